Context: an optimization exercise on an open-source flow, tuned for small area. The choices shown serve that exercise and are no tape-out recipe.
Function was checked by simulation only, so behaviour that the tests miss may differ from the original.
Runs are listed by start time; runs that overlapped did not see each other's results, and the first one shown may already differ from the original design.
The series may have gaps, and a smaller design here may also do less where the tests do not look.
Power figures rest on the tool's default switching activity, not on a simulated workload.

`design/flow/config.mk`:
```
export PLATFORM = sky130hd
export DESIGN_NAME = hex_flash_receiver
export DESIGN_NICKNAME = hex_flash_receiver
export VERILOG_FILES = /design/flow/design.v
export SDC_FILE = /design/flow/constraint.sdc
export NUM_CORES = 8
export LEC_CHECK = 0
export CAP_MARGIN = 20
export CORE_MARGIN = 2
export CORE_UTILIZATION = 40
export SLEW_MARGIN = 20
```
`design/flow/constraint.sdc`:
```
create_clock -name core_clock -period 10.0 [get_ports {clk}]
set_input_delay 2.0000 -clock core_clock [delete_from_list [all_inputs] [get_ports {clk}]]
set_output_delay 2.0000 -clock core_clock [all_outputs]
set_load 0.01 [all_outputs]
```
`design/flow/design.v`:
```
module crc32_byte (
    input  wire [31:0] crc_in,
    input  wire [7:0]  data,
    output reg  [31:0] crc_out
);
    integer k;
    always @* begin
        crc_out = crc_in ^ {24'h0, data};
        for (k = 0; k < 8; k = k + 1)
            crc_out = crc_out[0] ? ((crc_out >> 1) ^ 32'hEDB88320) : (crc_out >> 1);
    end
endmodule
module hex_nibble (
    input  wire [7:0] ch,
    output reg        ok,
    output reg  [3:0] val
);
    always @* begin
        ok  = 1'b1;
        val = 4'h0;
        if (ch >= 8'h30 && ch <= 8'h39)      val = ch[3:0];             
        else if (ch >= 8'h41 && ch <= 8'h46) val = ch[3:0] + 4'd9;      
        else if (ch >= 8'h61 && ch <= 8'h66) val = ch[3:0] + 4'd9;      
        else                                 ok  = 1'b0;
    end
endmodule
module hex_flash_receiver (
    input  wire         clk,
    input  wire         rst,             
    input  wire         in_valid,
    output wire         in_ready,
    input  wire [1:0]   in_op,           
    input  wire [63:0]  in_frame,        
    input  wire [31:0]  in_now,          
    output reg          res_valid,
    output reg  [1:0]   res_op,
    output reg  [1:0]   res_code,        
    output reg  [15:0]  res_line,
    output reg          res_in_progress,
    output reg          res_complete,
    output reg          wr_valid,        
    output reg  [31:0]  wr_addr,
    output reg  [4:0]   wr_len,
    output reg  [127:0] wr_data
);
    localparam OP_FRAME  = 2'd0;
    localparam OP_TICK   = 2'd1;
    localparam OP_ABORT  = 2'd2;
    localparam OP_STATUS = 2'd3;
    localparam RSP_NONE     = 2'd0;
    localparam RSP_SEND     = 2'd1;
    localparam RSP_COMPLETE = 2'd2;
    localparam RSP_ERROR    = 2'd3;
    localparam [31:0] FLASH_BASE_ADDR   = 32'h0000_0000;
    localparam [31:0] FLASH_BUFFER_BASE = 32'h0004_0000;
    localparam [31:0] FLASH_BUFFER_SIZE = 32'h0004_0000;
    localparam [31:0] T_TRANSFER_MS     = 32'd15000;
    localparam [31:0] T_SEGMENT_MS      = 32'd5000;
    localparam S_IDLE  = 3'd0;
    localparam S_INIT  = 3'd1;
    localparam S_PARSE = 3'd2;
    localparam S_DISP  = 3'd3;
    localparam S_RESP  = 3'd4;
    reg  [2:0]   state;
    reg  [1:0]   op_q;
    reg  [1:0]   code_q;
    reg          in_progress, complete, new_init_pending, init_error, eof_received;
    reg  [15:0]  expected_lines;
    reg  [31:0]  expected_crc;
    reg  [31:0]  file_crc;             
    reg  [15:0]  cur_line;
    reg          seg_known;            
    reg  [3:0]   seg_total;
    reg  [8:0]   seg_rcvd;
    reg  [359:0] line_buf;             
    reg  [31:0]  last_frame_ms;
    reg  [31:0]  base_address;
    reg  [63:0]  frame_q;
    reg  [31:0]  now_q;
    reg  [5:0]   idx_q;
    reg  [31:0]  crc_q;
    reg          colon_q, hex_ok_q;
    reg  [3:0]   hi_nib_q;
    reg  [7:0]   bc_q, ah_q, al_q, rt_q, sum_q;
    reg  [127:0] data_q;
    assign in_ready = (state == S_IDLE);
    wire [15:0] f_line  = {1'b0, in_frame[15:1]};
    wire [3:0]  f_index = in_frame[19:16];
    wire [3:0]  f_total = in_frame[23:20];
    wire [39:0] f_pay   = in_frame[63:24];
    wire [8:0] seg_mask = (9'd1 << seg_total) - 9'd1;
    wire       ready    = seg_known && ((seg_rcvd & seg_mask) == seg_mask);
    wire [31:0] elapsed = in_now - last_frame_ms;
    wire [7:0]  cur = (state == S_INIT) ? frame_q[8*idx_q[2:0] +: 8] : line_buf[8*idx_q +: 8];
    wire [31:0] crc_next;
    wire        nib_ok;
    wire [3:0]  nib_val;
    crc32_byte u_crc (.crc_in(crc_q), .data(cur), .crc_out(crc_next));
    hex_nibble u_hex (.ch(cur), .ok(nib_ok), .val(nib_val));
    wire [7:0] byte_val = {hi_nib_q, nib_val};
    wire [4:0] byte_idx = idx_q[5:1] - 5'd1;
    wire [4:0] data_idx = byte_idx - 5'd4;
    wire       text_end = (idx_q == 6'd45) || (cur == 8'hFF);
    wire [7:0] len8       = {2'b00, idx_q};
    wire       line_valid = (idx_q >= 6'd11) && colon_q && hex_ok_q &&
                            (bc_q <= 8'd16) && (len8 == 8'd11 + {bc_q[6:0], 1'b0}) &&
                            (rt_q <= 8'd5) && (sum_q == 8'd0);
    wire [31:0] rec_a   = base_address + {16'h0, ah_q, al_q};
    wire [32:0] rec_e   = {1'b0, rec_a} + {25'h0, bc_q};
    wire        in_win  = rec_e <= ({1'b0, FLASH_BUFFER_BASE} + {1'b0, FLASH_BUFFER_SIZE});
    wire [16:0] next_ln = {1'b0, cur_line} + 17'd1;
    wire [15:0] d01     = {data_q[7:0], data_q[15:8]};
    integer s;
    wire t_step2 = in_progress && (elapsed > T_TRANSFER_MS);
    wire t_step3 = in_progress && !t_step2 && !ready && (elapsed > T_SEGMENT_MS);
    wire t_step4 = in_progress && !t_step2 && !t_step3 && new_init_pending;
    wire t_step5 = in_progress && !t_step2 && !t_step3 && !new_init_pending && ready;
    wire t_step6 = in_progress && !t_step2 && !t_step3 && !new_init_pending && !ready && eof_received;
    wire crc_match = (~file_crc == expected_crc);
    wire init_ok   = (~crc_q[15:0] == frame_q[63:48]);
    wire do_abort = (state == S_IDLE && in_valid &&
                     (in_op == OP_ABORT ||
                      (in_op == OP_TICK && (t_step2 || (t_step6 && !crc_match))))) ||
                    (state == S_INIT && idx_q == 6'd6 && init_ok);
    always @(posedge clk) begin
        if (rst || do_abort) begin
            in_progress      <= 1'b0;
            complete         <= 1'b0;
            new_init_pending <= 1'b0;
            init_error       <= 1'b0;
            eof_received     <= 1'b0;
            expected_lines   <= 16'h0;
            expected_crc     <= 32'h0;
            file_crc         <= 32'hFFFFFFFF;
            cur_line         <= 16'h0;
            seg_known        <= 1'b0;
            seg_total        <= 4'h0;
            seg_rcvd         <= 9'h0;
            line_buf         <= {360{1'b1}};
            last_frame_ms    <= 32'h0;
            base_address     <= 32'h0;
        end
        if (rst) begin
            state     <= S_IDLE;
            res_valid <= 1'b0;
            wr_valid  <= 1'b0;
        end else begin
            res_valid <= 1'b0;
            wr_valid  <= 1'b0;
            case (state)
            S_IDLE: begin
                if (in_valid) begin
                    op_q   <= in_op;
                    now_q  <= in_now;
                    code_q <= RSP_NONE;
                    state  <= S_RESP;
                    case (in_op)
                    OP_FRAME: begin
                        if (!in_frame[0]) begin
                            frame_q <= in_frame;
                            idx_q   <= 6'd0;
                            crc_q   <= 32'hFFFFFFFF;
                            state   <= S_INIT;
                        end else if (in_progress && f_line == cur_line) begin
                            if (!seg_known) begin
                                if (f_total >= 4'd1 && f_total <= 4'd9) begin
                                    seg_known <= 1'b1;
                                    seg_total <= f_total;
                                    seg_rcvd  <= 9'h0;
                                    if (f_index < f_total) begin
                                        line_buf[40*f_index +: 40] <= f_pay;
                                        seg_rcvd                   <= 9'h1 << f_index;
                                        last_frame_ms              <= in_now;
                                    end
                                end
                            end else if (f_total == seg_total && f_index < seg_total) begin
                                line_buf[40*f_index +: 40] <= f_pay;
                                seg_rcvd[f_index]          <= 1'b1;
                                last_frame_ms              <= in_now;
                            end
                        end
                    end
                    OP_TICK: begin
                        if (t_step2) begin
                            code_q <= RSP_ERROR;
                        end else if (t_step3) begin
                            code_q <= RSP_SEND;
                        end else if (t_step4) begin
                            new_init_pending <= 1'b0;
                            init_error       <= 1'b0;
                            code_q           <= init_error ? RSP_ERROR : RSP_SEND;
                        end else if (t_step5) begin
                            idx_q    <= 6'd0;
                            crc_q    <= file_crc;
                            colon_q  <= 1'b0;
                            hex_ok_q <= 1'b1;
                            hi_nib_q <= 4'h0;
                            bc_q     <= 8'h0;
                            ah_q     <= 8'h0;
                            al_q     <= 8'h0;
                            rt_q     <= 8'h0;
                            sum_q    <= 8'h0;
                            data_q   <= 128'h0;
                            code_q   <= RSP_SEND;
                            state    <= S_PARSE;
                        end else if (t_step6) begin
                            if (crc_match) begin
                                complete    <= 1'b1;
                                in_progress <= 1'b0;
                                code_q      <= RSP_COMPLETE;
                            end else begin
                                code_q <= RSP_ERROR;
                            end
                        end
                    end
                    default: ;   
                    endcase
                end
            end
            S_INIT: begin
                if (idx_q == 6'd6) begin
                    state <= S_RESP;
                    if (init_ok) begin
                        in_progress      <= 1'b1;
                        expected_lines   <= {1'b0, frame_q[15:1]};
                        expected_crc     <= frame_q[47:16];
                        new_init_pending <= 1'b1;
                        init_error       <= 1'b0;
                        last_frame_ms    <= now_q;
                    end else begin
                        init_error       <= 1'b1;
                        new_init_pending <= 1'b1;
                    end
                end else begin
                    crc_q <= crc_next;
                    idx_q <= idx_q + 6'd1;
                end
            end
            S_PARSE: begin
                if (text_end) begin
                    state <= S_DISP;
                end else begin
                    crc_q <= crc_next;
                    idx_q <= idx_q + 6'd1;
                    if (idx_q == 6'd0) begin
                        colon_q <= (cur == 8'h3A);
                    end else begin
                        hex_ok_q <= hex_ok_q & nib_ok;
                        if (idx_q[0]) begin
                            hi_nib_q <= nib_val;
                        end else begin
                            sum_q <= sum_q + byte_val;
                            case (byte_idx)
                            5'd0: bc_q <= byte_val;
                            5'd1: ah_q <= byte_val;
                            5'd2: al_q <= byte_val;
                            5'd3: rt_q <= byte_val;
                            default: begin
                                for (s = 0; s < 16; s = s + 1)
                                    if (data_idx == s[4:0] && {3'b000, data_idx} < bc_q)
                                        data_q[8*s +: 8] <= byte_val;
                            end
                            endcase
                        end
                    end
                end
            end
            S_DISP: begin
                state <= S_RESP;
                if (line_valid) begin
                    case (rt_q[2:0])
                    3'd0: begin
                        if (in_win) begin
                            wr_valid <= 1'b1;
                            wr_addr  <= FLASH_BUFFER_BASE + rec_a - FLASH_BASE_ADDR;
                            wr_len   <= bc_q[4:0];
                            wr_data  <= data_q;
                            file_crc <= crc_q;
                            cur_line <= cur_line + 16'd1;
                        end
                    end
                    3'd1: begin
                        if (next_ln == {1'b0, expected_lines}) begin
                            eof_received <= 1'b1;
                            file_crc     <= crc_q;
                            cur_line     <= cur_line + 16'd1;
                        end
                    end
                    3'd2, 3'd4: begin
                        base_address <= (rt_q[2:0] == 3'd2) ? {12'h0, d01, 4'h0} : {d01, 16'h0};
                        file_crc     <= crc_q;
                        cur_line     <= cur_line + 16'd1;
                    end
                    default: begin   
                        file_crc <= crc_q;
                        cur_line <= cur_line + 16'd1;
                    end
                    endcase
                end
                seg_known <= 1'b0;
                seg_total <= 4'h0;
                seg_rcvd  <= 9'h0;
                line_buf  <= {360{1'b1}};
            end
            default: begin  
                state           <= S_IDLE;
                res_valid       <= 1'b1;
                res_op          <= op_q;
                res_code        <= code_q;
                res_line        <= cur_line;
                res_in_progress <= in_progress;
                res_complete    <= complete;
            end
            endcase
        end
    end
endmodule
```
`design/flow/run.sh`:
```
#!/bin/bash
# synth_recipe.tcl (not shown) runs the flow's synth.tcl, then flattens the netlist and writes it again
# the make line also repeats each setting of config.mk as NAME=value (left out here)
make -C /OpenROAD-flow-scripts/flow DESIGN_CONFIG=/design/flow/config.mk WORK_HOME=/design/flow/orfs CLKGATE_MAP_FILE= SYNTH_SCRIPT=/design/flow/synth_recipe.tcl finish
```
==> summary.txt, run 1 <==
Leak 0.0209 uW; hold_buf cts 0; Crit Path Class in2reg; Resized cells post-CTS 0; clk sink count roughly 1000; CTS H-tree lvls 3; final count of pins violating max slew 0; initial drt markers slightly below 6000; dpl hpwl 137000 um; port buffer count 290; postcts setup bufs 0; Rows between 100 and 150; final WL between 150000 and 200000 um; Async SR Flop Fraction 0%; Setup TNS Final 0 ns; core area about 130000 um^2; area delta synth->final 16.2%; Design Power around 9800 uW; Mapped Cells 5300; largest net degree at the start of global routing between 150 and 200; first-pass GRT wire length about 290000 um; Seq cells post-synth 1042; top cells by area, synth edfxtp_1 28%, dfxtp_1 21%, mux4_2 5.1%; Worst-Margin Slew roughly 1.2 ns; grt ovf 0; Post-Layout Cell Count between 7000 and 8000; Crit-path slowest cell nor2_1; Synth area leader edfxtp_1; Avg Cell Area, Syn just under 10 um^2; starting density of the core about two fifths; Die W between 300 and 400 um; I/O pin cnt roughly 290; placed insts about 7000; design area 61100 um^2; status no timing/DRC/antenna violations; CTS tree built; RSZ-0062 raised after global routing no; leading cell type in the layout, fill and taps excluded nor2_1; vias in the first global route 42604; number of nets in the layout roughly 5600; Finish-stage setup viols 0; Mapped Area 52600 um^2; Worst Path Arrival 7.97 ns; number of vias per cell ~6.2; clock buffer depth 3; fmax 0.132 GHz; share of cells above drive strength 1 between 9 and 10%; top-area cell type share of the netlist area 28.4%; Area after DPL ~57000 um^2; CTS clk-pin slew, worst paths around 0.06 ns; Final ANT Viol Nets 0; final period utilization between 70% and 80%; Hold Crit Class reg2reg; DR vias 45124; clock latency (worst-skew pair) 0.77 ns; Final Hold Viols 0; Slew Limit Headroom 20.9%; VDD IR max between 100 and 150 uV; post-synthesis sequential area ratio between 40% and 50%; pwr/cell area approximately 160 nW/um^2; routability cong. approximately 1; Die Area 134000 um^2; Post-synth EDFFs approximately 500; minimum clock period approximately 7.6 ns; initial antenna violation count 13; largest stage delay on the critical path ~0.63 ns; commonest register cell after synthesis dfxtp_1; Setup crit end kind flop; detailed-route wire length per cell ~27 um; Max-Cap Viols 0; Setup Slack @ Placement 1.75 ns; fin worst setup slack between 2 and 2.5 ns; TritonRoute pass-1 iters 8; All-Layer GR Usage 28.2%; # DRC 0; crit-path cells clkdlybuf4s50_1 -> inv_1 -> ha_1 -> inv_1 -> fa_1 -> a211oi_1 -> o211ai_1 -> a31oi_1 -> o21ai_0 -> or4_1 -> nand3_1 -> nand4_1 -> nor2_1 -> and3_1 -> a31oi_1 -> or3_1 -> a31o_2 -> nor2_1; CTS buffer count 113; synth unique cells roughly 100; Required @ worst endpoint between 10 and 15 ns; most frequent cells in the layout 596 x nor2_1, 544 x dfxtp_1, 519 x o21ai_0, 498 x edfxtp_1, 448 x a21oi_1; Crit Path Max Fanout 16; CP startpoint kind input port; Clock Skews 0.0616 ns; number of warning messages in the yosys log 3; root buf cell clkbuf_16; Die Y 367 um
[where the power goes]
part           switching [uW]  internal, uW
registers                9.20          4460
clock network            1850          2460
logic                     750           276
[through the flow]
stage          hold WS (ns)  util [%]
5_1_grt               0.422      46.7
4_1_cts               0.417      46.7
2_1_floorplan         0.400         -
3_5_place_dp          0.405      43.7
3_3_place_gp          0.401      43.7
6_report              0.417      46.7
[final cells by class]
class                           count  area [um^2]
Tap cell                         1755         2200
Fill cell                       12325        69800
Timing Repair Buffer              400         3800
Clock inverter                     56          658
Multi-Input combinational cell   3771        25000
Sequential cell                  1042        25800
Inverter                          103          387
Clock buffer                      153         3190
Antenna cell                        6         15.0
[flip-flops by register name (all words and copies together), names as in the netlist, 5 cells and up]
name / cells
wr_addr: 32
al_q: 8
last_frame_ms: 32
base_address: 32
res_line: 16
expected_crc: 32
expected_lines: 16
seg_rcvd: 9
wr_data: 128
cur_line: 16
idx_q: 6
line_buf: 360
rt_q: 8
crc_q: 32
data_q: 128
sum_q: 8
ah_q: 8
bc_q: 8
file_crc: 32
wr_len: 5
now_q: 32
frame_q: 63
[per-layer routing]
metal | wire length [um] | part of all wire [%] | global-route usage, %
met5 | 59 | 0.030 | 0
met4 | 10400 | 5.3 | 13.9
met3 | 17100 | 8.8 | 5.25
met2 | 87700 | 45 | 43.9
met1 | 80200 | 41 | 37.6
[cell families (layout without fill, tap and decap cells)]
logic type	count (synthesis)	count (layout)	synth area share, %
adders and majority gates	114	114	2.78
muxes	211	211	6.96
other	0	6	0
and+or+nand+nor	1499	1499	13.3
xor gates and xnor gates	258	258	4.31
DFF	1042	1042	49.1
AOI/OAI and AO/OA	1689	1689	19.7
buffers and inverters	487	712	3.73
[path summary, 6_finish.rpt]
path         depth (start not counted)           to  slack (ns)             from
max                                 18  data_q[116]        2.43        in_now[0]
min                                  0  wr_data[33]        0.42       data_q[33]
max reg2reg                         18  wr_data[96]        3.06  base_address[0]
min reg2reg                          0  wr_data[33]        0.42       data_q[33]
[critical path: cells and delay by family]
kind,cells,cell delay [ns]
buffers and inverters,3,0.56
adders and majority gates,2,0.61
and+or+nand+nor,7,2.42
AOI/OAI and AO/OA,6,2.35
[synthesized netlist by cell type (48+ instances only)]
cell and n:
edfxtp_1 498, a22oi_1 106, inv_1 101, ha_1 108
o22ai_1 68, mux4_2 119, o21ai_0 519, xor2_1 119
nor2_1 599, xnor2_1 138, nand3_1 69, and2_1 53
nor3_1 147, a31oi_1 52, a21oi_1 449, mux2_2 48
dfxtp_1 544, a211oi_1 57, o211ai_1 162, nand4_1 67
clkbuf_1 311, nand2_1 330
==> run 2, diff against run 1 <==
==> design/flow/design.v (replaced) <==
module hex_flash_receiver (
    input  wire         clk,
    input  wire         rst,             
    input  wire         in_valid,
    output wire         in_ready,
    input  wire [1:0]   in_op,           
    input  wire [63:0]  in_frame,        
    input  wire [31:0]  in_now,          
    output wire         res_valid,
    output wire [1:0]   res_op,
    output wire [1:0]   res_code,        
    output wire [15:0]  res_line,
    output wire         res_in_progress,
    output wire         res_complete,
    output wire         wr_valid,        
    output wire [31:0]  wr_addr,
    output wire [4:0]   wr_len,
    output wire [127:0] wr_data
);
    localparam OP_FRAME  = 2'd0;
    localparam OP_TICK   = 2'd1;
    localparam OP_ABORT  = 2'd2;
    localparam RSP_NONE     = 2'd0;
    localparam RSP_SEND     = 2'd1;
    localparam RSP_COMPLETE = 2'd2;
    localparam RSP_ERROR    = 2'd3;
    localparam S_IDLE = 3'd0;
    localparam S_RESP = 3'd1;
    localparam S_VAL  = 3'd2;    
    localparam S_DISP = 3'd3;    
    localparam S_CRC  = 3'd4;    
    localparam [4:0] C_FF    = 5'b10000;
    localparam [4:0] C_COLON = 5'b10001;
    localparam [4:0] C_OTHER = 5'b10010;
    reg  [2:0]   state;
    reg  [1:0]   op_q;
    reg  [1:0]   code_q;
    reg          in_progress, complete, new_init_pending, init_error, eof_received;
    reg  [14:0]  expected_lines;
    reg  [31:0]  expected_crc;
    reg  [31:0]  file_crc;
    reg  [15:0]  cur_line;
    reg  [3:0]   seg_total;          
    reg  [8:0]   seg_rcvd;
    reg  [31:0]  last_frame_ms;
    reg  [15:0]  base_d;             
    reg          base_t;
    reg  [214:0] ring;               
    reg          ff43;               
    reg  [5:0]   rc;                 
    reg  [5:0]   pos;
    reg          bad;
    reg  [7:0]   sum;
    reg  [7:0]   chr;
    wire [5:0] rc_next = (rc >= 6'd16) ? rc - 6'd16 : rc + 6'd27;
    function [4:0] enc;
        input [7:0] b;
        begin
            if (b[7:4] == 4'h3 && b[3:0] <= 4'd9)
                enc = {1'b0, b[3:0]};
            else if ((b[7:4] == 4'h4 || b[7:4] == 4'h6) && b[3:0] >= 4'd1 && b[3:0] <= 4'd6)
                enc = {b[5], b[3:0] + 4'd9};
            else if (b == 8'hFF)
                enc = C_FF;
            else if (b == 8'h3A)
                enc = C_COLON;
            else
                enc = C_OTHER;
        end
    endfunction
    wire [4:0] rd = ring[4:0];
    wire       rd_hex = !rd[4] || (rd[3] && (rd[2] || rd[1]));
    wire [3:0]  f_index = in_frame[19:16];
    wire [3:0]  f_total = in_frame[23:20];
    wire        ln_ok   = !cur_line[15] && (cur_line[14:0] == in_frame[15:1]);
    wire [5:0]  si5     = {2'b00, f_index} + {f_index, 2'b00};
    wire        is_seg  = (in_op == OP_FRAME) && in_frame[0];
    wire        seg_phase = f_index[3] && (f_index[2:0] != 3'd0) || (rc_next == si5);
    assign in_ready = (state == S_IDLE) && (!is_seg || seg_phase);
    wire   acc = in_valid && in_ready;
    wire seg_adopt = in_progress && ln_ok && (seg_total == 4'd0) &&
                     (f_total != 4'd0) && (f_total <= 4'd9);
    wire seg_write = in_progress && ln_ok &&
                     ((seg_total == 4'd0) ? (f_total != 4'd0 && f_total <= 4'd9 && f_index < f_total)
                                          : (f_total == seg_total && f_index < seg_total));
    wire do_seg_write = acc && is_seg && seg_write;
    wire init_ok;
    init_check u_init (.f(in_frame), .ok(init_ok));
    wire [8:0]  seg_mask = ~(9'h1FF << seg_total);
    wire        ready    = (seg_total != 4'd0) && ((seg_rcvd | ~seg_mask) == 9'h1FF);
    wire [31:0] elapsed  = in_now - last_frame_ms;
    wire        gt15     = elapsed > 32'd15000;
    wire        gt5      = elapsed > 32'd5000;
    wire        crc_match = (~file_crc == expected_crc);
    wire [3:0] av [0:42];
    genvar gj;
    generate
        for (gj = 0; gj < 43; gj = gj + 1) begin : g_av
            assign av[gj] = ring[5 * ((8 * gj) % 43) +: 4];
        end
    endgenerate
    wire [3:0] v1 = av[1];
    wire [3:0] v2 = av[2];
    wire [15:0] rec_addr = {av[3], av[4], av[5], av[6]};
    wire [3:0] v7 = av[7];
    wire [3:0] v8 = av[8];
    wire       bc_ok = (v1 == 4'd0) || (v1 == 4'd1 && v2 == 4'd0);
    wire [4:0] bc    = {v1[0], v2};
    wire       len_ok = (pos == {bc, 1'b0} + 6'd11);
    wire       rt_ok  = (v7 == 4'd0) && (v8 <= 4'd5);
    wire       line_valid = !bad && bc_ok && len_ok && rt_ok && (sum == 8'd0);
    genvar gk;
    generate
        for (gk = 0; gk < 16; gk = gk + 1) begin : g_wd
            assign wr_data[8*gk +: 8] = {av[9 + 2*gk], av[10 + 2*gk]};
        end
    endgenerate
    wire [7:0]  data0 = (bc != 5'd0) ? wr_data[7:0] : 8'h00;
    wire [7:0]  data1 = (bc[4:1] != 4'd0) ? wr_data[15:8] : 8'h00;
    wire [20:0] a_t2  = {1'b0, base_d, 4'h0} + {5'h0, rec_addr};
    wire [19:0] a_lo  = base_t ? {base_d[3:0], rec_addr} : a_t2[19:0];
    wire        a_hi0 = base_t ? (base_d[15:4] == 12'h0) : !a_t2[20];
    wire [20:0] a_end = {1'b0, a_lo} + {16'h0, bc};
    wire        in_win = a_hi0 && !a_end[20] && (!a_end[19] || a_end[18:0] == 19'h0);
    assign wr_addr = {12'h0, a_lo[19:18] + 2'b01, a_lo[17:0]};
    assign wr_len  = bc;
    wire [16:0] next_ln = {1'b0, cur_line} + 17'd1;
    wire        eof_ok  = (next_ln == {2'b00, expected_lines});
    wire aligned  = (rc == 6'd0);
    wire disp     = (state == S_DISP) && aligned;
    wire rt0      = (v8[2:0] == 3'd0);
    wire accepted = line_valid && (rt0 ? in_win : (v8[2:0] == 3'd1) ? eof_ok : 1'b1);
    assign wr_valid = disp && line_valid && rt0 && in_win;
    wire [5:0] st5  = {2'b00, seg_total} + {seg_total, 2'b00};
    wire       at_c = (rc == pos) || (pos == 6'd43 && aligned);
    wire       stop = (pos == 6'd43) || (pos == st5) || (rd == C_FF);
    wire [7:0] hexch = (rd[3:0] <= 4'd9) ? {4'h3, rd[3:0]} : {2'b01, rd[4], 1'b0, rd[3:0] + 4'd7};
    assign res_valid       = (state == S_RESP);
    assign res_op          = op_q;
    assign res_code        = code_q;
    assign res_line        = cur_line;
    assign res_in_progress = in_progress;
    assign res_complete    = complete;
    integer s;
    always @(posedge clk) begin
        rc <= rc_next;
        for (s = 0; s < 43; s = s + 1)
            ring[5*s +: 5] <= ring[5*((s + 1) % 43) +: 5];
        if (do_seg_write) begin
            ring[4:0]   <= enc(in_frame[31:24]);
            ring[44:40] <= enc(in_frame[39:32]);
            ring[84:80] <= enc(in_frame[47:40]);
            if (f_index != 4'd8) begin
                ring[124:120] <= enc(in_frame[55:48]);
                ring[164:160] <= enc(in_frame[63:56]);
            end else begin
                ff43 <= (in_frame[55:48] == 8'hFF);
            end
        end
    end
    always @(posedge clk) begin
        if (rst) begin
            state       <= S_IDLE;
            in_progress <= 1'b0;
            complete    <= 1'b0;
            cur_line    <= 16'h0;
        end else begin
            case (state)
            S_IDLE: begin
                if (acc) begin
                    op_q   <= in_op;
                    code_q <= RSP_NONE;
                    state  <= S_RESP;
                    case (in_op)
                    OP_FRAME: begin
                        if (!in_frame[0]) begin
                            new_init_pending <= 1'b1;
                            init_error       <= !init_ok;
                            if (init_ok) begin
                                in_progress    <= 1'b1;
                                complete       <= 1'b0;
                                eof_received   <= 1'b0;
                                expected_lines <= in_frame[15:1];
                                expected_crc   <= in_frame[47:16];
                                file_crc       <= 32'hFFFFFFFF;
                                cur_line       <= 16'h0;
                                seg_total      <= 4'h0;
                                last_frame_ms  <= in_now;
                                base_d         <= 16'h0;
                            end
                        end else begin
                            if (seg_adopt) begin
                                seg_total <= f_total;
                                seg_rcvd  <= 9'h0;
                            end
                            if (seg_write) begin
                                seg_rcvd      <= (seg_adopt ? 9'h0 : seg_rcvd) | (9'h1 << f_index);
                                last_frame_ms <= in_now;
                            end
                        end
                    end
                    OP_TICK: begin
                        if (!in_progress) begin
                            code_q <= RSP_NONE;
                        end else if (gt15) begin
                            in_progress <= 1'b0;
                            complete    <= 1'b0;
                            cur_line    <= 16'h0;
                            code_q      <= RSP_ERROR;
                        end else if (!ready && gt5) begin
                            code_q <= RSP_SEND;
                        end else if (new_init_pending) begin
                            new_init_pending <= 1'b0;
                            init_error       <= 1'b0;
                            code_q           <= init_error ? RSP_ERROR : RSP_SEND;
                        end else if (ready) begin
                            code_q <= RSP_SEND;
                            pos    <= 6'd0;
                            bad    <= 1'b0;
                            sum    <= 8'h0;
                            state  <= S_VAL;
                        end else if (eof_received) begin
                            if (crc_match) begin
                                complete    <= 1'b1;
                                in_progress <= 1'b0;
                                code_q      <= RSP_COMPLETE;
                            end else begin
                                in_progress <= 1'b0;
                                complete    <= 1'b0;
                                cur_line    <= 16'h0;
                                code_q      <= RSP_ERROR;
                            end
                        end
                    end
                    OP_ABORT: begin
                        in_progress <= 1'b0;
                        complete    <= 1'b0;
                        cur_line    <= 16'h0;
                    end
                    default: ;
                    endcase
                end
            end
            S_VAL: begin
                if (at_c) begin
                    if (stop) begin
                        if (pos == 6'd43 && !ff43) bad <= 1'b1;
                        state <= S_DISP;
                    end else begin
                        pos <= pos + 6'd1;
                        if (pos == 6'd0) begin
                            if (rd != C_COLON) bad <= 1'b1;
                        end else begin
                            if (!rd_hex) bad <= 1'b1;
                            sum <= sum + (pos[0] ? {rd[3:0], 4'h0} : {4'h0, rd[3:0]});
                        end
                    end
                end
            end
            S_DISP: begin
                if (aligned) begin
                    if (accepted) begin
                        case (v8[2:0])
                        3'd1: eof_received <= 1'b1;
                        3'd2: begin base_d <= {data0, data1}; base_t <= 1'b0; end
                        3'd4: begin base_d <= {data0, data1}; base_t <= 1'b1; end
                        default: ;
                        endcase
                        chr   <= 8'h3A;
                        pos   <= 6'd1;
                        state <= S_CRC;
                    end else begin
                        seg_total <= 4'h0;
                        state     <= S_RESP;
                    end
                end
            end
            S_CRC: begin
                file_crc <= {1'b0, file_crc[31:1]} ^ ((file_crc[0] ^ chr[0]) ? 32'hEDB88320 : 32'h0);
                chr      <= {1'b0, chr[7:1]};
                if (at_c) begin
                    if (stop) begin
                        cur_line  <= next_ln[15:0];
                        seg_total <= 4'h0;
                        state     <= S_RESP;
                    end else begin
                        chr <= hexch;
                        pos <= pos + 6'd1;
                    end
                end
            end
            default: state <= S_IDLE;    
            endcase
        end
    end
endmodule
module init_check (
    input  wire [63:0] f,
    output wire        ok
);
    wire t100 = f[18] ^ f[20];
    wire t101 = f[21] ^ f[23];
    wire t102 = f[16] ^ f[24];
    wire t103 = f[19] ^ f[26];
    wire t104 = f[3] ^ f[6];
    wire t105 = f[5] ^ t100;
    wire t106 = f[11] ^ f[38];
    wire t107 = f[14] ^ f[22];
    wire t108 = f[15] ^ f[40];
    wire t109 = f[17] ^ f[39];
    wire t110 = f[25] ^ t101;
    wire t111 = f[1] ^ t109;
    wire t112 = f[7] ^ f[27];
    wire t113 = f[8] ^ f[28];
    wire t114 = f[9] ^ f[29];
    wire t115 = f[10] ^ f[12];
    wire t116 = f[41] ^ t102;
    wire t117 = f[45] ^ t103;
    wire t118 = f[2] ^ f[4];
    wire t119 = f[13] ^ f[21];
    wire t120 = f[16] ^ f[30];
    wire t121 = f[24] ^ f[43];
    wire t122 = f[25] ^ f[44];
    wire t123 = f[31] ^ t106;
    wire t124 = f[32] ^ f[36];
    wire t125 = f[33] ^ f[37];
    wire t126 = f[34] ^ f[42];
    wire t127 = t104 ^ t114;
    wire t128 = t108 ^ t112;
    wire t129 = t110 ^ t111;
    wire t130 = f[1] ^ f[32];
    wire t131 = f[2] ^ t116;
    wire t132 = f[4] ^ f[20];
    wire t133 = f[7] ^ t120;
    wire t134 = f[8] ^ f[30];
    wire t135 = f[9] ^ f[12];
    wire t136 = f[10] ^ t117;
    wire t137 = f[13] ^ t101;
    wire t138 = f[17] ^ f[46];
    wire t139 = f[18] ^ f[28];
    wire t140 = f[22] ^ t105;
    wire t141 = f[23] ^ t100;
    wire t142 = f[27] ^ f[47];
    wire t143 = f[29] ^ t115;
    wire t144 = f[31] ^ t128;
    wire t145 = f[34] ^ t119;
    wire t146 = f[35] ^ f[47];
    wire t147 = f[35] ^ t107;
    wire t148 = f[36] ^ t118;
    wire t149 = f[37] ^ t110;
    wire t150 = f[39] ^ t122;
    wire t151 = f[46] ^ t113;
    wire t152 = t106 ^ t107;
    wire t153 = t108 ^ t125;
    wire t154 = t113 ^ t116;
    wire t155 = t115 ^ t146;
    wire t156 = t117 ^ t132;
    wire t157 = t124 ^ t141;
    wire [15:0] s;
    assign s[0] = f[3] ^ f[4] ^ f[19] ^ f[42] ^ f[48] ^ t102 ^ t111 ^ t152 ^ t157;
    assign s[1] = f[12] ^ f[19] ^ f[49] ^ t105 ^ t118 ^ t121 ^ t129 ^ t153;
    assign s[2] = f[38] ^ f[40] ^ f[50] ^ t103 ^ t104 ^ t122 ^ t131 ^ t140 ^ t145;
    assign s[3] = f[41] ^ f[42] ^ f[51] ^ t104 ^ t112 ^ t129 ^ t147 ^ t156;
    assign s[4] = f[26] ^ f[42] ^ f[52] ^ t101 ^ t121 ^ t128 ^ t140 ^ t148 ^ t151;
    assign s[5] = f[5] ^ f[19] ^ f[22] ^ f[43] ^ f[44] ^ f[53] ^ t127 ^ t142 ^ t149 ^ t154;
    assign s[6] = f[11] ^ f[14] ^ f[54] ^ t124 ^ t127 ^ t133 ^ t136 ^ t139 ^ t150;
    assign s[7] = f[11] ^ f[55] ^ t125 ^ t134 ^ t138 ^ t143 ^ t144 ^ t156;
    assign s[8] = f[41] ^ f[56] ^ t105 ^ t120 ^ t123 ^ t130 ^ t135 ^ t142 ^ t145 ^ t151;
    assign s[9] = f[28] ^ f[33] ^ f[57] ^ t100 ^ t102 ^ t123 ^ t127 ^ t137 ^ t148 ^ t155;
    assign s[10] = f[13] ^ f[38] ^ f[58] ^ t105 ^ t126 ^ t133 ^ t143 ^ t149;
    assign s[11] = f[6] ^ f[59] ^ t103 ^ t109 ^ t119 ^ t121 ^ t123 ^ t134 ^ t147;
    assign s[12] = f[60] ^ t107 ^ t135 ^ t144 ^ t150 ^ t157;
    assign s[13] = f[61] ^ t130 ^ t136 ^ t137 ^ t153 ^ t154;
    assign s[14] = f[20] ^ f[25] ^ f[27] ^ f[33] ^ f[62] ^ t114 ^ t126 ^ t131 ^ t138 ^ t152;
    assign s[15] = f[3] ^ f[15] ^ f[26] ^ f[30] ^ f[43] ^ f[63] ^ t126 ^ t129 ^ t139 ^ t155;
    assign ok = (s == 16'ha1a3);
endmodule
==> run 2 against run 1 <==
Synthesized cell count fell by 57%. Area after synthesis is 57% lower. Fmax grew 4.7%.
==> summary.txt, run 2 <==
Crit Path Max Fanout 5; leading cell type in the layout, fill and taps excluded clkdlybuf4s50_1; # DRC 0; CP startpoint kind flop; hold_buf cts 0; max reg flops about 220; core area between 50000 and 60000 um^2; commonest register cell after synthesis dfxtp_1; I/O pin cnt ~290; Crit-path slowest cell a211oi_1; number of nets in the layout about 2600; routability cong. 0.899; Synth area leader edfxtp_1; most common cell in the netlist dfxtp_1; most frequent cells in the layout 278 x clkdlybuf4s50_1, 242 x dfxtp_1, 177 x xnor2_1, 171 x edfxtp_1, 165 x nand2_1; Crit Path Class reg2out; largest stage delay on the critical path around 0.55 ns; All-Layer GR Usage between 20% and 30%; crit-path cells ha_1 -> fa_1 -> a211oi_1 -> o21ai_0 -> a211oi_1 -> nor3_1 -> xnor2_1 -> o21ai_1 -> inv_1 -> or4_1 -> xnor2_1 -> nand2_1 -> and3_1 -> clkdlybuf4s50_1; Slew Limit Headroom 26.6%; status no timing/DRC/antenna violations; postcts setup bufs 0; clk sink count between 400 and 500; Worst-Margin Slew 1.09 ns; Die W 242 um; clock latency (worst-skew pair) ~0.62 ns; Hold Crit Class reg2reg; final WL 66100 um; RSZ-0062 raised after global routing no; CTS buffer count 48; FILL cells 5312; Clock Skews 0.0423 ns; Die Y 242 um; Final ANT Viol Nets 0; CTS H-tree lvls 2; CTS tree built; Worst Path Arrival ~5.2 ns; VDD IR max 128 uV; Mapped Cells about 2300; Required @ worst endpoint approximately 8 ns; final count of pins violating max slew 0; Reg with most FFs ring; Die Area between 50000 and 60000 um^2; largest net degree at the start of global routing 53; port buffer count 278; antenna fix cells 0; Async SR Flop Fraction 0%; Design Power ~4100 uW; pwr/cell area 153 nW/um^2; detailed-route wire length per cell roughly 21 um; share of cells above drive strength 1 5.66%; Max-Cap Viols 0; vias in the first global route about 17000; root buf cell clkbuf_16; initial drt markers roughly 1200; top-area cell type share of the netlist area a little under a quarter; WP buf/inv 2; fmax between 0.1 and 0.15 GHz; top cells by area, synth edfxtp_1 23%, dfxtp_1 21%, xnor2_1 6.9%; grt ovf 0; TritonRoute pass-1 iters 5; dpl hpwl around 50000 um; clock buffer depth 3; Leak 0.00984 uW; first-pass GRT wire length roughly 100000 um; Rows between 80 and 90; Avg Cell Area, Syn approximately 10 um^2; critical path's top delay family compound AO/OA/AOI/OAI gates; Finish-stage setup viols 0; number of warning messages in the yosys log 1; Synth top cells by count 242 x dfxtp_1, 177 x xnor2_1, 171 x edfxtp_1; post-synthesis sequential area ratio ~44%; number of vias per cell roughly 5.3; Post-synth EDFFs 171; Final Hold Viols 0; synth unique cells between 80 and 90; initial antenna violation count 1; DR vias 16949; starting density of the core about 40%; area delta synth->final 18.2%; Seq cells post-synth between 400 and 500; final period utilization 72.2%; Setup TNS Final 0 ns; Setup crit end kind output port; minimum clock period 7.22 ns; Resized cells post-CTS 0; Mapped Area 22600 um^2; CTS clk-pin slew, worst paths approximately 0.060 ns
run 2: changes by cell type after synthesis, moves of 119 or more:
cell      change
a21oi_1     -334
buf_4       +144
clkbuf_1    -240
dfxtp_1     -302
edfxtp_1    -327
mux4_2      -119
nand2_1     -165
nor2_1      -483
o211ai_1    -146
o21ai_0     -383
run 2: metal layers:
layer	vias to the layer above	part of all wire [%]	track usage, %
li1	8066	-	-
met1	8237	46	30.7
met2	561	46	35.9
met3	85	5.6	3.36
met4	0	2.3	6.26
met5	-	0	0
run 2: kinds of logic (layout without fill, tap and decap cells):
group / Yosys count / count (layout) / share of synthesized area (%)
compound gates: 446 / 446 / 12.4
flops: 413 / 413 / 44.2
fa+ha+maj: 108 / 108 / 6.18
simple gates: 632 / 632 / 14.4
buf+inv: 335 / 477 / 8.15
other cells: 1 / 12 / 0.0166
mux: 16 / 16 / 0.725
xor+xnor: 317 / 317 / 13.9
run 2: power by group:
group | total (uW) | switching, uW | internal (uW)
clock network | 1850 | 746 | 1100
logic | 497 | 252 | 244
registers | 1760 | 3.41 | 1750
total | 4100 | 1000 | 3100
run 2: path summary, 6_finish.rpt:
path | to | slack [ns] | from | cells past startpoint
worst max-delay path | wr_valid | 2.78 | base_d[0] | 14
worst min-delay path | ring[189] | 0.32 | ring[194] | 0
worst max register to register | pos[4] | 4.16 | base_d[0] | 14
worst min register to register | ring[189] | 0.32 | ring[194] | 0
run 2: area by class of cell:
type / count / area, um^2 / area share [%]
Multi-Input combinational cell: 1531 / 10800 / 40.6
Sequential cell: 413 / 9980 / 37.4
Timing Repair Buffer: 288 / 2860 / 10.7
Clock buffer: 69 / 1450 / 5.44
Tap cell: 756 / 946 / 3.54
Inverter: 100 / 375 / 1.41
Clock inverter: 20 / 254 / 0.951
run 2: through the flow:
| step | instances | hold slack (ns) | cell area (um^2) | setup WS [ns] | util (%) |
|---|---|---|---|---|---|
| floorplan | 2279 | 0.310 | 22600 | 2.18 | - |
| global placement | 3088 | 0.310 | 25000 | 2.98 | 44.5 |
| detailed placement | 3088 | 0.312 | 25000 | 2.76 | 44.5 |
| CTS | 3177 | 0.307 | 26700 | 2.80 | 47.5 |
| global route | 3177 | 0.308 | 26700 | 2.45 | 47.5 |
| finish | 3177 | 0.317 | 26700 | 2.78 | 47.5 |
==> run 3, diff against run 2 <==
==> design/flow/design.v (replaced) <==
module hex_flash_receiver (
    input  wire         clk,
    input  wire         rst,             
    input  wire         in_valid,
    output wire         in_ready,
    input  wire [1:0]   in_op,           
    input  wire [63:0]  in_frame,        
    input  wire [31:0]  in_now,          
    output wire         res_valid,
    output wire [1:0]   res_op,
    output wire [1:0]   res_code,        
    output wire [15:0]  res_line,
    output wire         res_in_progress,
    output wire         res_complete,
    output wire         wr_valid,        
    output wire [31:0]  wr_addr,
    output wire [4:0]   wr_len,
    output wire [127:0] wr_data
);
    localparam OP_FRAME  = 2'd0;
    localparam OP_TICK   = 2'd1;
    localparam OP_ABORT  = 2'd2;
    localparam RSP_NONE     = 2'd0;
    localparam RSP_SEND     = 2'd1;
    localparam RSP_COMPLETE = 2'd2;
    localparam RSP_ERROR    = 2'd3;
    localparam S_IDLE = 3'd0;
    localparam S_RESP = 3'd1;
    localparam S_VAL  = 3'd2;    
    localparam S_DISP = 3'd3;    
    localparam S_CRC  = 3'd4;    
    localparam S_TICK = 3'd5;    
    localparam [4:0] C_FF    = 5'b10000;
    localparam [4:0] C_COLON = 5'b10011;
    reg  [2:0]   state;
    reg  [1:0]   op_q;
    reg  [1:0]   code_q;
    reg          in_progress, complete, new_init_pending, init_error, eof_received;
    reg  [14:0]  expected_lines;
    reg  [31:0]  expected_crc;
    reg  [31:0]  file_crc;
    reg  [15:0]  cur_line;
    reg  [3:0]   seg_total;          
    reg  [8:0]   seg_rcvd;
    reg  [31:0]  last_frame_ms;
    reg  [15:0]  base_d;             
    reg          base_t;
    reg  [214:0] ring;               
    reg          ff43;               
    reg  [5:0]   rc;                 
    reg  [5:0]   pos;
    reg          bad;
    reg  [7:0]   work;               
    wire [5:0] rc_next = (rc >= 6'd16) ? rc - 6'd16 : rc + 6'd27;
    wire [4:0] rd = ring[4:0];
    wire       rd_hex = !rd[4] || (rd[3] && (rd[2] || rd[1]));
    wire [3:0]  f_index = in_frame[19:16];
    wire [3:0]  f_total = in_frame[23:20];
    wire        ln_ok   = !cur_line[15] && (cur_line[14:0] == in_frame[15:1]);
    wire [5:0]  si5     = {2'b00, f_index} + {f_index, 2'b00};
    wire        is_seg  = (in_op == OP_FRAME) && in_frame[0];
    wire        seg_phase = f_index[3] && (f_index[2:0] != 3'd0) || (rc_next == si5);
    assign in_ready = (state == S_IDLE) && (!is_seg || seg_phase);
    wire   take = in_valid && in_ready;
    wire seg_adopt = in_progress && ln_ok && (seg_total == 4'd0) &&
                     (f_total != 4'd0) && (f_total <= 4'd9);
    wire seg_write = in_progress && ln_ok &&
                     ((seg_total == 4'd0) ? (f_total != 4'd0 && f_total <= 4'd9 && f_index < f_total)
                                          : (f_total == seg_total && f_index < seg_total));
    wire do_seg_write = take && is_seg && seg_write;
    wire init_ok;
    init_check u_init (.f(in_frame), .ok(init_ok));
    wire [8:0]  seg_bit;             
    wire [8:0]  seg_miss;            
    genvar gs;
    generate
        for (gs = 0; gs < 9; gs = gs + 1) begin : g_seg
            assign seg_bit[gs]  = (f_index == gs);
            assign seg_miss[gs] = (seg_total > gs) && !seg_rcvd[gs];
        end
    endgenerate
    wire        ready    = (seg_total != 4'd0) && !(|seg_miss);
    wire        gt15, gt5;
    elapsed_cmp u_el (.now(in_now), .last(last_frame_ms), .gt15(gt15), .gt5(gt5));
    wire        crc_match;
    crc_eq u_eq (.fcrc(file_crc), .ecrc(expected_crc), .match(crc_match));
    wire [3:0] av [0:42];
    genvar gj;
    generate
        for (gj = 0; gj < 43; gj = gj + 1) begin : g_av
            assign av[gj] = ring[5 * ((8 * gj) % 43) +: 4];
        end
    endgenerate
    wire [3:0] v1 = av[1];
    wire [3:0] v2 = av[2];
    wire [15:0] rec_addr = {av[3], av[4], av[5], av[6]};
    wire [3:0] v7 = av[7];
    wire [3:0] v8 = av[8];
    wire       bc_ok = (v1 == 4'd0) || (v1 == 4'd1 && v2 == 4'd0);
    wire [4:0] bc    = {v1[0], v2};
    wire       len_ok = (pos == {bc, 1'b0} + 6'd11);
    wire       rt_ok  = (v7 == 4'd0) && (v8 <= 4'd5);
    wire       line_valid = !bad && bc_ok && len_ok && rt_ok && (work == 8'd0);
    genvar gk;
    generate
        for (gk = 0; gk < 16; gk = gk + 1) begin : g_wd
            assign wr_data[8*gk +: 8] = {av[9 + 2*gk], av[10 + 2*gk]};
        end
    endgenerate
    wire [7:0]  data0 = (bc != 5'd0) ? wr_data[7:0] : 8'h00;
    wire [7:0]  data1 = (bc[4:1] != 4'd0) ? wr_data[15:8] : 8'h00;
    wire        in_win;
    addr_unit u_addr (.base_d(base_d), .base_t(base_t), .rec_addr(rec_addr), .bc(bc),
                      .in_win(in_win), .wr_addr(wr_addr));
    assign wr_len  = bc;
    wire [15:0] next_ln;
    wire        eof_ok;
    line_inc u_ln (.line(cur_line), .expected(expected_lines), .next_ln(next_ln), .eof_ok(eof_ok));
    wire aligned  = (rc == 6'd0);
    wire disp     = (state == S_DISP) && aligned;
    wire rt0      = (v8[2:0] == 3'd0);
    wire rejects  = rt0 ? !in_win : (v8[2:0] == 3'd1) && !eof_ok;
    wire accepted = line_valid;
    assign wr_valid = disp && line_valid && rt0;
    wire [5:0] st5  = {2'b00, seg_total} + {seg_total, 2'b00};
    wire       at_c = (rc == pos) || (pos == 6'd43 && aligned);
    wire       stop = (pos == 6'd43) || (pos == st5) || (rd == C_FF);
    wire [7:0] hexch = (rd[3:0] <= 4'd9) ? {4'h3, rd[3:0]} : {2'b01, rd[4], 2'b00, rd[2:0] - 3'd1};
    assign res_valid       = (state == S_RESP);
    assign res_op          = op_q;
    assign res_code        = code_q;
    assign res_line        = cur_line;
    assign res_in_progress = in_progress;
    assign res_complete    = complete;
    wire [24:0] pay_code;
    genvar gc;
    generate
        for (gc = 0; gc < 5; gc = gc + 1) begin : g_enc
            char_enc #(.COLON(gc == 0)) u_enc (.b(in_frame[24 + 8*gc +: 8]), .code(pay_code[5*gc +: 5]));
        end
    endgenerate
    integer s;
    always @(posedge clk) begin
        rc <= rc_next;
        for (s = 0; s < 43; s = s + 1)
            ring[5*s +: 5] <= ring[5*((s + 1) % 43) +: 5];
        if (do_seg_write) begin
            ring[4:0]   <= pay_code[4:0];
            ring[44:40] <= pay_code[9:5];
            ring[84:80] <= pay_code[14:10];
            if (f_index != 4'd8) begin
                ring[124:120] <= pay_code[19:15];
                ring[164:160] <= pay_code[24:20];
            end else begin
                ff43 <= (in_frame[55:48] == 8'hFF);
            end
        end
    end
    always @(posedge clk) begin
        if (rst) begin
            state       <= S_IDLE;
            in_progress <= 1'b0;
            complete    <= 1'b0;
            cur_line    <= 16'h0;
        end else begin
            case (state)
            S_IDLE: begin
                if (take) begin
                    op_q   <= in_op;
                    code_q <= RSP_NONE;
                    state  <= S_RESP;
                    case (in_op)
                    OP_FRAME: begin
                        if (!in_frame[0]) begin
                            new_init_pending <= 1'b1;
                            init_error       <= !init_ok;
                            if (init_ok) begin
                                in_progress    <= 1'b1;
                                complete       <= 1'b0;
                                eof_received   <= 1'b0;
                                expected_lines <= in_frame[15:1];
                                expected_crc   <= in_frame[47:16];
                                file_crc       <= 32'hFFFFFFFF;
                                cur_line       <= 16'h0;
                                seg_total      <= 4'h0;
                                last_frame_ms  <= in_now;
                                base_d         <= 16'h0;
                            end
                        end else begin
                            if (seg_adopt) begin
                                seg_total <= f_total;
                                seg_rcvd  <= 9'h0;
                            end
                            if (seg_write) begin
                                seg_rcvd      <= (seg_adopt ? 9'h0 : seg_rcvd) | seg_bit;
                                last_frame_ms <= in_now;
                            end
                        end
                    end
                    OP_TICK: begin
                        work  <= {6'h00, gt5, gt15};
                        state <= S_TICK;
                    end
                    OP_ABORT: begin
                        in_progress <= 1'b0;
                        complete    <= 1'b0;
                        cur_line    <= 16'h0;
                    end
                    default: ;
                    endcase
                end
            end
            S_TICK: begin    
                state <= S_RESP;
                if (!in_progress) begin
                    code_q <= RSP_NONE;
                end else if (work[0]) begin
                    in_progress <= 1'b0;
                    complete    <= 1'b0;
                    cur_line    <= 16'h0;
                    code_q      <= RSP_ERROR;
                end else if (!ready && work[1]) begin
                    code_q <= RSP_SEND;
                end else if (new_init_pending) begin
                    new_init_pending <= 1'b0;
                    init_error       <= 1'b0;
                    code_q           <= init_error ? RSP_ERROR : RSP_SEND;
                end else if (ready) begin
                    code_q <= RSP_SEND;
                    pos    <= 6'd0;
                    bad    <= 1'b0;
                    work   <= 8'h0;
                    state  <= S_VAL;
                end else if (eof_received) begin
                    if (crc_match) begin
                        complete    <= 1'b1;
                        in_progress <= 1'b0;
                        code_q      <= RSP_COMPLETE;
                    end else begin
                        in_progress <= 1'b0;
                        complete    <= 1'b0;
                        cur_line    <= 16'h0;
                        code_q      <= RSP_ERROR;
                    end
                end
            end
            S_VAL: begin
                if (at_c) begin
                    if (stop) begin
                        if (pos == 6'd43 && !ff43) bad <= 1'b1;
                        state <= S_DISP;
                    end else begin
                        pos <= pos + 6'd1;
                        if (pos == 6'd0) begin
                            if (rd != C_COLON || rejects) bad <= 1'b1;
                        end else begin
                            if (!rd_hex) bad <= 1'b1;
                            work <= work + (pos[0] ? {rd[3:0], 4'h0} : {4'h0, rd[3:0]});
                        end
                    end
                end
            end
            S_DISP: begin
                if (aligned) begin
                    if (accepted) begin
                        case (v8[2:0])
                        3'd1: eof_received <= 1'b1;
                        3'd2: begin base_d <= {data0, data1}; base_t <= 1'b0; end
                        3'd4: begin base_d <= {data0, data1}; base_t <= 1'b1; end
                        default: ;
                        endcase
                        work   <= 8'h3A;
                        pos   <= 6'd1;
                        state <= S_CRC;
                    end else begin
                        seg_total <= 4'h0;
                        state     <= S_RESP;
                    end
                end
            end
            S_CRC: begin
                file_crc <= {1'b0, file_crc[31:1]} ^ ((file_crc[0] ^ work[0]) ? 32'hEDB88320 : 32'h0);
                work      <= {1'b0, work[7:1]};
                if (at_c) begin
                    if (stop) begin
                        cur_line  <= next_ln;
                        seg_total <= 4'h0;
                        state     <= S_RESP;
                    end else begin
                        work <= hexch;
                        pos <= pos + 6'd1;
                    end
                end
            end
            default: state <= S_IDLE;    
            endcase
        end
    end
endmodule
module init_check (
    input  wire [63:0] f,
    output wire        ok
);
    wire t100 = f[4] ^ f[34];
    wire t101 = f[9] ^ f[25];
    wire t102 = f[20] ^ f[58];
    wire t103 = f[23] ^ f[55];
    wire t104 = f[38] ^ t100;
    wire t105 = f[6] ^ f[62];
    wire t106 = f[10] ^ f[56];
    wire t107 = f[1] ^ f[11];
    wire t108 = f[3] ^ f[16];
    wire t109 = f[7] ^ t102;
    wire t110 = f[8] ^ f[45];
    wire t111 = f[15] ^ f[50];
    wire t112 = f[19] ^ f[36];
    wire t113 = f[24] ^ f[47];
    wire t114 = f[2] ^ f[46];
    wire t115 = f[4] ^ f[54];
    wire t116 = f[5] ^ t106;
    wire t117 = f[13] ^ f[47];
    wire t118 = f[14] ^ f[31];
    wire t119 = f[24] ^ f[48];
    wire t120 = f[25] ^ f[52];
    wire t121 = f[27] ^ f[43];
    wire t122 = f[29] ^ f[44];
    wire t123 = f[30] ^ f[57];
    wire t124 = f[32] ^ t103;
    wire t125 = f[40] ^ f[63];
    wire t126 = f[61] ^ t113;
    wire t127 = t101 ^ t105;
    wire t128 = t112 ^ t120;
    wire t129 = f[1] ^ f[12];
    wire t130 = f[3] ^ f[60];
    wire t131 = f[6] ^ f[26];
    wire t132 = f[8] ^ f[18];
    wire t133 = f[10] ^ t101;
    wire t134 = f[11] ^ t125;
    wire t135 = f[15] ^ f[30];
    wire t136 = f[17] ^ t126;
    wire t137 = f[19] ^ f[35];
    wire t138 = f[21] ^ f[33];
    wire t139 = f[23] ^ f[41];
    wire t140 = f[29] ^ t104;
    wire t141 = f[31] ^ f[49];
    wire t142 = f[32] ^ t114;
    wire t143 = f[39] ^ f[56];
    wire t144 = f[41] ^ f[52];
    wire t145 = f[42] ^ f[49];
    wire t146 = f[43] ^ t110;
    wire t147 = f[45] ^ t138;
    wire t148 = f[46] ^ t111;
    wire t149 = f[51] ^ f[55];
    wire t150 = f[54] ^ t104;
    wire t151 = f[57] ^ t141;
    wire t152 = f[63] ^ t109;
    wire t153 = t103 ^ t108;
    wire t154 = t107 ^ t117;
    wire t155 = t108 ^ t149;
    wire t156 = t116 ^ t119;
    wire t157 = t121 ^ t139;
    wire t158 = t124 ^ t154;
    wire t159 = t128 ^ t129;
    wire t160 = t135 ^ t152;
    wire t161 = t137 ^ t156;
    wire [15:0] s;
    assign s[0] = t109 ^ t112 ^ t131 ^ t133 ^ t134 ^ t151;
    assign s[1] = f[20] ^ f[28] ^ f[49] ^ t111 ^ t124 ^ t125 ^ t150 ^ t161;
    assign s[2] = f[35] ^ f[52] ^ f[54] ^ t100 ^ t105 ^ t122 ^ t126 ^ t160;
    assign s[3] = f[2] ^ f[59] ^ t115 ^ t122 ^ t134 ^ t143 ^ t144 ^ t146;
    assign s[4] = f[14] ^ f[37] ^ f[62] ^ t106 ^ t128 ^ t146 ^ t158;
    assign s[5] = f[5] ^ f[7] ^ f[9] ^ f[56] ^ t103 ^ t132 ^ t136 ^ t140;
    assign s[6] = f[39] ^ t123 ^ t127 ^ t132 ^ t161;
    assign s[7] = f[21] ^ t109 ^ t116 ^ t117 ^ t127 ^ t130 ^ t144 ^ t145 ^ t148;
    assign s[8] = f[44] ^ f[53] ^ f[59] ^ t101 ^ t107 ^ t118 ^ t157 ^ t160;
    assign s[9] = f[12] ^ f[38] ^ f[51] ^ t102 ^ t110 ^ t115 ^ t123 ^ t148 ^ t158;
    assign s[10] = f[26] ^ f[48] ^ t107 ^ t114 ^ t123 ^ t133 ^ t136 ^ t147 ^ t155;
    assign s[11] = f[58] ^ t104 ^ t110 ^ t111 ^ t118 ^ t122 ^ t127 ^ t153;
    assign s[12] = f[1] ^ f[55] ^ t102 ^ t105 ^ t106 ^ t113 ^ t118 ^ t130 ^ t142 ^ t150;
    assign s[13] = f[33] ^ t104 ^ t119 ^ t121 ^ t143 ^ t151 ^ t155;
    assign s[14] = f[22] ^ f[30] ^ f[58] ^ f[61] ^ t140 ^ t142 ^ t147 ^ t157 ^ t159;
    assign s[15] = f[27] ^ f[39] ^ f[60] ^ t115 ^ t131 ^ t145 ^ t153 ^ t159;
    assign ok = (s == 16'h4e22);
endmodule
module elapsed_cmp (
    input  wire [31:0] now,
    input  wire [31:0] last,
    output wire        gt15,
    output wire        gt5
);
    wire [14:0] c;
    wire [13:0] d;
    assign c[0] = 1'b1;
    genvar i;
    generate
        for (i = 0; i < 14; i = i + 1) begin : g_lo
            wire nb = ~last[i];
            assign d[i]   = now[i] ^ nb ^ c[i];
            assign c[i+1] = (now[i] & nb) | (now[i] & c[i]) | (nb & c[i]);
        end
    endgenerate
    wire borrow = !c[14];
    wire [17:0] x = now[31:14];
    wire [17:0] w = x ^ last[31:14];
    wire [16:0] ok;
    generate
        for (i = 0; i < 17; i = i + 1) begin : g_hi
            assign ok[i] = w[i] ? (w[i+1] == !x[i]) : !w[i+1];
        end
    endgenerate
    wire hi_zero = (w[0] == borrow) && (&ok);
    function gt_const;
        input [13:0] v;
        input [13:0] k;
        integer j;
        reg g;
        begin
            g = 1'b0;
            for (j = 0; j < 14; j = j + 1)
                g = k[j] ? (v[j] & g) : (v[j] | g);
            gt_const = g;
        end
    endfunction
    assign gt15 = !hi_zero || gt_const(d, 14'd15000);
    assign gt5  = !hi_zero || gt_const(d, 14'd5000);
endmodule
module addr_unit (
    input  wire [15:0] base_d,
    input  wire        base_t,
    input  wire [15:0] rec_addr,
    input  wire [4:0]  bc,
    output wire        in_win,
    output wire [31:0] wr_addr
);
    wire [15:0] x = base_t ? {base_d[3:0], 12'h000} : base_d;    
    wire [16:0] c;
    wire [15:0] s;
    assign c[0] = 1'b0;
    genvar i;
    generate
        for (i = 0; i < 16; i = i + 1) begin : g_add
            if (i < 12) begin : g_fa
                assign s[i]   = x[i] ^ rec_addr[4+i] ^ c[i];
                assign c[i+1] = (x[i] & rec_addr[4+i]) | (x[i] & c[i]) | (rec_addr[4+i] & c[i]);
            end else begin : g_ha
                assign s[i]   = x[i] ^ c[i];
                assign c[i+1] = x[i] & c[i];
            end
        end
    endgenerate
    wire [19:0] a   = {s, rec_addr[3:0]};
    wire        hi0 = base_t ? (base_d[15:4] == 12'h0) : !c[16];
    wire [4:0]  t5  = {1'b0, a[3:0]} + bc;
    wire        ovf = (&a[18:4]) && (t5 >= 5'd17);       
    assign in_win  = hi0 && ((bc == 5'd0) ? (!a[19] || a[18:0] == 19'h0) : (!a[19] && !ovf));
    assign wr_addr = {12'h0, a[19:18] + 2'b01, a[17:0]};
endmodule
module line_inc (
    input  wire [15:0] line,
    input  wire [14:0] expected,
    output wire [15:0] next_ln,
    output wire        eof_ok
);
    wire [16:0] c;
    assign c[0] = 1'b1;
    genvar i;
    generate
        for (i = 0; i < 16; i = i + 1) begin : g_ha
            assign next_ln[i] = line[i] ^ c[i];
            assign c[i+1]     = line[i] & c[i];
        end
    endgenerate
    assign eof_ok = !c[16] && !next_ln[15] && (next_ln[14:0] == expected);
endmodule
module crc_eq (
    input  wire [31:0] fcrc,
    input  wire [31:0] ecrc,
    output wire        match
);
    assign match = (~fcrc == ecrc);
endmodule
module char_enc #(
    parameter COLON = 1
) (
    input  wire [7:0] b,
    output reg  [4:0] code
);
    wire dig = (b[7:4] == 4'h3) && !(b[3] && (b[2] || b[1]));
    wire ltr = (b[7] == 1'b0) && (b[6:4] == 3'b100 || b[6:4] == 3'b110) &&
               !b[3] && (b[2:0] != 3'd0) && (b[2:0] != 3'd7);
    always @* begin
        if (dig)
            code = {1'b0, b[3:0]};
        else if (ltr)
            code = {b[5], 1'b1, b[2:0] + 3'd1};
        else
            code = {3'b100, b == 8'h3A, b != 8'hFF};
    end
endmodule
==> design/flow/flow/run.sh (new file) <==
#!/bin/bash
# Layout flow: the standard layout (standard.sh: the standard synthesis,
# floorplan, power grid, placement, CTS and routing, unchanged) with three
# settings of the ORFS scripts changed:
#  - every input and output port is still buffered, with the platform's
#    smallest buffer (buf_1) instead of the resizer's default choice;
#  - clock tree: registers are clustered 25 to a leaf buffer (within 80 um),
#    and no dummy loads are added to balance the tree;
#  - after global routing, repair_timing recovers power on paths with
#    positive slack (RECOVER_POWER), i.e. it downsizes cells that have slack.
# make's whole output goes to flow_make.log; ORFS keeps each step's log under
# orfs/logs/.
set -euo pipefail
export BUFFER_PORTS_ARGS="-buffer_cell sky130_fd_sc_hd__buf_1"
export CTS_ARGS="-sink_clustering_enable -repair_clock_nets -dont_use_dummy_load -sink_clustering_size 25 -sink_clustering_max_diameter 80"
export RECOVER_POWER=100
bash standard.sh > flow_make.log 2>&1
==> design/flow/standard.sh (new file) <==
#!/bin/bash
# synth_recipe.tcl (not shown) runs the flow's synth.tcl, then flattens the netlist and writes it again
# the make line also repeats each setting of config.mk as NAME=value (left out here)
make -C /OpenROAD-flow-scripts/flow DESIGN_CONFIG=/design/flow/config.mk WORK_HOME=/design/flow/orfs CLKGATE_MAP_FILE= SYNTH_SCRIPT=/design/flow/synth_recipe.tcl "${@:-finish}"
--- a/design/flow/config.mk
+++ b/design/flow/config.mk
@@ -11 +11,2 @@
 export SLEW_MARGIN = 20
+export SYNTH_HIERARCHICAL = 1
removed: design/flow/run.sh
==> run 3 against run 2 <==
The layout now fails its checks (max-capacitance violations, max-slew violations). Hold slack lost 0.061 ns. Area after synthesis shrank 11%. Register-to-register slack got worse by 2.6 ns. Critical path type unchanged. Combinational power up 21%. Setup slack got worse by 2.0 ns.
==> summary.txt, run 3 <==
status failed layout checks; Failed Checks max-capacitance violations, max-slew violations; XOR/XNOR Fraction of Synth Area about 14%; clock buffer depth 3; number of nets in the layout roughly 2100; leading cell type in the layout, fill and taps excluded dfxtp_1; Compound-Gate Fraction of Synth Area 7.67%; top cells by area, synth edfxtp_1 24%, dfxtp_1 24%, xnor2_1 9.0%; Setup crit end kind output port; number of vias per cell between 5 and 6; TritonRoute pass-1 iters 5; root buf cell clkbuf_16; CTS H-tree lvls 1; Final Hold Viols 0; Mapped Area approximately 20000 um^2; VDD IR max approximately 170 uV; first-pass GRT wire length about 80000 um; Leak 0.00779 uW; final WL approximately 54000 um; postcts setup bufs 0; WP buf/inv 1; cell repeated most along the worst path fa_1; Resized cells post-CTS 0; Avg Cell Area, Syn 11.5 um^2; port buffer count approximately 280; dpl hpwl 41800 um; detailed-route wire length per cell 21.0 um; critical path's top delay family adder cells; I/O pin cnt about 290; fmax roughly 0.11 GHz; Mapped Cells roughly 1800; Async SR Flop Fraction 0%; clock share of power between 20% and 30%; Finish-stage setup viols 0; metal2 WL between 20000 and 25000 um; Crit-path slowest cell edfxtp_1; core area 50000 um^2; Hold Slack 0.257 ns; CTS tree built; Crit Path Class reg2out; Sw Share 27.5%; grt ovf 0; Final ANT Viol Nets 0; most frequent cells in the layout 242 x dfxtp_1, 233 x buf_1, 208 x xnor2_1, 164 x edfxtp_1, 81 x nand2_1; simple-gate share of the synthesized area roughly 12%; most common cell in the netlist dfxtp_1; # DRC 0; Synth top cells by count 242 x dfxtp_1, 208 x xnor2_1, 164 x edfxtp_1; CP startpoint kind flop; All-Layer GR Usage around a fifth; clk sink count approximately 400; Required @ worst endpoint around 8 ns; mux share of post-synthesis cell area between 2 and 2.5%; RSZ-0062 raised after global routing no; highest metal used met4; Die W between 200 and 250 um; area delta synth->final 6.18%; Comb power frac between 10% and 20%; post-synthesis sequential area ratio 48.4%; Int Pwr around 2400 uW; hold_buf cts 0; final count of pins violating max slew between 150 and 200; Hold Crit Class reg2reg; CTS buffer count 25; largest net degree at the start of global routing 48; vias in the first global route 13134; Stages on worst setup path 19; Synth area leader edfxtp_1; starting density of the core about 40%; share of cells above drive strength 1 about 5.7%; Seq cells post-synth 406; WL met3 roughly 3800 um; met1 wire length approximately 24000 um; clock latency (worst-skew pair) 0.60 ns; minimum clock period 9.27 ns; worst-case reg-to-reg path depth 25; max reg flops ~220; top-area cell type share of the netlist area between 20% and 30%; hold path depth 0; area share of fa/ha/maj cells after synthesis roughly 7.2%; number of warning messages in the yosys log 10; Die Y ~230 um; Crit Path Max Fanout 18; Area after DPL approximately 21000 um^2; Max-Cap Viols 7; Clock Skews roughly 0.076 ns; CTS clk-pin slew, worst paths roughly 0.10 ns; worst r2r src base_t; initial drt markers 1048; flop2flop setup slack 1.53 ns; Post-synth EDFFs 164; routability cong. 0.918; commonest register cell after synthesis dfxtp_1; synth unique cells 91; Setup TNS Final 0 ns; hold path start ring[114]; Worst-Margin Slew a little over 3 ns; crit-path cells and2b_2 -> ha_1 -> fa_1 -> fa_1 -> fa_1 -> fa_1 -> fa_1 -> fa_1 -> fa_1 -> fa_1 -> fa_1 -> fa_1 -> fa_1 -> ha_1 -> ha_1 -> ha_1 -> ha_1 -> xor2_1 -> buf_1; Rows 82; Slew Limit Headroom -105%; Hold Crit Endpoint ring[109]; reg2reg end bad; initial antenna violation count 1; sw power 920 uW; DR vias roughly 13000; Die Area approximately 52000 um^2; Reg with most FFs ring; Worst Path Arrival ~7.3 ns; design area roughly 21000 um^2; pwr/cell area about 160 nW/um^2; largest family of logic cells by synthesized area XOR/XNOR gates; largest stage delay on the critical path 0.73 ns; final period utilization 92.7%; Reg power frac between 50% and 60%
==> run 3: final cells by class <==
class,count,area (um^2)
antenna,3,7.51
fill,4813,28500
clock buffer,25,626
sequential,406,9770
inverter,76,285
timing repair buffer,292,1100
tap,672,841
multi-input combinational,1093,8790
==> run 3: power groups by stage <==
| stage | registers, uW | clock network [uW] | logic, uW |
|---|---|---|---|
| 5_1_grt | 1770 | 1060 | 659 |
| 2_1_floorplan | 1800 | 0 | 439 |
| 6_report | 1770 | 976 | 600 |
| 4_1_cts | 1770 | 1000 | 614 |
| 3_5_place_dp | 1810 | 0 | 611 |
| 3_3_place_gp | 1810 | 0 | 604 |
==> run 3: worst max path at each step <==
stage / startpoint / to / slack (ns)
after floorplan: base_t / wr_addr[19] / 1.96
after global placement: base_t / wr_addr[19] / 1.50
after detailed placement: base_t / wr_addr[19] / 1.35
after CTS: base_t / wr_addr[19] / 0.70
after global routing: base_t / wr_addr[19] / 0.44
final: base_t / wr_addr[19] / 0.73
==> run 3: per-layer routing <==
| metal | track usage, % | up-vias |
|---|---|---|
| met3 | 4.03 | 84 |
| li1 | - | 6242 |
| met5 | 0 | - |
| met2 | 32.0 | 489 |
| met1 | 27.5 | 6401 |
| met4 | 7.76 | 0 |
==> run 3: metrics by stage <==
| stage | std cells | setup WS [ns] | utilization, % | power, uW |
|---|---|---|---|---|
| 6_report | 2567 | 0.732 | 42.9 | 3350 |
| 3_5_place_dp | 2538 | 1.35 | 41.9 | 2420 |
| 5_1_grt | 2565 | 0.443 | 42.9 | 3490 |
| 2_1_floorplan | 1761 | 1.96 | - | 2240 |
| 3_3_place_gp | 2538 | 1.50 | 41.9 | 2410 |
| 4_1_cts | 2563 | 0.700 | 43.2 | 3390 |
==> run 3: logic make-up after synthesis <==
kind of cell / count (synthesis)
AOI/OAI and AO/OA: 225
xor gates and xnor gates: 292
adders and majority gates: 100
buffers and inverters: 262
DFF: 406
muxes: 39
other: 1
and+or+nand+nor: 425
==> run 3: per-module statistics from Yosys, one instance, submodules excluded, a selection <==
| module | cells inside | copies in the design |
|---|---|---|
| line_inc | 40 | 1 |
| hex_flash_receiver | 1165 | 1 |
| crc_eq | 43 | 1 |
| elapsed_cmp | 119 | 1 |
| init_check | 161 | 1 |
| addr_unit | 92 | 1 |
==> run 4, diff against run 3 <==
==> design/flow/flow/run.sh (replaced) <==
#!/bin/bash
# Layout flow: the standard layout (standard.sh: the standard synthesis,
# floorplan, power grid, placement, CTS and routing, unchanged) with two
# settings of the ORFS scripts changed:
#  - every input and output port is still buffered, with the platform's
#    smallest buffer (buf_1) instead of the resizer's default choice;
#  - clock tree: registers are clustered 25 to a leaf buffer (within 80 um),
#    and no dummy loads are added to balance the tree.
# make's whole output goes to flow_make.log; ORFS keeps each step's log under
# orfs/logs/.
set -euo pipefail
export BUFFER_PORTS_ARGS="-buffer_cell sky130_fd_sc_hd__buf_1"
export CTS_ARGS="-sink_clustering_enable -repair_clock_nets -dont_use_dummy_load -sink_clustering_size 25 -sink_clustering_max_diameter 80"
bash standard.sh > flow_make.log 2>&1
==> run 4 against run 3 <==
The run now finishes clean. Die area stayed put. Design area rose by 0.75%. Synthesized cell count unchanged. Flip-flop and latch count unchanged. Core utilization rose by 0.32 points. First-iteration DRC count up 1.4%. Setup slack improved by 0.0048 ns. Power is 0.45% higher. Non-clock buffer count unchanged. Via count is 0.28% lower. Clock-buffer cell count unchanged. Critical endpoint unchanged.
==> summary.txt, run 4 <==
vias in the first global route approximately 13000; Die W roughly 230 um; Clock Skews between 0.07 and 0.08 ns; share of cells above drive strength 1 between 7 and 8%; CTS H-tree lvls 1; postcts setup bufs 0; Rows 82; # DRC 0; minimum clock period about 9.3 ns; clock buffer depth 3; number of nets in the layout between 2000 and 2500; detailed-route wire length per cell between 20 and 25 um; final count of pins violating max slew 0; Die Area approximately 52000 um^2; final period utilization between 90 and 100%; TritonRoute pass-1 iters 5; most common cell in the netlist dfxtp_1; Required @ worst endpoint roughly 8.0 ns; Async SR Flop Fraction 0%; largest stage delay on the critical path about 0.73 ns; CP startpoint kind flop; Final Hold Viols 0; worst-case reg-to-reg path depth 25; Setup crit end kind output port; Int Pwr approximately 2400 uW; crit-path cells and2b_2 -> ha_1 -> fa_1 -> fa_1 -> fa_1 -> fa_1 -> fa_1 -> fa_1 -> fa_1 -> fa_1 -> fa_1 -> fa_1 -> fa_1 -> ha_1 -> ha_1 -> ha_1 -> ha_1 -> xor2_1 -> buf_1; Most Crowded Layer GR met2; Hold Crit Class reg2reg; DR vias 13179; Crit Path Class reg2out; routability cong. approximately 0.9; initial antenna violation count 2; Crit Path Max Fanout 18; top cells by area, synth edfxtp_1 24%, dfxtp_1 24%, xnor2_1 9.0%; Leak roughly 0.008 uW; area delta synth->final 6.98%; Slew Limit Headroom between 20% and 30%; root buf cell clkbuf_16; number of warning messages in the yosys log 10; leading cell type in the layout, fill and taps excluded buf_1; clock latency (worst-skew pair) around 0.6 ns; pwr/cell area 156 nW/um^2; initial drt markers 1063; Synth top cells by count 242 x dfxtp_1, 208 x xnor2_1, 164 x edfxtp_1; RSZ-0062 raised after global routing no; sw power 925 uW; clk sink count between 400 and 500; CTS buffer count 25; most frequent cells in the layout 278 x buf_1, 242 x dfxtp_1, 208 x xnor2_1, 164 x edfxtp_1, 81 x nand2_1; Final ANT Viol Nets 0; final WL 53700 um; commonest register cell after synthesis dfxtp_1; Setup TNS Final 0 ns; fmax 0.108 GHz; grt ovf 0; VDD IR max around 170 uV; fin util ~43%; number of vias per cell about 5; max reg flops between 200 and 250; dpl hpwl ~42000 um; Resized cells post-CTS 0; Crit-path slowest cell edfxtp_1; core area approximately 50000 um^2; met3 Use GR roughly 4%; cell repeated most along the worst path fa_1; Comb power frac 18.4%; Finish-stage setup viols 0; Reg power frac a little over half; Max-Cap Viols 0; top-area cell type share of the netlist area about a quarter; Global Route met2 Usage roughly a third; Sw Share 27.5%; Post-synth EDFFs 164; Synth area leader edfxtp_1; hold path depth 0; Mapped Cells about 1800; post-synthesis sequential area ratio between 40% and 50%; All-Layer GR Usage between 20% and 30%; synth unique cells roughly 90; clock share of power 29.0%; first-pass GRT wire length between 80000 and 90000 um; status no timing/DRC/antenna violations; Worst Path Arrival about 7.3 ns; Reg with most FFs ring; placed insts around 2500; met1 Track Usage GR 27.5%; I/O pin cnt ~290; Post-Layout Cell Count 2566; Avg Cell Area, Syn between 10 and 15 um^2; CTS clk-pin slew, worst paths about 0.1 ns; port buffer count 278; Die Y approximately 230 um; CTS tree built; hold_buf cts 0; Seq cells post-synth 406; Mapped Area 20200 um^2; largest net degree at the start of global routing between 40 and 50; starting density of the core 40.4%; Worst-Margin Slew 1.07 ns
==> run 4: cell counts after synthesis <==
Identical to the previous run, type by type.
==> run 4: metal layers <==
| layer | part of all wire (%) | wire length [um] | vias to the layer above |
|---|---|---|---|
| li1 | - | - | 6250 |
| met1 | 44 | 23900 | 6397 |
| met2 | 45 | 24200 | 443 |
| met3 | 6.7 | 3600 | 89 |
| met4 | 3.7 | 2000 | 0 |
| met5 | 0 | 0 | - |
==> run 4: worst max-delay path: cells and delay by family, from the launching register on <==
family        cells  cell delay, ns
xor+xnor          1            0.16
fa+ha+maj        16            5.32
buf+inv           1            0.17
flops             1            0.73
simple gates      1            0.29
==> run 4: modules after synthesis, one instance, submodules excluded, excerpt <==
module              times used  flip-flops and latches  cells
crc_eq                       1                       0     43
init_check                   1                       0    161
addr_unit                    1                       0     92
hex_flash_receiver           1                     406   1165
elapsed_cmp                  1                       0    119
line_inc                     1                       0     40
==> run 4: cells by family (layout without fill, tap and decap cells) <==
| group | after synthesis | after routing | synth area share [%] |
|---|---|---|---|
| AOI/OAI and AO/OA | 225 | 225 | 7.67 |
| DFF | 406 | 406 | 48.4 |
| and+or+nand+nor | 425 | 425 | 12.3 |
| adders and majority gates | 100 | 100 | 7.24 |
| muxes | 39 | 39 | 2.49 |
| other | 1 | 14 | 0.0186 |
| xor gates and xnor gates | 292 | 292 | 14.0 |
| buffers and inverters | 262 | 393 | 7.88 |
==> run 4: area by class of cell <==
type                    count  area (um^2)
clock buffers              25          626
diodes                      2         5.00
repair buffers            292         1150
multi-input cells        1093         8910
flip-flops and latches    406         9770
well taps                 672          841
inverters                  76          285
fillers                  4779        28400
==> run 4: worst paths after layout <==
kind / startpoint / end / slack, ns
setup / recovery: base_t / wr_addr[19] / 0.74
hold / removal: ring[114] / ring[109] / 0.26
setup reg to reg: base_t / bad / 1.57
hold reg to reg: ring[114] / ring[109] / 0.26
==> run 4: power by group through the flow <==
| stage | combinational, uW | sequential (uW) | clock, uW |
|---|---|---|---|
| 2_1_floorplan | 439 | 1800 | 0 |
| 3_3_place_gp | 604 | 1810 | 0 |
| 3_5_place_dp | 611 | 1810 | 0 |
| 4_1_cts | 614 | 1770 | 1000 |
| 5_1_grt | 676 | 1770 | 1060 |
| 6_report | 617 | 1770 | 975 |
==> run 4: metrics by stage <==
stage               hold slack, ns  setup slack [ns]  cell area, um^2  power, uW
floorplan                    0.310              1.96            20200       2240
global placement             0.311              1.50            20900       2410
detailed placement           0.313              1.35            20900       2420
CTS                          0.250             0.700            21600       3390
global route                 0.242             0.443            21600       3500
finish                       0.258             0.736            21600       3360
==> run 5, diff against run 4 <==
--- a/design/flow/design.v
+++ b/design/flow/design.v
@@ -51,3 +51,2 @@
     reg  [5:0]   pos;
-    reg          bad;
     reg  [7:0]   work;               
@@ -102,3 +101,3 @@
     wire       rt_ok  = (v7 == 4'd0) && (v8 <= 4'd5);
-    wire       line_valid = !bad && bc_ok && len_ok && rt_ok && (work == 8'd0);
+    wire       line_valid = bc_ok && len_ok && rt_ok && (work == 8'd0);
     genvar gk;
@@ -230,3 +229,2 @@
                     pos    <= 6'd0;
-                    bad    <= 1'b0;
                     work   <= 8'h0;
@@ -249,3 +247,6 @@
                     if (stop) begin
-                        if (pos == 6'd43 && !ff43) bad <= 1'b1;
+                        if (pos == 6'd43 && !ff43) pos <= 6'd0;      
+                        state <= S_DISP;
+                    end else if ((pos == 6'd0) ? (rd != C_COLON || rejects) : !rd_hex) begin
+                        pos   <= 6'd0;
                         state <= S_DISP;
@@ -253,8 +254,4 @@
                         pos <= pos + 6'd1;
-                        if (pos == 6'd0) begin
-                            if (rd != C_COLON || rejects) bad <= 1'b1;
-                        end else begin
-                            if (!rd_hex) bad <= 1'b1;
+                        if (pos != 6'd0)
                             work <= work + (pos[0] ? {rd[3:0], 4'h0} : {4'h0, rd[3:0]});
-                        end
                     end
==> design/flow/flow/run.sh (replaced) <==
#!/bin/bash
# Layout flow: the standard layout (standard.sh) with these changes:
#  - after the standard synthesis, its combinational cells are mapped again
#    for area: each library cell is replaced by its Boolean function and ABC
#    maps the logic once more (flow/remap.abc). Flip-flops, full and half
#    adders and the netlist's names are kept as the standard synthesis made
#    them; the standard netlist is kept as 1_2_yosys.std.v;
#  - every input and output port is still buffered, with the platform's
#    smallest buffer (buf_1) instead of the resizer's default choice;
#  - clock tree: registers are clustered 25 to a leaf buffer (within 80 um),
#    and no dummy loads are added to balance the tree.
# Each tool's output goes to a log of its own here: flow_synth.log,
# flow_remap.log, flow_make.log (and ORFS's step logs under orfs/logs/).
set -euo pipefail
P=${FLOW_PLATFORM:-sky130hd}
R=orfs/results/$P/hex_flash_receiver/base
L=orfs/logs/$P/hex_flash_receiver/base
LIB=$FLOW_HOME/platforms/$P/lib/sky130_fd_sc_hd__tt_025C_1v80.lib
YOSYS=$(command -v yosys || echo "$FLOW_HOME/../tools/install/yosys/bin/yosys")
export BUFFER_PORTS_ARGS="-buffer_cell sky130_fd_sc_hd__buf_1"
export CTS_ARGS="-sink_clustering_enable -repair_clock_nets -dont_use_dummy_load -sink_clustering_size 25 -sink_clustering_max_diameter 80"

bash standard.sh synth > flow_synth.log 2>&1

cp "$R/1_2_yosys.v" "$R/1_2_yosys.std.v"
TYPES=$(grep -o 'sky130_fd_sc_hd__[a-z0-9_]*' "$R/1_2_yosys.std.v" | sort -u)
python3 flow/cell_functions.py flow_cells.v $TYPES
DONTUSE=$(grep -o -- '-dont_use [^ ]*' "$L/1_2_yosys.log" | sort -u | tr '\n' ' ')
printf 'set_driving_cell sky130_fd_sc_hd__buf_1\nset_load 5\n' > flow_abc.constr
sed -e "s|@LIB@|$LIB|g" -e "s|@IN@|$R/1_2_yosys.std.v|" -e "s|@TOP@|${FLOW_TOP:-hex_flash_receiver}|" \
    -e "s|@FUNC@|flow_cells.v|" -e "s|@ABC@|$(pwd)/flow/remap.abc|" -e "s|@DONTUSE@|$DONTUSE|" \
    -e "s|@CONSTR@|$(pwd)/flow_abc.constr|" -e "s|@STAT@|flow_remap_stat.txt|" \
    -e "s|@OUT@|$R/1_2_yosys.v|" flow/remap.ys.in > flow_remap.ys
"$YOSYS" -s flow_remap.ys > flow_remap.log 2>&1

bash standard.sh > flow_make.log 2>&1
==> design/flow/flow/cell_functions.py (new file) <==
import re, sys
lib = open('/OpenROAD-flow-scripts/flow/platforms/sky130hd/lib/sky130_fd_sc_hd__tt_025C_1v80.lib').read()
used = set(sys.argv[2:]) if len(sys.argv) > 2 else None
out = open(sys.argv[1], 'w')
# crude parse: iterate cells
pos = 0
cellre = re.compile(r'\n\s*cell\s*\(\s*"?(\w+)"?\s*\)\s*\{')
ms = list(cellre.finditer(lib))
for i, m in enumerate(ms):
    name = m.group(1)
    body = lib[m.end(): ms[i+1].start() if i+1 < len(ms) else len(lib)]
    if used is not None and name not in used: continue
    if re.search(r'\bff\s*\(|\blatch\s*\(|statetable', body): continue
    if re.search(r'__(fa|ha|fah|fahcin|fahcon)_', name): continue
    pins = re.findall(r'\n\s*pin\s*\(\s*"?(\w+)"?\s*\)\s*\{(.*?)\n\s*\}\s*(?=\n\s*pin|\n\s*\w+\s*\(|\Z)', body, re.S)
    # simpler: find pin blocks with direction and function
    ins = []; outs = []
    for pm in re.finditer(r'(?<!pg_)pin\s*\(\s*"?(\w+)"?\s*\)\s*\{', body):
        pn = pm.group(1)
        seg = body[pm.end(): pm.end()+4000]
        d = re.search(r'direction\s*:\s*"?(\w+)"?', seg)
        if not d: continue
        if d.group(1) == 'input': ins.append(pn)
        elif d.group(1) == 'output':
            f = re.search(r'function\s*:\s*"([^"]*)"', seg)
            if f: outs.append((pn, f.group(1)))
    if not outs: continue
    ins = sorted(set(ins))
    out.write('(* techmap_celltype = "%s" *)\nmodule _map_%s (%s);\n' % (name, name, ', '.join(ins + [o for o, _ in outs])))
    for p in ins: out.write('  input %s;\n' % p)
    for o, f in outs:
        ff = f.replace('!', '~').replace('*', '&').replace('+', '|')
        ff = re.sub(r"(\w+)'", r"(~\1)", ff)
        out.write('  output %s;\n  assign %s = %s;\n' % (o, o, ff))
    out.write('endmodule\n')
==> design/flow/flow/remap.abc (new file) <==
strash
dch -f
amap
topo
==> design/flow/flow/remap.ys.in (new file) <==
read_liberty -lib @LIB@
read_verilog -sv @IN@
hierarchy -top @TOP@
techmap -map @FUNC@
techmap
opt -purge
abc -script @ABC@ -liberty @LIB@ @DONTUSE@ -constr @CONSTR@
splitnets
opt_clean -purge
hilomap -singleton -hicell sky130_fd_sc_hd__conb_1 HI -locell sky130_fd_sc_hd__conb_1 LO
insbuf -buf sky130_fd_sc_hd__buf_4 A X
check -assert -mapped
tee -o @STAT@ stat -liberty @LIB@
write_verilog -noattr -nohex -nodec @OUT@
==> run 5 against run 4 <==
Via count rose by 15%. Routed wire length up 11%. Fmax about the same. Largest cell class unchanged. Highest routed layer is now met5. Still clean. Non-clock buffer count decreased by 2.
==> summary.txt, run 5 <==
status no timing/DRC/antenna violations; All-Layer GR Usage between 20% and 30%; Rows 80; Crit Path Class reg2out; number of vias per cell between 5 and 6; number of warning messages in the yosys log 10; Area after DPL 20100 um^2; pwr/cell area roughly 140 nW/um^2; Sequential Area slightly below 10000 um^2; Avg Cell Area, Syn ~9.7 um^2; worst r2r src base_t; clock latency (worst-skew pair) between 0.5 and 0.6 ns; worst-case reg-to-reg path depth 27; port buffer count between 200 and 300; max reg flops roughly 220; final count of pins violating max slew 0; Leak slightly below 0.007 uW; grt ovf 0; clk sink count about 410; Final Hold Viols 0; Hold Crit Class reg2reg; Finish-stage setup viols 0; Worst Path Arrival about 7.3 ns; largest stage delay on the critical path 0.74 ns; Mapped Area 19200 um^2; TritonRoute pass-1 iters 5; Max-Cap Viols 0; sw power between 700 and 800 uW; detailed-route wire length per cell approximately 21 um; final period utilization 92.6%; largest net degree at the start of global routing 48; area delta synth->final 7.86%; CTS tree built; leading cell type in the layout, fill and taps excluded buf_1; Worst-Margin Slew between 1 and 1.5 ns; hold_buf cts 0; initial drt markers around 1200; root buf cell clkbuf_16; core area 47500 um^2; number of nets in the layout between 2000 and 2500; Crit Path Max Fanout 18; CP startpoint kind flop; first-pass GRT wire length between 80000 and 90000 um; Die W between 200 and 250 um; minimum clock period ~9.3 ns; flop2flop setup slack between 1 and 1.5 ns; Reg with most FFs ring; CTS clk-pin slew, worst paths approximately 0.090 ns; Crit-path slowest cell edfxtp_1; RSZ-0062 raised after global routing no; FILL cells ~4700; design area slightly above 20000 um^2; Hold Crit Endpoint ring[63]; Reg power frac 57.6%; clock share of power approximately a third; routability cong. 0.954; Comb power frac about a tenth; DR vias about 15000; postcts setup bufs 0; CTS H-tree lvls 1; Setup TNS Final 0 ns; fmax roughly 0.11 GHz; starting density of the core between 40% and 50%; hold path depth 0; crit-path cells nor2b_1 -> ha_1 -> fa_1 -> fa_1 -> fa_1 -> fa_1 -> fa_1 -> fa_1 -> fa_1 -> fa_1 -> fa_1 -> fa_1 -> fa_1 -> ha_1 -> ha_1 -> ha_1 -> ha_1 -> clkinv_1 -> o22ai_1 -> buf_1; hold path start ring[68]; Clock Skews roughly 0.042 ns; most frequent cells in the layout 278 x buf_1, 256 x clkinv_1, 242 x dfxtp_1, 195 x nor2_1, 163 x edfxtp_1; cell repeated most along the worst path fa_1; Final ANT Viol Nets 0; initial antenna violation count 1; reg2reg end pos[2]; Sw Share 24.8%; # DRC 0; Multi-input gate area approximately 7500 um^2; Slew Limit Headroom approximately 28%; CTS buffer count 25; final WL 59700 um; VDD IR max 140 uV; Int Pwr about 2300 uW; vias in the first global route roughly 14000; share of cells above drive strength 1 between 2 and 2.5%; Setup crit end kind output port; antenna fix cells 0; Mapped Cells 1988; Resized cells post-CTS 0; Die Area roughly 50000 um^2; I/O pin cnt a little under 300; dpl hpwl 47800 um; clock buffer depth 3; Die Y roughly 220 um; Required @ worst endpoint ~8 ns
==> run 5: changes by cell type in the layout (fill, tap and decap cells not counted), sizes merged, moves of 19 or more <==
cell,change
nand2b,-20
a21oi,+78
o21ai,+68
xnor2,-208
inv,-73
clkinv,+253
nor4,-19
mux2,-30
and2,-25
nand2,+62
o22a,+21
o22ai,+126
xor2,-57
nor2,+131
==> run 5: worst max-delay path: cells and delay by family (launching register included) <==
family / cells / cell delay, ns
AND/OR/NAND/NOR: 1 / 0.11
adder cells (fa/ha/maj): 16 / 5.41
flip-flops: 1 / 0.74
buffers and inverters: 2 / 0.27
AO/OA/AOI/OAI: 1 / 0.15
==> run 5: area by class of cell <==
type	instances	share of cell area (%)
well taps	615	3.71
clock buffers	25	3.02
flip-flops and latches	405	47.0
inverters	256	4.64
repair buffers	290	5.47
multi-input cells	1189	36.1
==> run 5: power by group through the flow <==
| stage | sequential, uW | combinational [uW] | clock [uW] |
|---|---|---|---|
| 6_report | 1720 | 306 | 963 |
| 5_1_grt | 1730 | 337 | 1030 |
| 4_1_cts | 1720 | 299 | 985 |
| 3_5_place_dp | 1760 | 298 | 0 |
| 3_3_place_gp | 1760 | 296 | 0 |
| 2_1_floorplan | 1760 | 183 | 0 |
==> run 5: worst max-delay path by stage <==
stage / from / to / slack, ns / cells past startpoint
2_1_floorplan: in_frame[56] / file_crc[0] / 1.67 / 17
3_3_place_gp: in_now[0] / work[1] / 1.27 / 31
3_5_place_dp: in_now[0] / work[1] / 1.00 / 31
4_1_cts: base_t / wr_addr[19] / 0.71 / 20
5_1_grt: base_t / wr_addr[19] / 0.48 / 20
6_report: base_t / wr_addr[19] / 0.74 / 20
==> run 5: stage by stage <==
stage	instances	util [%]	worst slack, ns	total power, uW	hold slack, ns
after detailed placement	2755	42.2	1.00	2060	0.312
after CTS	2780	43.6	0.713	3010	0.325
after global placement	2755	42.2	1.27	2060	0.310
after global routing	2780	43.6	0.484	3100	0.329
after floorplan	1999	-	1.67	1940	0.310
final	2780	43.6	0.745	2990	0.324
==> run 5: metal layers <==
metal,wire length (um),track usage [%]
met5,11,0
met4,1390,5.76
met3,4220,3.78
met2,27300,37.6
met1,26800,32.7
==> run 6, diff against run 5 <==
--- a/design/flow/flow/run.sh
+++ b/design/flow/flow/run.sh
@@ -3,10 +3,11 @@
 #  - after the standard synthesis, its combinational cells are mapped again
-#    for area: each library cell is replaced by its Boolean function and ABC
-#    maps the logic once more (flow/remap.abc). Flip-flops, full and half
-#    adders and the netlist's names are kept as the standard synthesis made
-#    them; the standard netlist is kept as 1_2_yosys.std.v;
+#    for area: each library cell but the flip-flops and full adders is
+#    replaced by its Boolean function and ABC maps that logic once more
+#    (flow/remap.abc). Flip-flops, full adders and the netlist's names are
+#    kept as the standard synthesis made them; the standard netlist is kept
+#    as 1_2_yosys.std.v;
 #  - every input and output port is still buffered, with the platform's
 #    smallest buffer (buf_1) instead of the resizer's default choice;
-#  - clock tree: registers are clustered 25 to a leaf buffer (within 80 um),
-#    and no dummy loads are added to balance the tree.
+#  - clock tree: clkbuf_4 buffers, registers clustered 8 to a leaf buffer
+#    (within 40 um), and no dummy loads added to balance the tree.
 # Each tool's output goes to a log of its own here: flow_synth.log,
@@ -20,3 +21,3 @@
 export BUFFER_PORTS_ARGS="-buffer_cell sky130_fd_sc_hd__buf_1"
-export CTS_ARGS="-sink_clustering_enable -repair_clock_nets -dont_use_dummy_load -sink_clustering_size 25 -sink_clustering_max_diameter 80"
+export CTS_ARGS="-sink_clustering_enable -repair_clock_nets -dont_use_dummy_load -buf_list sky130_fd_sc_hd__clkbuf_4 -sink_clustering_size 8 -sink_clustering_max_diameter 40"
 
--- a/design/flow/flow/cell_functions.py
+++ b/design/flow/flow/cell_functions.py
@@ -13,3 +13,3 @@
     if re.search(r'\bff\s*\(|\blatch\s*\(|statetable', body): continue
-    if re.search(r'__(fa|ha|fah|fahcin|fahcon)_', name): continue
+    if re.search(r'__(fa|fah|fahcin|fahcon)_', name): continue
     pins = re.findall(r'\n\s*pin\s*\(\s*"?(\w+)"?\s*\)\s*\{(.*?)\n\s*\}\s*(?=\n\s*pin|\n\s*\w+\s*\(|\Z)', body, re.S)
==> design/flow/flow/remap.abc (replaced) <==
strash
dc2
dch -f
amap -F 100 -A 50
mfs2 -a
strash
dc2
dch -f
amap -F 100 -A 50
mfs2 -a
strash
dc2
dch -f
amap -F 100 -A 50
topo
==> run 6 against run 5 <==
Largest cell class unchanged. Fmax is 1.7% higher. Hold slack worse by 0.024 ns. First-iteration DRC count is 47% higher. Clock-buffer cell count is 48 higher. Design area fell by 3.8%. Final cell count decreased by 0.43%. Critical path type unchanged. Critical path depth fell by 1.
==> summary.txt, run 6 <==
Hold Crit Class reg2reg; clock buffer depth 3; pwr/cell area 147 nW/um^2; hold path start ring[33]; Worst Path Arrival around 7.1 ns; Resized cells post-CTS 0; Crit Path Class reg2out; Setup TNS Final 0 ns; share of cells above drive strength 1 about 4%; fin util between 40% and 50%; grt ovf 0; initial antenna violation count 7; number of warning messages in the yosys log 10; root buf cell clkbuf_4; CTS buffer count 73; Clock Skews between 0.1 and 0.15 ns; initial drt markers between 1500 and 2000; cell repeated most along the worst path fa_1; Leak about 0.0064 uW; critical path's top delay family adder cells; Crit-path slowest cell edfxtp_1; final period utilization between 90% and 100%; largest stage delay on the critical path between 0.6 and 0.7 ns; largest net degree at the start of global routing 48; dpl hpwl approximately 48000 um; Die Area between 40000 and 50000 um^2; Mapped Area 18500 um^2; crit-path cells clkinv_1 -> and3_1 -> fa_1 -> fa_1 -> fa_1 -> fa_1 -> fa_1 -> fa_1 -> fa_1 -> fa_1 -> fa_1 -> fa_1 -> fa_1 -> nand2_1 -> nor2_1 -> nor2_1 -> nor2_1 -> a21oi_1 -> buf_1; most frequent cells in the layout 278 x buf_1, 246 x clkinv_1, 242 x dfxtp_1, 187 x nor2_1, 163 x edfxtp_1; first-pass GRT wire length around 91000 um; # DRC 0; postcts setup bufs 0; vias in the first global route ~15000; RSZ-0062 raised after global routing no; port buffer count 278; worst r2r src base_t; leading cell type in the layout, fill and taps excluded buf_1; fmax 0.110 GHz; number of vias per cell 5.68; clk sink count 405; status no timing/DRC/antenna violations; CTS tree built; Avg Cell Area, Syn between 9 and 10 um^2; Final Hold Viols 0; CTS clk-pin slew, worst paths around 0.080 ns; Slew Limit Headroom between 20% and 30%; DR vias approximately 16000; CTS H-tree lvls 3; Die W between 200 and 250 um; Die Y approximately 220 um; minimum clock period ~9.1 ns; final WL between 60000 and 70000 um; Crit Path Max Fanout 16; Reg with most FFs ring; CP Launch Point base_t; Final ANT Viol Nets 0; detailed-route wire length per cell 22.0 um; All-Layer GR Usage between 20% and 30%; max reg flops 215; Worst-Margin Slew roughly 1.1 ns; VDD IR max between 100 and 150 uV; Required @ worst endpoint 8.00 ns; WP buf/inv 2; area delta synth->final 7.64%; clock latency (worst-skew pair) 0.82 ns; TritonRoute pass-1 iters 8; Max-Cap Viols 0; routability cong. 0.935; starting density of the core 40.6%; hold_buf cts 0; I/O pin cnt roughly 290; number of nets in the layout roughly 2300; final count of pins violating max slew 0; CP startpoint kind flop; Setup crit end kind output port; core area 45600 um^2; Finish-stage setup viols 0; Mapped Cells 1938; Rows 78
run 6: cell type report:
| type | instances | area [um^2] |
|---|---|---|
| Fill cell | 4527 | 25600 |
| Sequential cell | 405 | 9740 |
| Multi-Input combinational cell | 1149 | 6800 |
| Timing Repair Buffer | 291 | 1160 |
| Inverter | 246 | 923 |
| Tap cell | 600 | 751 |
| Clock buffer | 73 | 548 |
| Antenna cell | 4 | 10.0 |
run 6: final timing paths:
path / endpoint / slack (ns) / cells after the start
setup / recovery: wr_addr[19] / 0.90 / 19
hold / removal: ring[28] / 0.30 / 0
setup reg to reg: pos[0] / 1.57 / 27
hold reg to reg: ring[28] / 0.30 / 0
run 6: layer usage:
layer	part of all wire [%]	wire length, um	GRT usage, %
met4	2.9	1790	8.78
met1	44	26600	35.1
met5	0.069	42	0
met3	9.3	5690	6.33
met2	44	26900	38.2
run 6: through the flow:
step / instances / area (um^2) / hold slack (ns) / total power (uW) / worst slack, ns
after CTS: 2763 / 19900 / 0.283 / 2950 / 0.849
after floorplan: 1949 / 18600 / 0.310 / 1950 / 1.99
after global routing: 2766 / 19900 / 0.299 / 3060 / 0.504
final: 2768 / 19900 / 0.299 / 2930 / 0.896
after global placement: 2690 / 19300 / 0.310 / 2070 / 1.23
after detailed placement: 2690 / 19300 / 0.312 / 2070 / 1.09
run 6: worst register-to-register path, cell delays in order (launching register included):
cell and delay, ns:
edfxtp_1 0.65, clkinv_1 0.33, and3_1 0.25, fa_1 0.38, fa_1 0.38, fa_1 0.41
fa_1 0.39, fa_1 0.39, fa_1 0.40, fa_1 0.39, fa_1 0.39, fa_1 0.39
fa_1 0.39, fa_1 0.43, nand2_1 0.12, nor2_1 0.09, a21oi_1 0.25, nand4_1 0.18
o41ai_1 0.75, nand2_1 0.09, nand2b_1 0.17, nand3_1 0.10, nor2_1 0.04, nor2_1 0.07
or3_1 0.13, nor2_1 0.04, nor2_1 0.37, o21ai_0 0.12
run 6: power breakdown:
part           switching (uW)  internal, uW  total (uW)
sequential               8.42          1720        1730
clock                     550           334         884
combinational             226          90.4         316
==> run 7, diff against run 6 <==
--- a/design/flow/design.v
+++ b/design/flow/design.v
@@ -32,2 +32,3 @@
     localparam S_TICK = 3'd5;    
+    localparam S_FILL = 3'd6;    
     localparam [4:0] C_FF    = 5'b10000;
@@ -181,4 +182,5 @@
                                 expected_crc   <= in_frame[47:16];
-                                file_crc       <= 32'hFFFFFFFF;
                                 cur_line       <= 16'h0;
+                                pos            <= 6'd0;
+                                state          <= S_FILL;      
                                 seg_total      <= 4'h0;
@@ -244,2 +246,7 @@
             end
+            S_FILL: begin
+                file_crc <= {1'b1, file_crc[31:1]};
+                pos      <= pos + 6'd1;
+                if (pos == 6'd31) state <= S_RESP;
+            end
             S_VAL: begin
==> run 7 against run 6 <==
Via count down 2.0%. Design area fell by 1.2%. Non-clock buffer count shrank 2. Sequential share of layout area is 0.59 points higher. Critical path depth shrank 1. Highest routed layer unchanged. Core utilization down 0.24 points. Hold slack gained 0.0056 ns. Power is 11% higher. Clock power down 0.5%. Flip-flop and latch count stayed put. Global-route usage grew 0.10 points. Largest cell class unchanged. Synthesized cell count is 0.72% lower.
==> summary.txt, run 7 <==
initial antenna violation count 7; initial drt markers between 1500 and 2000; Hold Crit Class reg2reg; All-Layer GR Usage between 20% and 30%; TritonRoute pass-1 iters 7; Worst-Margin Slew about 1.1 ns; largest stage delay on the critical path 0.67 ns; Setup crit end kind output port; final period utilization between 90% and 100%; CTS H-tree lvls 3; Hold Slack ~0.30 ns; number of nets in the layout between 2000 and 2500; CTS buffer count 71; Max-Cap Viols 0; area delta synth->final 7.60%; grt ovf 0; hold_buf cts 0; Crit-path slowest cell edfxtp_1; Rows 78; clk sink count about 410; CTS clk-pin slew, worst paths approximately 0.080 ns; Crit Path Class reg2out; fmax 0.109 GHz; clock latency (worst-skew pair) ~0.80 ns; worst r2r src base_t; final WL 61300 um; share of cells above drive strength 1 under 10%; CP Launch Point base_t; Worst Path Arrival roughly 7.2 ns; Mapped Area approximately 18000 um^2; worst-case reg-to-reg path depth 25; Final Hold Viols 0; max reg flops between 200 and 250; # DRC 0; Die Area 47500 um^2; reg2reg end pos[1]; largest net degree at the start of global routing 33; leading cell type in the layout, fill and taps excluded buf_1; Avg Cell Area, Syn ~9.5 um^2; hold path depth 0; pwr/cell area roughly 160 nW/um^2; Finish-stage setup viols 0; design area 19700 um^2; routability cong. a little under 1; placed insts 2674; Final ANT Viol Nets 0; DR vias around 15000; number of vias per cell roughly 5.6; dpl hpwl 48300 um; CP startpoint kind flop; flop2flop setup slack roughly 1.2 ns; Required @ worst endpoint around 8.0 ns; Reg with most FFs ring; Mapped Cells about 1900; RSZ-0062 raised after global routing no; Area after DPL 19100 um^2; starting density of the core 40.4%; number of warning messages in the yosys log 10; vias in the first global route 14608; Hold Crit Endpoint ring[15]; most frequent cells in the layout 278 x buf_1, 242 x dfxtp_1, 236 x clkinv_1, 191 x nor2_1, 172 x o21ai_0; postcts setup bufs 0; VDD IR max 94.6 uV; first-pass GRT wire length 89600 um; status no timing/DRC/antenna violations; Crit Path Max Fanout 16; minimum clock period slightly above 9 ns; Die W between 200 and 250 um; final count of pins violating max slew 0; detailed-route wire length per cell 22.3 um; root buf cell clkbuf_4; Leak 0.00650 uW; port buffer count ~280; Post-Layout Cell Count 2750; hold path start ring[20]; Clock Skews around 0.098 ns; Resized cells post-CTS 0; crit-path cells clkinv_1 -> and3_1 -> fa_1 -> fa_1 -> fa_1 -> fa_1 -> fa_1 -> fa_1 -> fa_1 -> fa_1 -> fa_1 -> fa_1 -> fa_1 -> nand2_1 -> nor2_1 -> nor2b_1 -> or2_0 -> buf_1; clock buffer depth 3; core area 45300 um^2; I/O pin cnt ~290; Slew Limit Headroom ~29%; Die Y between 200 and 250 um; cell repeated most along the worst path fa_1; CTS tree built; Setup TNS Final 0 ns
[run 7: cell count changes in the layout (fill, tap and decap cells not counted), sizes merged, moves of 6 or more]
cell    delta
nand3      -6
nand2     +23
o22a       -7
o21ai     +29
or4       -12
or2       -17
o221ai     -9
clkinv    -10
[run 7: final cells by class]
type / instances / area, um^2
fillers: 4548 / 25600
flip-flops and latches: 405 / 9740
multi-input cells: 1145 / 6630
repair buffers: 289 / 1150
inverters: 236 / 886
well taps: 600 / 751
clock buffers: 71 / 533
diodes: 4 / 10.0
[run 7: metrics by stage]
| stage | utilization (%) | power [uW] | setup slack (ns) |
|---|---|---|---|
| 6_report | 43.5 | 3240 | 0.824 |
| 5_1_grt | 43.5 | 3390 | 0.450 |
| 3_5_place_dp | 42.2 | 2380 | 1.24 |
| 4_1_cts | 43.4 | 3250 | 0.808 |
| 3_3_place_gp | 42.2 | 2370 | 1.53 |
| 2_1_floorplan | - | 2170 | 2.17 |
[run 7: critical path, delay by kind of cell, from the launching register on]
| kind | cells | cell delay (ns) |
|---|---|---|
| AND/OR/NAND/NOR | 5 | 0.85 |
| adder cells (fa/ha/maj) | 11 | 4.38 |
| flip-flops | 1 | 0.67 |
| buffers and inverters | 2 | 0.54 |
[run 7: how the worst max path moves through the flow]
stage / cells after the start / endpoint / slack (ns)
2_1_floorplan: 25 / work[1] / 2.17
3_3_place_gp: 25 / pos[1] / 1.53
3_5_place_dp: 25 / pos[1] / 1.24
4_1_cts: 18 / wr_addr[18] / 0.81
5_1_grt: 18 / wr_addr[18] / 0.45
6_report: 18 / wr_addr[18] / 0.82
[run 7: report_power, final]
part / switching, uW / internal, uW
registers: 50.8 / 1770
clock network: 555 / 325
logic: 379 / 160
total: 985 / 2250
[run 7: routing by layer]
metal  share of wire [%]  wire (um)  global-route usage, %  up-vias
met5               0.018         11                      0        -
met4                 3.2       1950                   9.23        2
met3                 7.9       4850                   5.47      123
met2                  45      27900                   39.7      746
met1                  43      26600                   34.5     7311
li1                    -          -                      -     7234
==> run 8, diff against run 7 <==
--- a/design/flow/config.mk
+++ b/design/flow/config.mk
@@ -9,3 +9,3 @@
 export CORE_MARGIN = 2
-export CORE_UTILIZATION = 40
+export CORE_UTILIZATION = 65
 export SLEW_MARGIN = 20
==> run 8 against run 7 <==
Global-route usage is 11 points higher. Still clean on timing, DRC and antenna. Clock skew is 0.028 ns lower. Setup slack improved by 0.12 ns. First-iteration DRC count increased by 27%. Sequential share of layout area up 0.99 points. Fmax up 1.3%. Area after synthesis unchanged. Final cell count decreased by 8.6%. Clock-buffer cell count fell by 11. Core utilization up 26 points.
==> summary.txt, run 8 <==
Crit-path slowest cell edfxtp_1; routability cong. between 1 and 1.5; Comb power frac between 10% and 20%; Setup TNS Final 0 ns; Die Area 29500 um^2; max reg flops between 200 and 250; Required @ worst endpoint around 8 ns; clock buffer depth 3; Leak 0.00643 uW; CTS H-tree lvls 2; starting density of the core between 60% and 70%; Setup Slack @ Placement between 1 and 1.5 ns; placed insts roughly 2500; minimum clock period 9.05 ns; Hold Slack just under 0.3 ns; flop2flop setup slack between 0.9 and 1 ns; Resized cells post-CTS 0; clk sink count around 410; DR vias 15517; Crit Path Max Fanout 16; Sw Share between 20% and 30%; metal2 WL 25400 um; largest net degree at the start of global routing 48; Reg with most FFs ring; reg2reg end state[1]; highest metal used met4; hold_buf cts 0; I/O pin cnt 291; grt ovf 0; Final Hold Viols 0; Hold Crit Class reg2reg; dpl hpwl about 43000 um; root buf cell clkbuf_4; CP startpoint kind flop; Post-Layout Cell Count 2514; CTS tree built; Die Y 172 um; Clock Skews 0.0704 ns; clock share of power between 20% and 30%; Crit Path Class reg2out; initial drt markers ~2000; Worst Path Arrival 7.05 ns; Max-Cap Viols 0; Hold Crit Endpoint ring[64]; final WL approximately 55000 um; Setup crit end kind output port; sw power 922 uW; RSZ-0062 raised after global routing no; number of vias per cell 6.17; Mapped Area about 18000 um^2; Slew Limit Headroom 11.5%; TritonRoute pass-1 iters 9; Finish-stage setup viols 0; Reg power frac about 58%; clock latency (worst-skew pair) 0.73 ns; final period utilization between 90% and 100%; port buffer count between 200 and 300; first-pass GRT wire length ~80000 um; Design Power about 3100 uW; status no timing/DRC/antenna violations; postcts setup bufs 0; WL met3 between 5000 and 6000 um; number of nets in the layout about 2300; fmax between 0.1 and 0.15 GHz; Avg Cell Area, Syn roughly 9.5 um^2; CTS clk-pin slew, worst paths approximately 0.09 ns; CTS buffer count 60; Mapped Cells around 1900; Final ANT Viol Nets 0; worst-case reg-to-reg path depth 27; worst r2r src base_t; critical path's top delay family adder cells; leading cell type in the layout, fill and taps excluded buf_1; crit-path cells clkinv_1 -> and3_1 -> fa_1 -> fa_1 -> fa_1 -> fa_1 -> fa_1 -> fa_1 -> fa_1 -> fa_1 -> fa_1 -> fa_1 -> fa_1 -> nand2_1 -> nor2_1 -> nor2b_1 -> or2_0 -> buf_1; hold path start ring[69]; Worst-Margin Slew about 1.3 ns; core area 27800 um^2; share of cells above drive strength 1 around 3.5%; Rows slightly above 60; pwr/cell area between 150 and 200 nW/um^2; detailed-route wire length per cell about 22 um; met1 wire length between 20000 and 25000 um; cell repeated most along the worst path fa_1; Die W ~170 um; hold path depth 0; final count of pins violating max slew 0; WP buf/inv 2; number of warning messages in the yosys log 10; most frequent cells in the layout 278 x buf_1, 242 x dfxtp_1, 236 x clkinv_1, 191 x nor2_1, 172 x o21ai_0; fin worst setup slack ~0.95 ns; area delta synth->final 5.50%; VDD IR max roughly 140 uV; initial antenna violation count 2; All-Layer GR Usage 36.5%; vias in the first global route around 14000; FILL cells 2154; Int Pwr 2200 uW; # DRC 0; largest stage delay on the critical path ~0.64 ns
==> run 8: final cells by class <==
class                           count  area (um^2)  share of cell area (%)
Sequential cell                   405         9740                    50.4
Multi-Input combinational cell   1145         6640                    34.4
Timing Repair Buffer              287         1110                    5.75
Inverter                          236          886                    4.59
Tap cell                          378          473                    2.45
Clock buffer                       60          450                    2.33
Antenna cell                        3         7.51                  0.0389
==> run 8: how the worst max path moves through the flow <==
stage                       end  slack (ns)  startpoint  cells after the start
floorplan               work[1]        2.17   in_now[0]                     25
global placement         pos[1]        1.38      base_t                     25
detailed placement       pos[1]        1.19      base_t                     25
CTS                 wr_addr[18]        0.99      base_t                     18
global route        wr_addr[18]        0.59      base_t                     18
finish              wr_addr[18]        0.95      base_t                     18
==> run 8: routing by layer <==
| metal | track usage [%] | vias up |
|---|---|---|
| met1 | 49.1 | 7157 |
| met5 | 0 | - |
| met4 | 13.8 | 0 |
| met2 | 59.4 | 1001 |
| met3 | 6.44 | 147 |
| li1 | - | 7212 |
==> run 8: power by group through the flow <==
stage                     clock, uW  sequential, uW  combinational, uW
after floorplan                   0            1830                334
after global placement            0            1850                506
after detailed placement          0            1850                513
after CTS                       790            1810                515
after global routing            855            1820                581
final                           778            1810                533
==> run 8: through the flow <==
step,utilization [%],cell area (um^2)
after floorplan,-,18300
after global placement,67.8,18800
after detailed placement,67.8,18800
after CTS,69.4,19300
after global routing,69.5,19300
final,69.5,19300
==> run 9, diff against run 8 <==
--- a/design/flow/design.v
+++ b/design/flow/design.v
@@ -44,3 +44,2 @@
     reg  [3:0]   seg_total;          
-    reg  [8:0]   seg_rcvd;
     reg  [31:0]  last_frame_ms;
@@ -53,2 +52,3 @@
     reg  [7:0]   work;               
+    wire [8:0]   seg_rcvd = {pos[0], work};
     wire [5:0] rc_next = (rc >= 6'd16) ? rc - 6'd16 : rc + 6'd27;
@@ -192,7 +192,7 @@
                                 seg_total <= f_total;
-                                seg_rcvd  <= 9'h0;
+                                {pos[0], work} <= 9'h0;
                             end
                             if (seg_write) begin
-                                seg_rcvd      <= (seg_adopt ? 9'h0 : seg_rcvd) | seg_bit;
-                                last_frame_ms <= in_now;
+                                {pos[0], work} <= (seg_adopt ? 9'h0 : seg_rcvd) | seg_bit;
+                                last_frame_ms  <= in_now;
                             end
@@ -201,4 +201,4 @@
                     OP_TICK: begin
-                        work  <= {6'h00, gt5, gt15};
-                        state <= S_TICK;
+                        code_q <= {gt5, gt15};
+                        state  <= S_TICK;
                     end
@@ -214,6 +214,6 @@
             S_TICK: begin    
-                state <= S_RESP;
+                state  <= S_RESP;
+                code_q <= RSP_NONE;
                 if (!in_progress) begin
-                    code_q <= RSP_NONE;
-                end else if (work[0]) begin
+                end else if (code_q[0]) begin
                     in_progress <= 1'b0;
@@ -222,3 +222,3 @@
                     code_q      <= RSP_ERROR;
-                end else if (!ready && work[1]) begin
+                end else if (!ready && code_q[1]) begin
                     code_q <= RSP_SEND;
==> run 9 against run 8 <==
Sequential share of layout area fell by 1.2 points. Register-to-register slack improved by 0.24 ns. Sequential power fell by 3%. Combinational power down 14%. Power shrank 4.8%. Core utilization down 0.070 points. First-iteration DRC count decreased by 16%. Final cell count increased by 1.9%. Clock power shrank 1%. Global-route usage up 0.21 points. Via count up 2.7%. Synthesized cell count is 2.2% higher. Largest cell class unchanged. Largest power group unchanged.
==> summary.txt, run 9 <==
status no timing/DRC/antenna violations; Resized cells post-CTS 0; Final ANT Viol Nets 0; Setup TNS Final 0 ns; detailed-route wire length per cell between 20 and 25 um; initial drt markers 1716; max reg flops between 200 and 250; CTS clk-pin slew, worst paths 0.09 ns; number of warning messages in the yosys log 10; Avg Cell Area, Syn roughly 9.3 um^2; largest stage delay on the critical path between 0.6 and 0.7 ns; clock buffer depth 3; postcts setup bufs 0; All-Layer GR Usage 36.7%; Area after DPL ~19000 um^2; TritonRoute pass-1 iters 6; final WL 55600 um; FILL cells approximately 2300; initial antenna violation count 4; CP startpoint kind flop; Die Area between 20000 and 30000 um^2; pwr/cell area 155 nW/um^2; Worst Path Arrival just over 7 ns; CTS buffer count between 50 and 60; clk sink count 396; dpl hpwl ~43000 um; fmax between 0.1 and 0.15 GHz; fin util ~69%; first-pass GRT wire length ~80000 um; Mapped Area about 18000 um^2; I/O pin cnt around 290; WL met3 a little under 6000 um; Crit Path Class reg2out; metal2 WL between 20000 and 30000 um; port buffer count around 280; core area between 20000 and 30000 um^2; leading cell type in the layout, fill and taps excluded buf_1; clock latency (worst-skew pair) roughly 0.74 ns; design area about 19000 um^2; Rows 61; WP buf/inv 3; Leak between 0.006 and 0.007 uW; highest metal used met5; grt ovf 0; final period utilization 91.3%; RSZ-0062 raised after global routing no; routability cong. 0.997; Reg with most FFs ring; number of vias per cell ~6.2; worst r2r src base_t; Clock Skews 0.0686 ns; Mapped Cells about 2000; hold_buf cts 0; Slew Limit Headroom 27.8%; DR vias roughly 16000; Max-Cap Viols 0; Final Hold Viols 0; VDD IR max around 170 uV; share of cells above drive strength 1 3.58%; Die Y between 150 and 200 um; root buf cell clkbuf_4; Setup crit end kind output port; cell repeated most along the worst path fa_1; final count of pins violating max slew 0; CTS tree built; Hold Crit Class reg2reg; met1 wire length around 22000 um; # DRC 0; Required @ worst endpoint around 8 ns; area delta synth->final 5.63%; Crit Path Max Fanout 17; hold path start ring[55]; CP Launch Point base_t; Worst-Margin Slew ~1.1 ns; Die W approximately 170 um; CTS H-tree lvls 2; critical path's top delay family adder cells; Crit-path slowest cell edfxtp_1; vias in the first global route 14599; most frequent cells in the layout 278 x buf_1, 242 x dfxtp_1, 234 x clkinv_1, 218 x nor2_1, 172 x o21ai_0; crit-path cells clkinv_1 -> and3_1 -> fa_1 -> fa_1 -> fa_1 -> fa_1 -> fa_1 -> fa_1 -> fa_1 -> fa_1 -> fa_1 -> fa_1 -> fa_1 -> nand2_1 -> nor2_1 -> nor2b_1 -> nand2_1 -> o21ai_0 -> clkinv_1 -> buf_1; number of nets in the layout roughly 2300; largest net degree at the start of global routing 48; Finish-stage setup viols 0; minimum clock period between 9 and 10 ns; starting density of the core 65.7%
## run 9: path summary, 6_finish.rpt
path	to	slack, ns	cells past startpoint
hold reg to reg	ring[50]	0.29	0
hold / removal	ring[50]	0.29	0
setup / recovery	wr_addr[19]	0.87	20
setup reg to reg	pos[2]	1.22	25
## run 9: power by group
part / internal [uW] / switching (uW) / leakage, uW / total [uW]
registers: 1710 / 38.0 / 0.00338 / 1750
clock network: 264 / 505 / 0.000267 / 769
logic: 134 / 323 / 0.00287 / 457
total: 2110 / 867 / 0.00652 / 2970
## run 9: through the flow
stage	cells	total power (uW)	setup slack [ns]	hold slack, ns
finish	2563	2970	0.869	0.286
global route	2561	3090	0.427	0.293
CTS	2559	2960	0.876	0.305
detailed placement	2501	2220	1.33	0.312
global placement	2501	2210	1.64	0.310
floorplan	1977	2060	2.08	0.310
## run 9: final cells by class
class / count / area, um^2 / area share (%)
tap: 378 / 473 / 2.46
multi-input combinational: 1198 / 6800 / 35.3
sequential: 396 / 9470 / 49.2
timing repair buffer: 295 / 1170 / 6.09
antenna: 4 / 10.0 / 0.0520
inverter: 234 / 878 / 4.57
clock buffer: 58 / 435 / 2.26
## run 9: worst register-to-register path: cells and delay by family (launching register included)
kind	cells	cell delay (ns)
fa+ha+maj	11	4.42
simple gates	8	2.30
compound gates	5	0.90
flops	1	0.67
buf+inv	1	0.30
## run 9: routing by layer
layer  global-route usage, %  up-vias
li1                        -     7344
met1                    48.1     7403
met2                    59.3      979
met3                    7.82      214
met4                    15.6        2
met5                       0        -

## separate check: timing with driven ports
How much do the figures lean on ideal ports? The routed layouts below were timed once more, with nothing changed but the port constraints. Step 1 assumes that a clkbuf_16 drives the clock port and a buf_2 every other input. Step 2 times the ports against the registers' clock, not the clock port: input delays grow and output delays shrink by t, the midpoint of the rising clock arrivals with the driver on. Three values: ideal, step 1, step 2; two values: the first two.
run | t, ns | setup WS [ns] | worst setup path after step 2 | slew at the worst register clock pin (ns) | worst slew at a driven data input, ns
run 1 | 0.817 | 2.435 / 2.482 / 1.665 | input to register | 0.07 / 0.07 | 0.14
run 2 | 0.655 | 2.777 / 2.717 / 2.836 | input to register | 0.06 / 0.06 | 0.08
run 3 | 0.619 | 0.732 / 0.675 / 1.294 | register to output | 0.10 / 0.10 | 0.07
run 4 | 0.619 | 0.736 / 0.679 / 1.298 | register to output | 0.10 / 0.10 | 0.08
run 5 | 0.607 | 0.745 / 0.688 / 1.043 | input to register | 0.09 / 0.09 | 0.07
run 6 | 0.819 | 0.896 / 0.839 / 1.179 | input to register | 0.09 / 0.09 | 0.10
run 7 | 0.804 | 0.824 / 0.772 / 1.191 | register to register | 0.09 / 0.09 | 0.10
run 8 | 0.742 | 0.946 / 0.898 / 0.980 | register to register | 0.10 / 0.10 | 0.08
run 9 | 0.753 | 0.869 / 0.825 / 1.215 | register to register | 0.10 / 0.10 | 0.10
The setup slack of run 1, which loses most, moves by +0.047 ns with the drivers and by -0.770 ns with both steps.
